This is an optimization exercise on Yosys and OpenROAD, whose aim is small area, not a production implementation.
At most, simulation tests tie the RTL to the original design; equivalence was not proved.
The runs stand in the order in which they began. Some may have run side by side, so a run need not build on the results above it, and the first need not be the original design.
Some runs may be left out. An edit can pass the tests and still lose a function that they never use.
The RTL of runs 3, 6, 7 and 10 was laid out without a check of its function.

==> design.v <==
module ringbuf_vga #(
    parameter W               = 20,    
    parameter CAP_LINES       = 6,     
    parameter LOW_WATER_LINES = 2,     
    parameter H               = 30,    
    parameter N               = 3,     
    parameter V_OFFSET        = 5,     
    parameter HOFF            = 2,     
    parameter L               = 24,    
    parameter SCAN_BITS       = 16,
    parameter CNT_BITS        = 16,
    parameter [7:0] CMD_DATA  = 8'h01,
    parameter [7:0] CMD_END   = 8'h02,
    parameter [7:0] CMD_REQ   = 8'h03,
    parameter [7:0] CMD_IDLE  = 8'h04,
    parameter [7:0] CMD_SOF   = 8'h05
) (
    input  wire                   clk,
    input  wire                   rst,
    input  wire                   rx_valid,
    input  wire [7:0]             rx_data,
    input  wire                   rx_last,
    input  wire                   line_tick,
    input  wire                   frame_tick,
    input  wire                   poll_tick,
    input  wire                   gl_valid,
    input  wire [SCAN_BITS-1:0]   gl_row,
    output reg                    gl_done,
    output reg                    gl_ok,
    output reg                    tx_valid,
    output wire [7:0]             tx_byte,
    output reg                    scan_valid,
    output wire [L*8-1:0]         scan_data,
    output wire [2:0]             avail_lines,
    output wire [CNT_BITS-1:0]    frame_count,
    output wire [CNT_BITS-1:0]    rx_count,
    output wire [CNT_BITS-1:0]    proc_count
);
    localparam C       = CAP_LINES * W;          
    localparam T       = LOW_WATER_LINES * W;    
    localparam WC_BITS = $clog2(C);
    localparam RC_BITS = $clog2(CAP_LINES);
    localparam AV_BITS = $clog2(C + 1);
    localparam [1:0] ST_IDLE      = 2'd0;
    localparam [1:0] ST_RECEIVING = 2'd1;
    localparam [1:0] ST_COMPLETE  = 2'd2;
    reg [C*8-1:0]          storage;      
    reg [WC_BITS-1:0]      wc;           
    reg [RC_BITS-1:0]      rc;           
    reg [AV_BITS-1:0]      avail;        
    reg [1:0]              st;
    reg [CNT_BITS-1:0]     received;
    reg [CNT_BITS-1:0]     processed;
    reg [CNT_BITS-1:0]     frame_counter;
    reg [W*8-1:0]          line_buf;     
    reg [SCAN_BITS-1:0]    scanline;
    reg [SCAN_BITS-1:0]    last_row;
    reg                    last_none;    
    reg                    in_block;     
    wire                 visible   = (scanline >= V_OFFSET) && (scanline < V_OFFSET + N * H);
    wire [SCAN_BITS-1:0] tick_row  = (scanline - V_OFFSET) / N;
    wire                 fetch_req = (line_tick && visible) || gl_valid;
    wire [SCAN_BITS-1:0] fetch_row = gl_valid ? gl_row : tick_row;
    wire                 fetch_new = fetch_req && (last_none || (last_row != fetch_row));
    wire                 fetch_ok  = fetch_new && (avail >= W);
    wire [AV_BITS-1:0]   avail_c   = fetch_ok ? avail - W : avail;
    wire                 flow_check = fetch_ok || poll_tick;
    wire                 req_emit   = flow_check && (avail_c <= T);
    wire rx_cmd   = rx_valid && !in_block && rx_last;   
    wire rx_pay   = rx_valid && !rx_cmd;                
    wire do_sof   = rx_cmd && (rx_data == CMD_SOF);
    wire do_data  = rx_cmd && (rx_data == CMD_DATA);
    wire do_end   = rx_cmd && (rx_data == CMD_END);
    wire flush    = do_sof || do_end || (do_data && st != ST_RECEIVING);
    wire wr_en    = rx_pay && (st == ST_RECEIVING) && (avail_c < C);
    always @(posedge clk) begin
        if (wr_en)
            storage[wc*8 +: 8] <= rx_data;
    end
    always @(posedge clk) begin
        if (rst) begin
            wc            <= 0;
            rc            <= 0;
            avail         <= 0;
            st            <= ST_IDLE;
            received      <= 0;
            processed     <= 0;
            frame_counter <= 0;
            line_buf      <= 0;
            scanline      <= 0;
            last_row      <= 0;
            last_none     <= 1'b1;
            in_block      <= 1'b0;
        end else begin
            if (rx_valid)
                in_block <= !rx_last;
            if (frame_tick)
                scanline <= 0;
            else if (line_tick)
                scanline <= scanline + 1'b1;
            if (frame_tick)
                last_none <= 1'b1;
            else if (fetch_new) begin
                last_row  <= fetch_row;
                last_none <= 1'b0;
            end
            if (fetch_ok)
                line_buf <= storage[rc*W*8 +: W*8];
            if (flush) begin
                wc        <= 0;
                rc        <= 0;
                avail     <= 0;
                received  <= 0;
                processed <= 0;
            end else begin
                if (fetch_ok) begin
                    rc        <= (rc == CAP_LINES - 1) ? 0 : rc + 1'b1;
                    processed <= processed + W;
                end
                if (wr_en) begin
                    wc       <= (wc == C - 1) ? 0 : wc + 1'b1;
                    received <= received + 1'b1;
                end
                avail <= avail_c + wr_en;
            end
            if (do_sof || do_data)
                st <= ST_RECEIVING;
            else if (do_end)
                st <= ST_COMPLETE;
            if (do_end && st == ST_RECEIVING)
                frame_counter <= frame_counter + 1'b1;
        end
    end
    always @(posedge clk) begin
        if (rst) begin
            gl_done    <= 1'b0;
            gl_ok      <= 1'b0;
            tx_valid   <= 1'b0;
            scan_valid <= 1'b0;
        end else begin
            gl_done    <= gl_valid;
            gl_ok      <= gl_valid && fetch_ok;
            tx_valid   <= req_emit;
            scan_valid <= line_tick && visible;
        end
    end
    assign tx_byte     = CMD_REQ;
    assign scan_data   = {{(L - HOFF - W){8'h00}}, line_buf, {HOFF{8'h00}}};
    wire [AV_BITS-1:0] avail_div = avail / W;
    assign avail_lines = avail_div[2:0];
    assign frame_count = frame_counter;
    assign rx_count    = received;
    assign proc_count  = processed;
endmodule
==> run.sh <==
#!/bin/bash
# synth_recipe.tcl (not shown) runs the flow's synth.tcl, then flattens the netlist and writes it again
# the make line also repeats each setting of config.mk as NAME=value (left out here)
make -C /OpenROAD-flow-scripts/flow DESIGN_CONFIG=/design/flow/config.mk WORK_HOME=/design/flow/orfs CLKGATE_MAP_FILE= SYNTH_SCRIPT=/design/flow/synth_recipe.tcl finish
==> config.mk <==
export PLATFORM = sky130hd
export DESIGN_NAME = ringbuf_vga
export DESIGN_NICKNAME = ringbuf_vga
export VERILOG_FILES = /design/flow/design.v
export SDC_FILE = /design/flow/constraint.sdc
export NUM_CORES = 4
export LEC_CHECK = 0
export CAP_MARGIN = 20
export CORE_MARGIN = 2
export CORE_UTILIZATION = 40
export SLEW_MARGIN = 20
==> constraint.sdc <==
create_clock -name core_clock -period 12.0 [get_ports {clk}]
set_input_delay 2.4000 -clock core_clock [delete_from_list [all_inputs] [get_ports {clk}]]
set_output_delay 2.4000 -clock core_clock [all_outputs]
set_load 0.01 [all_outputs]
==> metrics.md, run 1 <==
| Metric | Value |
|---|---|
| R2r setup slk | `0.99 ns` |
| Routed WL per cell | `23.9 µm` |
| Non-Filler Instances | `7075` |
| Post-synth top area cell | `edfxtp_1` |
| Tightest Pin Transition | `1.22 ns` |
| Cell Area, Placed | `67500 µm²` |
| Worst min path class | `reg2reg` |
| Worst Skew | `0.0281 ns` |
| Largest delay contributor family on the critical path | `simple AND/OR/NAND/NOR gates` |
| Top-area cell type share of the netlist area | `0.457` |
| Vias | `40100` |
| TritonCTS clock tree | `built` |
| Compound-Gate Fraction of Synth Area | `0.0541` |
| IO Port Bufs | `244` |
| Syn-to-layout area delta | `14.3%` |
| ANT nets after route | `0` |
| EDFF count, synth | `960` |
| CP Depth | `44` |
| Die area | `161000 µm²` |
| RD Place Congestion | `0.858` |
| Initial antenna violation count | `1` |
| CP most frequent cell | `xnor2_1` |
| Relative slew slack | `0.188` |
| Finished Cell Area | `72100 µm²` |
| Die Ht | `401 µm` |
| Worst Path Required | `12.63 ns` |
| CTS Buf Count | `140` |
| Synth Flop Type | `edfxtp_1` |
| Final setup margin | `0.993 ns` |
| Simple-Gate Fraction of Synth Area | `0.0629` |
| Total negative slack | `0 ns` |
| Vias/cell | `5.67` |
| Initial core utilization | `0.403` |
| Unique cell type count in the Yosys netlist | `97` |
| Post-Place Setup Slack | `0.572 ns` |
| RSZ-0062 raised after global routing | `false` |
| Crit. End Element | `flip-flop` |
| Largest net degree at the start of global routing | `128` |
| Busiest grt layer | `met2` |
| Crit share post-route | `0.917` |
| Dpl hpwl | `107000 µm` |
| Die width | `401 µm` |
| Post-Syn Area | `63100 µm²` |
| Status | `no timing/DRC/antenna violations` |
| Avg Inst Size Synth | `13.2 µm²` |
| Dpl cells | `6813` |
| Final setup violating endpoints | `0` |
| Crit path arrival time | `11.64 ns` |
| Root Driver | `clkbuf_16` |
| YS warnings | `1` |
| Cell at the slowest stage of the critical path | `or4b_1` |
| #FFs+latches synth | `1223` |
| Total buffers and inverters traversed by the critical path | `3` |
| Total track usage | `0.205` |
| Met2 Resource Use GR | `0.328` |
| Largest family of logic cells by synthesized area | `multiplexers` |
| 1st-pass router iterations | `5` |
| Critical path class | `reg2reg` |
| Worst-Skew Late Latency | `0.78 ns` |
| Worst R2R Path Depth | `44` |
| Clock sinks | `1223` |
| Hold buffers post-CTS | `0` |
| Xor and xnor area share after synthesis | `0.0140` |
| Adder-cell share of the synthesized area | `0.00472` |
| Core Area | `156000 µm²` |
| Fin crit period | `11.01 ns` |
| Hold Path Cell Cnt | `2` |
| Nets | `4952` |
| GR met1 Demand/Resource | `0.282` |
| CP max FO | `21` |
| CP Launch Type | `flip-flop` |
| DRT iter0 DRCs | `3326` |
| Share of cells above drive strength 1 | `0.298` |
| Clk buf depth | `3` |
| WL final | `169000 µm` |
| Final Hold Vio Count | `0` |
| Vias in the first global route | `39500` |
| Crit path largest cell delay | `0.82 ns` |
| Residual DRC | `0` |
| Grt met3 use | `0.0403` |
| CTS HTree Levels | `4` |
| Max Cap Viol | `0` |
| Asr flop ratio synth | `0` |
| Final-report max-slew violation count | `0` |
| First-pass GRT wire length | `255000 µm` |
| Achievable Freq | `90.8 MHz` |
| Sequential fraction of the synthesis area | `0.540` |
| GR Overflow Total | `0` |
| Top cells by area, synth | `edfxtp_1 46%, mux2_2 17%, dfxtp_1 8.3%` |
| Clock Pin Slew Worst Setup and Hold Paths | `0.06 ns` |
| Post-Syn Instances | `4796` |
| # rows | `145` |
| Mux share of post-synthesis cell area | `0.284` |
| Ports | `287` |
cell usage after synthesis (31+ instances only):
library cell and number:
xor2_1 50, dfxtp_1 263, buf_4 56, nor3_1 31, nand3_1 49, o21ai_0 59, xnor2_1 51, nor2_1 325
a21oi_1 94, nand2_1 253, clkbuf_1 299, mux2i_1 344, inv_1 194, mux4_2 160, edfxtp_1 960, o22ai_1 173
mux2_2 964
final cells by class:
cell class	count	area [µm²]
multi-input cells	3017	27000
well taps	2058	2570
repair buffers	318	3150
fillers	14000	84300
flip-flops and latches	1223	34100
inverters	197	766
diodes	2	5.00
clock buffers	196	3990
clock inverters	64	526
per-stage QoR:
stage / hold slack (ns) / utilization
finish: 0.460 / 0.461
global route: 0.501 / 0.461
CTS: 0.461 / 0.461
detailed placement: 0.452 / 0.432
global placement: 0.445 / 0.432
floorplan: 0.436 / -
worst reg2reg max path, delay by kind of cell, from the launching register on:
| family | cells | cell delay (ns) |
|---|---|---|
| buffers and inverters | 3 | 0.71 |
| DFF | 1 | 0.45 |
| AOI/OAI and AO/OA | 17 | 3.47 |
| adders and majority gates | 3 | 0.85 |
| and+or+nand+nor | 18 | 5.00 |
| xor gates and xnor gates | 3 | 0.40 |
final timing paths:
| kind | start | to |
|---|---|---|
| worst max-delay path | scanline[8] | avail[5] |
| worst min-delay path | last_row[10] | last_row[10] |
| worst max register to register | scanline[8] | avail[5] |
| worst min register to register | last_row[10] | last_row[10] |
cell families (layout without fill, tap and decap cells):
kind of cell	count (synthesis)	after routing
compound gates	513	513
xor+xnor	101	101
fa+ha+maj	24	24
buf+inv	603	775
flops	1223	1223
mux	1468	1468
other cells	2	51
simple gates	862	862
state kept, by name, indices dropped and copies added (netlist names), 14 cells and up:
name           flops
frame_counter     16
last_row          16
line_buf         160
processed         14
received          16
scanline          16
storage          960
cells in the final DEF (no fill, tap or decap), types with 19 or more instances in the layout:
cell type	synthesis	layout
clkinv_1	2	23
nand2_1	253	250
clkdlybuf4s50_1	0	235
conb_1	2	49
and3_1	23	21
nor2b_1	26	20
mux2_2	964	964
nand3_1	49	49
xor2_1	50	50
a211oi_1	19	19
a21oi_1	94	94
mux4_2	160	160
o21ai_0	59	58
nor3_1	31	29
nor2_1	325	321
dfxtp_1	263	258
clkbuf_1	299	34
xnor2_1	51	51
mux2i_1	344	344
buf_4	56	68
or3_1	21	21
o22ai_1	173	172
inv_1	194	188
edfxtp_1	960	960
clkbuf_16	0	146
nand4_1	23	23
routing by layer:
layer  part of all wire  vias to the layer above
met2               0.47                     1016
met5                  0                        -
met4              0.022                        0
met3              0.058                      192
met1               0.45                    20600
li1                   -                    18300
repair_timing:
action | 4_1_cts | 5_1_grt
endpoints found under the setup margin | 0 | 767
resized for setup | 0 | 3
hold endpoints to repair | 0 | 0
setup buffers | 0 | 0
Power of run 1 is not shown: the default activity estimate is doubtful for this run.
==> run 2: changes to the inputs <==
==> design.v (replaced) <==
module ringbuf_vga (
    input  wire          clk,
    input  wire          rst,
    input  wire          rx_valid,
    input  wire [7:0]    rx_data,
    input  wire          rx_last,
    input  wire          line_tick,
    input  wire          frame_tick,
    input  wire          poll_tick,
    input  wire          gl_valid,
    input  wire [15:0]   gl_row,
    output reg           gl_done,
    output reg           gl_ok,
    output reg           tx_valid,
    output wire [7:0]    tx_byte,
    output reg           scan_valid,
    output wire [191:0]  scan_data,
    output wire [2:0]    avail_lines,
    output wire [15:0]   frame_count,
    output wire [15:0]   rx_count,
    output wire [15:0]   proc_count
);
    reg [159:0] line0, line1, line2, line3, line4, line5;   
    reg [159:0] line_buf;      
    reg [2:0]   rc;            
    reg [2:0]   wl;            
    reg [2:0]   al;            
    reg [4:0]   ab;            
    reg         receiving;     
    reg [15:0]  received;
    reg [13:0]  proc_q;        
    reg [15:0]  frame_counter;
    reg [15:0]  scanline;
    reg [15:0]  last_row;
    reg         last_none;
    reg         in_block;
    wire       s_hi0   = (scanline[15:7] == 9'd0);
    wire [6:0] s_lo    = scanline[6:0];
    wire       visible = s_hi0 && (s_lo >= 7'd5) && (s_lo < 7'd95);
    wire [6:0] s_off   = s_lo - 7'd5;
    wire [4:0] tick_row = s_off / 7'd3;    
    wire        fetch_req = (line_tick && visible) || gl_valid;
    wire [15:0] fetch_row = gl_valid ? gl_row : {11'd0, tick_row};
    wire        fetch_new = fetch_req && (last_none || (last_row != fetch_row));
    wire        fetch_ok  = fetch_new && (al != 3'd0);
    wire [2:0]  al_c = fetch_ok ? al - 3'd1 : al;
    wire flow_check = fetch_ok || poll_tick;
    wire req_emit   = flow_check && ((al_c[2:1] == 2'b00) || (al_c == 3'd2 && ab == 5'd0));
    wire rx_cmd  = rx_valid && !in_block && rx_last;
    wire rx_pay  = rx_valid && !rx_cmd;
    wire do_sof  = rx_cmd && (rx_data == 8'h05);
    wire do_data = rx_cmd && (rx_data == 8'h01);
    wire do_end  = rx_cmd && (rx_data == 8'h02);
    wire flush   = do_sof || do_end || (do_data && !receiving);
    wire wr_en   = rx_pay && receiving && (al_c != 3'd6);
    wire ab_wrap = (ab == 5'd19);
    reg [19:0] col_sel;
    integer k;
    always @* begin
        for (k = 0; k < 20; k = k + 1)
            col_sel[k] = (ab == k);
    end
    wire [5:0] line_we;
    assign line_we[0] = wr_en && (wl == 3'd0);
    assign line_we[1] = wr_en && (wl == 3'd1);
    assign line_we[2] = wr_en && (wl == 3'd2);
    assign line_we[3] = wr_en && (wl == 3'd3);
    assign line_we[4] = wr_en && (wl == 3'd4);
    assign line_we[5] = wr_en && (wl == 3'd5);
    genvar c;
    generate
        for (c = 0; c < 20; c = c + 1) begin : g_col
            always @(posedge clk) begin
                if (line_we[0] && col_sel[c]) line0[8*c +: 8] <= rx_data;
                if (line_we[1] && col_sel[c]) line1[8*c +: 8] <= rx_data;
                if (line_we[2] && col_sel[c]) line2[8*c +: 8] <= rx_data;
                if (line_we[3] && col_sel[c]) line3[8*c +: 8] <= rx_data;
                if (line_we[4] && col_sel[c]) line4[8*c +: 8] <= rx_data;
                if (line_we[5] && col_sel[c]) line5[8*c +: 8] <= rx_data;
            end
        end
    endgenerate
    reg [159:0] rd_line;
    always @* begin
        case (rc)
            3'd0:    rd_line = line0;
            3'd1:    rd_line = line1;
            3'd2:    rd_line = line2;
            3'd3:    rd_line = line3;
            3'd4:    rd_line = line4;
            default: rd_line = line5;
        endcase
    end
    always @(posedge clk) begin
        if (rst) begin
            rc            <= 3'd0;
            wl            <= 3'd0;
            al            <= 3'd0;
            ab            <= 5'd0;
            receiving     <= 1'b0;
            received      <= 16'd0;
            proc_q        <= 14'd0;
            frame_counter <= 16'd0;
            line_buf      <= 160'd0;
            scanline      <= 16'd0;
            last_row      <= 16'd0;
            last_none     <= 1'b1;
            in_block      <= 1'b0;
        end else begin
            if (rx_valid)
                in_block <= !rx_last;
            if (frame_tick)
                scanline <= 16'd0;
            else if (line_tick)
                scanline <= scanline + 16'd1;
            if (frame_tick)
                last_none <= 1'b1;
            else if (fetch_new) begin
                last_row  <= fetch_row;
                last_none <= 1'b0;
            end
            if (fetch_ok)
                line_buf <= rd_line;
            if (flush) begin
                rc       <= 3'd0;
                wl       <= 3'd0;
                al       <= 3'd0;
                ab       <= 5'd0;
                received <= 16'd0;
                proc_q   <= 14'd0;
            end else begin
                if (fetch_ok) begin
                    rc     <= (rc == 3'd5) ? 3'd0 : rc + 3'd1;
                    proc_q <= proc_q + 14'd5;
                end
                if (wr_en) begin
                    ab       <= ab_wrap ? 5'd0 : ab + 5'd1;
                    received <= received + 16'd1;
                    if (ab_wrap)
                        wl <= (wl == 3'd5) ? 3'd0 : wl + 3'd1;
                end
                al <= al_c + {2'b00, wr_en && ab_wrap};
            end
            if (do_sof || do_data)
                receiving <= 1'b1;
            else if (do_end)
                receiving <= 1'b0;
            if (do_end && receiving)
                frame_counter <= frame_counter + 16'd1;
        end
    end
    always @(posedge clk) begin
        if (rst) begin
            gl_done    <= 1'b0;
            gl_ok      <= 1'b0;
            tx_valid   <= 1'b0;
            scan_valid <= 1'b0;
        end else begin
            gl_done    <= gl_valid;
            gl_ok      <= gl_valid && fetch_ok;
            tx_valid   <= req_emit;
            scan_valid <= line_tick && visible;
        end
    end
    assign tx_byte     = 8'h03;
    assign scan_data   = {16'd0, line_buf, 16'd0};
    assign avail_lines = al;
    assign frame_count = frame_counter;
    assign rx_count    = received;
    assign proc_count  = {proc_q, 2'b00};
endmodule
==> run 2 against run 1 <==
  * Fmax rose by 49%
  * Routed wire length shrank 26%
  * Sequential share of layout area increased by 14 points
  * Via count decreased by 25%
  * Critical path depth fell by 29
  * Global-route usage is 0.27 points lower
  * Final area fell by 23%
  * Register-to-register slack better by 3.6 ns
  * Synthesized cell count down 25%
  * Worst setup slack improved by 3.6 ns
  * Still clean
==> metrics.md, run 2 <==
| Metric | Value |
|---|---|
| Status | `no timing/DRC/antenna violations` |
| Crit path largest cell delay | `1.10 ns` |
| Compound-Gate Fraction of Synth Area | `0.0923` |
| Ports | `287` |
| Clk buf depth | `3` |
| Crit-path cells | `inv_1 > ha_1 > nor2b_1 > nor3_1 > or3_4 > o32ai_1 > nor3_1 > ha_1 > a2111oi_2 > and4b_1 > nor3_1 > nor4_2 > o21ai_1 > nand3_2 > nor2_1` |
| Sequential fraction of the synthesis area | `0.714` |
| #FFs+latches synth | `1219` |
| Finished Cell Area | `55600 µm²` |
| Share of cells above drive strength 1 | `0.0773` |
| Final-layout fill cell count | `10300` |
| Post-Syn Instances | `3613` |
| Post-layout util | `0.471` |
| Xor and xnor area share after synthesis | `0.0103` |
| Final setup margin | `4.61 ns` |
| Post-CTS setup buffer count | `0` |
| RSZ-0062 raised after global routing | `false` |
| YS warnings | `1` |
| Largest delay contributor family on the critical path | `simple AND/OR/NAND/NOR gates` |
| Clock Pin Slew Worst Setup and Hold Paths | `0.06 ns` |
| Worst Skew | `0.0306 ns` |
| R2r setup slk | `4.61 ns` |
| Final setup violating endpoints | `0` |
| CP Depth | `15` |
| Start point of the critical path | `scanline[0]` |
| IO Port Bufs | `244` |
| Critical path class | `reg2reg` |
| Commonest non-fill, non-tap cells in the layout | `960 x edfxtp_1, 677 x nor2_1, 256 x dfxtp_1` |
| Post-Syn Area | `47600 µm²` |
| Worst-Skew Late Latency | `0.73 ns` |
| Post-synth top cells | `960 x edfxtp_1, 679 x nor2_1, 259 x dfxtp_1, 213 x a21oi_1, 208 x o21ai_0` |
| EDFF count, synth | `960` |
| Die Ht | `349 µm` |
| Synth Flop Type | `edfxtp_1` |
| Commonest non-fill, non-tap cell in the layout | `edfxtp_1` |
| Crit. End Element | `flip-flop` |
| Cell at the slowest stage of the critical path | `nand3_2` |
| Simple-Gate Fraction of Synth Area | `0.109` |
| Nets | `3851` |
| Final-report max-slew violation count | `0` |
| ANT nets after route | `0` |
| CP most frequent cell | `nor3_1` |
| CTS HTree Levels | `4` |
| WL final | `125000 µm` |
| Diode count | `0` |
| Largest family of logic cells by synthesized area | `simple AND/OR/NAND/NOR gates` |
| Dpl hpwl | `75800 µm` |
| Top cells by area, synth | `edfxtp_1 61%, dfxtp_1 11%, nor2_1 5.4%` |
| Mux share of post-synthesis cell area | `0.0386` |
| Crit path arrival time | `7.74 ns` |
| Vias in the first global route | `29600` |
| TritonCTS clock tree | `built` |
| FF+latch area | `34000 µm²` |
| Unique cell type count in the Yosys netlist | `84` |
| Root Driver | `clkbuf_16` |
| Worst Path Required | `12.34 ns` |
| Initial core utilization | `0.403` |
| First-pass GRT wire length | `186000 µm` |
| Adder-cell share of the synthesized area | `0.00520` |
| Achievable Freq | `135 MHz` |
| DRT iter0 DRCs | `3425` |
| Final Hold Vio Count | `0` |
| Post-Place Setup Slack | `4.24 ns` |
| 1st-pass router iterations | `8` |
| Initial antenna violation count | `3` |
| Cts repair resizes | `0` |
| Total negative slack | `0 ns` |
| Total buffers and inverters traversed by the critical path | `1` |
| # rows | `126` |
| Crit share post-route | `0.616` |
| Hold Crit Start | `received[15]` |
| Worst Setup EP | `line3[18]` |
| Vias/cell | `5.53` |
| Vias | `30100` |
| Clock sinks | `1219` |
| Fin crit period | `7.39 ns` |
| Asr flop ratio synth | `0` |
| RD Place Congestion | `0.815` |
| Worst R2R Path Depth | `15` |
| Residual DRC | `0` |
| CTS Buf Count | `130` |
| Largest net degree at the start of global routing | `88` |
| Max Cap Viol | `0` |
| GR Overflow Total | `0` |
| Relative slew slack | `0.227` |
| CP Launch Type | `flip-flop` |
| Most common cell in the synthesized netlist | `edfxtp_1` |
| Hold buffers post-CTS | `0` |
| CP max FO | `20` |
| Top-area cell type share of the netlist area | `0.606` |
| Worst reg2reg endpoint | `line3[18]` |
| Die width | `349 µm` |
| Tightest Pin Transition | `1.16 ns` |
| Post-synth top area cell | `edfxtp_1` |
| Core Area | `118000 µm²` |
| Die area | `122000 µm²` |
| Avg Inst Size Synth | `13.2 µm²` |
| Syn-to-layout area delta | `16.8%` |
| Worst min path class | `reg2reg` |
| Cell Area, Placed | `51300 µm²` |
| Area occupied by multi-input gates | `12400 µm²` |
| Routed WL per cell | `23.0 µm` |
| Total track usage | `0.202` |
| R2R Path Start | `scanline[0]` |
run 2: worst register-to-register path: cells and delay by family (launching register included):
| family | cells | cell delay (ns) |
|---|---|---|
| and+or+nand+nor | 9 | 4.21 |
| AOI/OAI and AO/OA | 3 | 1.32 |
| adders and majority gates | 2 | 0.76 |
| DFF | 1 | 0.58 |
| buffers and inverters | 1 | 0.14 |
run 2: layout make-up:
class	instances	area share
timing repair buffer	295	0.0508
multi-input combinational	2117	0.223
sequential	1219	0.612
inverter	37	0.00250
clock inverter	72	0.0141
tap	1536	0.0346
clock buffer	166	0.0634
run 2: how the worst min path moves through the flow:
stage                                to  cells past startpoint
after global routing      line_buf[146]                      2
after detailed placement   received[15]                      2
after floorplan               last_none                      1
final                      received[15]                      2
after CTS                  received[15]                      2
after global placement     received[15]                      2
run 2: through the flow:
| stage | hold slack [ns] | std cells |
|---|---|---|
| floorplan | 0.427 | 3653 |
| global placement | 0.462 | 5203 |
| detailed placement | 0.477 | 5203 |
| CTS | 0.487 | 5441 |
| global route | 0.512 | 5442 |
| finish | 0.478 | 5442 |
run 2: logic make-up (layout without fill, tap and decap cells):
family	after synthesis	in the layout
buf+inv	317	570
fa+ha+maj	20	20
mux	183	183
compound gates	663	663
flops	1219	1219
other cells	2	42
xor+xnor	55	55
simple gates	1154	1154
run 2: per-layer routing:
layer | share of wire | global-route usage
met5 | 0 | 0
met4 | 0.027 | 0.0659
met3 | 0.067 | 0.0351
met2 | 0.48 | 0.328
met1 | 0.43 | 0.276
Power of run 2 is not shown: the default activity estimate is doubtful for this run.
==> run 3: changes to the inputs <==
--- a/design.v
+++ b/design.v
@@ -80,17 +80,26 @@
             end
         end
     endgenerate
-    reg [159:0] rd_line;
-    always @* begin
-        case (rc)
-            3'd0:    rd_line = line0;
-            3'd1:    rd_line = line1;
-            3'd2:    rd_line = line2;
-            3'd3:    rd_line = line3;
-            3'd4:    rd_line = line4;
-            default: rd_line = line5;
-        endcase
-    end
+    wire [5:0] rsel;
+    assign rsel[0] = !rst && fetch_ok && (rc == 3'd0);
+    assign rsel[1] = !rst && fetch_ok && (rc == 3'd1);
+    assign rsel[2] = !rst && fetch_ok && (rc == 3'd2);
+    assign rsel[3] = !rst && fetch_ok && (rc == 3'd3);
+    assign rsel[4] = !rst && fetch_ok && (rc == 3'd4);
+    assign rsel[5] = !rst && fetch_ok && (rc == 3'd5);
+    wire hold = !rst && !fetch_ok;
+    wire [159:0] line_buf_d;
+    genvar b;
+    generate
+        for (b = 0; b < 160; b = b + 1) begin : g_lb
+            ringbuf_vga_sel7 u_sel (
+                .s ({hold, rsel}),
+                .d ({line_buf[b], line5[b], line4[b], line3[b], line2[b], line1[b], line0[b]}),
+                .y (line_buf_d[b]));
+        end
+    endgenerate
+    always @(posedge clk)
+        line_buf <= line_buf_d;
     always @(posedge clk) begin
         if (rst) begin
             rc            <= 3'd0;
@@ -101,7 +110,6 @@
             received      <= 16'd0;
             proc_q        <= 14'd0;
             frame_counter <= 16'd0;
-            line_buf      <= 160'd0;
             scanline      <= 16'd0;
             last_row      <= 16'd0;
             last_none     <= 1'b1;
@@ -119,8 +127,6 @@
                 last_row  <= fetch_row;
                 last_none <= 1'b0;
             end
-            if (fetch_ok)
-                line_buf <= rd_line;
             if (flush) begin
                 rc       <= 3'd0;
                 wl       <= 3'd0;
@@ -169,3 +175,10 @@
     assign rx_count    = received;
     assign proc_count  = {proc_q, 2'b00};
 endmodule
+module ringbuf_vga_sel7 (
+    input  wire [6:0] s,
+    input  wire [6:0] d,
+    output wire       y
+);
+    assign y = |(s & d);
+endmodule
--- a/config.mk
+++ b/config.mk
@@ -8,4 +8,6 @@
 export CAP_MARGIN = 20
 export CORE_MARGIN = 2
 export CORE_UTILIZATION = 40
+export CTS_BUF_LIST = sky130_fd_sc_hd__clkbuf_4
 export SLEW_MARGIN = 20
+export SYNTH_HIERARCHICAL = 1
==> run 3 against run 2 <==
  * Final area down 5.6%
  * Global-route usage up 0.22 points
  * Final cell count down 7.4%
  * Worst setup slack worse by 1.5 ns
  * Worst hold slack worse by 0.057 ns
  * Via count down 7.2%
  * Die area down 7.3%
  * Largest cell class unchanged
==> metrics.md, run 3 <==
| Metric | Value |
|---|---|
| Worst-Skew Late Latency | `1.17 ns` |
| Core Area | `109000 µm²` |
| Crit path arrival time | `9.63 ns` |
| CTS HTree Levels | `5` |
| Avg Inst Size Synth | `15.9 µm²` |
| Worst Skew | `0.114 ns` |
| Top-area cell type share of the netlist area | `0.654` |
| Achievable Freq | `112 MHz` |
| Post-layout util | `0.481` |
| Worst reg2reg endpoint | `line1[2]` |
| Worst min path class | `reg2reg` |
| IO Port Bufs | `244` |
| Max Cap Viol | `0` |
| Relative slew slack | `0.197` |
| Synth Flop Type | `edfxtp_1` |
| Vias | `27900` |
| YS warnings | `7` |
| Final-layout fill cell count | `9509` |
| Largest delay contributor family on the critical path | `simple AND/OR/NAND/NOR gates` |
| Post-Syn Instances | `2775` |
| ANT nets after route | `0` |
| WHS Endpoint | `line_buf[126]` |
| Crit. End Element | `flip-flop` |
| Post-synth top cells | `960 x edfxtp_1, 325 x a22oi_1, 259 x dfxtp_1, 215 x nor2_1, 196 x nand3_1` |
| Share of cells above drive strength 1 | `0.166` |
| Ports | `287` |
| DRT iter0 DRCs | `2915` |
| Critical path class | `reg2reg` |
| Top cells by area, synth | `edfxtp_1 65%, dfxtp_1 12%, a22oi_1 5.5%` |
| Final-report max-slew violation count | `0` |
| Finished Cell Area | `52500 µm²` |
| Unique cell type count in the Yosys netlist | `79` |
| First-pass GRT wire length | `173000 µm` |
| Crit-path cells | `inv_1 > ha_1 > nor2b_1 > o21a_1 > nor2_1 > inv_1 > ha_1 > inv_1 > and2_1 > a21oi_1 > nand3_1 > a32oi_2 > ha_1 > a21oi_1 > nor4_1 > and3_1 > a221o_1 > or4_4 > a21o_4 > a211oi_4 > nand3_2 > nor2_1` |
| TritonCTS clock tree | `built` |
| 1st-pass router iterations | `6` |
| RSZ-0062 raised after global routing | `false` |
| Sequential fraction of the synthesis area | `0.771` |
| Vias/cell | `5.54` |
| Final setup violating endpoints | `0` |
| Clock Pin Slew Worst Setup and Hold Paths | `0.07 ns` |
| Most common cell in the synthesized netlist | `edfxtp_1` |
| Clock sinks | `1219` |
| Residual DRC | `0` |
| Syn-to-layout area delta | `19.0%` |
| Tightest Pin Transition | `1.20 ns` |
| RD Place Congestion | `0.832` |
| Commonest non-fill, non-tap cells in the layout | `960 x edfxtp_1, 492 x clkbuf_4, 325 x a22oi_1` |
| Worst Path Required | `12.69 ns` |
| Nets | `3378` |
| # rows | `121` |
| R2r setup slk | `3.06 ns` |
| Clk buf depth | `4` |
| Largest net degree at the start of global routing | `161` |
| Commonest non-fill, non-tap cell in the layout | `edfxtp_1` |
| EDFF count, synth | `960` |
| Die Ht | `336 µm` |
| Final Hold Vio Count | `0` |
| Total track usage | `0.204` |
| CP Launch Type | `flip-flop` |
| Initial core utilization | `0.404` |
| Crit share post-route | `0.745` |
| Crit path largest cell delay | `1.10 ns` |
| Total buffers and inverters traversed by the critical path | `3` |
| Total negative slack | `0 ns` |
| Status | `no timing/DRC/antenna violations` |
| Cell at the slowest stage of the critical path | `nand3_2` |
| Cts repair resizes | `0` |
| Cell Area, Placed | `48400 µm²` |
| Post-Syn Area | `44100 µm²` |
| WL final | `117000 µm` |
| CP Depth | `22` |
| Post-synth top area cell | `edfxtp_1` |
| R2R Path Start | `scanline[0]` |
| Initial antenna violation count | `5` |
| Hold Crit Start | `line4[126]` |
| Asr flop ratio synth | `0` |
| #FFs+latches synth | `1219` |
| Die area | `113000 µm²` |
| Post-CTS setup buffer count | `0` |
| Fin crit period | `8.94 ns` |
| Die width | `336 µm` |
| CTS Buf Count | `325` |
| Dpl hpwl | `63800 µm` |
| Start point of the critical path | `scanline[0]` |
| Root Driver | `clkbuf_4` |
| Hold buffers post-CTS | `0` |
| Routed WL per cell | `23.1 µm` |
| Worst R2R Path Depth | `22` |
| Vias in the first global route | `28100` |
| Hold Path Cell Cnt | `2` |
| CP max FO | `19` |
| GR Overflow Total | `0` |
-- run 3: cell count changes in the layout (fill, tap and decap cells not counted), sizes merged, moves of 22 or more --
cell / delta
nor2: -475
a22oi: +320
clkbuf: +326
nand2: +22
nand3: +158
nor3: -162
mux2i: -173
o21ai: -168
a21oi: -159
-- run 3: final cells by class --
cell class | instances | area, µm² | area share
Inverter | 36 | 135 | 0.00257
Tap cell | 1476 | 1850 | 0.0352
Antenna cell | 2 | 5.00 | 0.0000953
Clock buffer | 492 | 3690 | 0.0704
Multi-Input combinational cell | 1465 | 9640 | 0.184
Sequential cell | 1219 | 34000 | 0.648
Timing Repair Buffer | 278 | 2750 | 0.0524
Clock inverter | 73 | 414 | 0.00789
-- run 3: worst max-delay path by stage --
stage / end
after global placement: line5[90]
after floorplan: line_buf[0]
final: line1[2]
after detailed placement: line1[59]
after CTS: line1[60]
after global routing: line1[136]
-- run 3: layer usage --
metal  vias up  wire [µm]  global-route usage
met5         -          0                   0
met1     13900      48700               0.270
li1      12600          -                   -
met3       173      10200              0.0549
met2      1220      55000               0.324
met4         0       2710              0.0728
-- run 3: metrics by stage --
step | setup slack (ns) | hold slack [ns] | std cells
floorplan | 1.08 | 0.427 | 2815
global route | 2.49 | 0.441 | 5040
finish | 3.06 | 0.420 | 5041
CTS | 3.26 | 0.416 | 5039
global placement | 3.30 | 0.446 | 4474
detailed placement | 3.29 | 0.460 | 4474
-- run 3: worst reg2reg max path, cell delays in order (launching register included) --
cell and delay, ns:
dfxtp_1 0.54, inv_1 0.16, ha_1 0.37, nor2b_1 0.46, o21a_1 0.30, nor2_1 0.13, inv_1 0.08, ha_1 0.44
inv_1 0.20, and2_1 0.22, a21oi_1 0.45, nand3_1 0.16, a32oi_2 0.36, ha_1 0.30, a21oi_1 0.14, nor4_1 0.09
and3_1 0.24, a221o_1 0.35, or4_4 0.47, a21o_4 0.30, a211oi_4 0.68, nand3_2 1.10, nor2_1 1.00
-- run 3: kinds of logic after synthesis --
group / Yosys count / synth area share
flip-flops: 1219 / 0.771
AO/OA/AOI/OAI: 673 / 0.121
AND/OR/NAND/NOR: 664 / 0.0724
buffers and inverters: 131 / 0.0155
XOR/XNOR: 56 / 0.0113
adder cells (fa/ha/maj): 21 / 0.00596
multiplexers: 9 / 0.00210
other: 2 / 0.000170
-- run 3: modules after synthesis, one instance, submodules excluded --
module            cells inside  times used  flip-flops and latches
ringbuf_vga               2135           1                    1219
ringbuf_vga_sel7             4         160                       0
Power of run 3 is not shown: the default activity estimate is doubtful for this run.
==> run 4: changes to the inputs <==
--- a/design.v
+++ b/design.v
@@ -67,19 +67,27 @@
     assign line_we[3] = wr_en && (wl == 3'd3);
     assign line_we[4] = wr_en && (wl == 3'd4);
     assign line_we[5] = wr_en && (wl == 3'd5);
-    genvar c;
+    wire [959:0] st_q = {line5, line4, line3, line2, line1, line0};
+    wire [959:0] st_d;
+    genvar c, l, b;
     generate
-        for (c = 0; c < 20; c = c + 1) begin : g_col
-            always @(posedge clk) begin
-                if (line_we[0] && col_sel[c]) line0[8*c +: 8] <= rx_data;
-                if (line_we[1] && col_sel[c]) line1[8*c +: 8] <= rx_data;
-                if (line_we[2] && col_sel[c]) line2[8*c +: 8] <= rx_data;
-                if (line_we[3] && col_sel[c]) line3[8*c +: 8] <= rx_data;
-                if (line_we[4] && col_sel[c]) line4[8*c +: 8] <= rx_data;
-                if (line_we[5] && col_sel[c]) line5[8*c +: 8] <= rx_data;
+        for (l = 0; l < 6; l = l + 1) begin : g_line
+            for (c = 0; c < 20; c = c + 1) begin : g_col
+                wire we = line_we[l] && col_sel[c];
+                wire wen = !we;
+                for (b = 0; b < 8; b = b + 1) begin : g_bit
+                    ringbuf_vga_wbit u_wb (
+                        .d   (rx_data[b]),
+                        .q   (st_q[160*l + 8*c + b]),
+                        .we  (we),
+                        .wen (wen),
+                        .y   (st_d[160*l + 8*c + b]));
+                end
             end
         end
     endgenerate
+    always @(posedge clk)
+        {line5, line4, line3, line2, line1, line0} <= st_d;
     wire [5:0] rsel;
     assign rsel[0] = !rst && fetch_ok && (rc == 3'd0);
     assign rsel[1] = !rst && fetch_ok && (rc == 3'd1);
@@ -89,7 +97,6 @@
     assign rsel[5] = !rst && fetch_ok && (rc == 3'd5);
     wire hold = !rst && !fetch_ok;
     wire [159:0] line_buf_d;
-    genvar b;
     generate
         for (b = 0; b < 160; b = b + 1) begin : g_lb
             ringbuf_vga_sel7 u_sel (
@@ -182,3 +189,12 @@
 );
     assign y = |(s & d);
 endmodule
+module ringbuf_vga_wbit (
+    input  wire d,
+    input  wire q,
+    input  wire we,
+    input  wire wen,
+    output wire y
+);
+    assign y = (d & we) | (q & wen);
+endmodule
==> flow/run.sh (new file) <==
#!/bin/bash
set -e
export BUFFER_PORTS_ARGS="-buffer_cell sky130_fd_sc_hd__buf_1"
export CTS_ARGS="-sink_clustering_enable -repair_clock_nets -dont_use_dummy_load -buf_list sky130_fd_sc_hd__clkbuf_4 -sink_clustering_size 10 -sink_clustering_max_diameter 40"
bash standard.sh > standard.log 2>&1
==> standard.sh (new file) <==
#!/bin/bash
# synth_recipe.tcl (not shown) runs the flow's synth.tcl, then flattens the netlist and writes it again
# the make line also repeats each setting of config.mk as NAME=value (left out here)
make -C /OpenROAD-flow-scripts/flow DESIGN_CONFIG=/design/flow/config.mk WORK_HOME=/design/flow/orfs CLKGATE_MAP_FILE= SYNTH_SCRIPT=/design/flow/synth_recipe.tcl "${@:-finish}"
--- a/config.mk
+++ b/config.mk
@@ -7,7 +7,6 @@
 export LEC_CHECK = 0
 export CAP_MARGIN = 20
 export CORE_MARGIN = 2
-export CORE_UTILIZATION = 40
-export CTS_BUF_LIST = sky130_fd_sc_hd__clkbuf_4
+export CORE_UTILIZATION = 55
 export SLEW_MARGIN = 20
 export SYNTH_HIERARCHICAL = 1
removed: run.sh
==> run 4 against run 3 <==
  * First-iteration DRC count up 39%
  * Routed wire length up 17%
  * Worst hold slack worse by 0.0014 ns
==> metrics.md, run 4 <==
| Metric | Value |
|---|---|
| Status | `no timing/DRC/antenna violations` |
| Cts repair resizes | `0` |
| Syn-to-layout area delta | `7.88%` |
| Avg Inst Size Synth | `11.2 µm²` |
| Post-CTS setup buffer count | `0` |
| Post-synth top cells | `1219 x dfxtp_1, 961 x a22o_1, 324 x a22oi_1, 240 x nand3_1, 175 x nor2_1` |
| Core Area | `78700 µm²` |
| Largest net degree at the start of global routing | `161` |
| Tightest Pin Transition | `1.20 ns` |
| Asr flop ratio synth | `0` |
| IO Port Bufs | `244` |
| # rows | `103` |
| Area occupied by multi-input gates | `18500 µm²` |
| Crit path largest cell delay | `0.90 ns` |
| 1st-pass router iterations | `7` |
| Busiest grt layer | `met2` |
| ANT nets after route | `0` |
| Residual DRC | `0` |
| GR Overflow Total | `0` |
| Worst-Skew Late Latency | `1.07 ns` |
| Commonest non-fill, non-tap cell in the layout | `dfxtp_1` |
| Post-Syn Area | `43600 µm²` |
| Hold buffers post-CTS | `0` |
| Initial antenna violation count | `2` |
| Vias in the first global route | `34200` |
| YS warnings | `7` |
| Vias | `35900` |
| Final-report max-slew violation count | `0` |
| Commonest non-fill, non-tap cells in the layout | `1218 x dfxtp_1, 961 x a22o_1, 324 x a22oi_1` |
| Clock sinks | `1219` |
| Post-Syn Instances | `3911` |
| TritonCTS clock tree | `built` |
| Initial core utilization | `0.554` |
| RSZ-0062 raised after global routing | `false` |
| Unique cell type count in the Yosys netlist | `81` |
| Critical path class | `reg2reg` |
| Crit-path cells | `inv_1 > ha_1 > nand2b_1 > a21oi_1 > nor4_1 > o211a_1 > or2_2 > a2111oi_0 > o21ai_0 > o211a_1 > o211ai_1 > o211ai_1 > buf_4 > nand2b_2 > nor2_1 > a22o_1` |
| Final-layout fill cell count | `6724` |
| Crit. End Element | `flip-flop` |
| CTS HTree Levels | `4` |
| Post-synth top area cell | `dfxtp_1` |
| Nets | `4328` |
| Die width | `286 µm` |
| Ports | `287` |
| Routed WL per cell | `25.6 µm` |
| Root Driver | `clkbuf_4` |
| WHS | `0.419 ns` |
| Achievable Freq | `138 MHz` |
| Final setup margin | `4.74 ns` |
| GR met1 Demand/Resource | `0.457` |
| CP max FO | `41` |
| Start point of the critical path | `scanline[0]` |
| Top-area cell type share of the netlist area | `0.559` |
| Synth Flop Type | `dfxtp_1` |
| Most common cell in the synthesized netlist | `dfxtp_1` |
| Hold Crit Start | `line3[112]` |
| Max Cap Viol | `0` |
| Final Hold Vio Count | `0` |
| FF+latch area | `24400 µm²` |
| EDFF count, synth | `0` |
| Top cells by area, synth | `dfxtp_1 56%, a22o_1 19%, a22oi_1 5.6%` |
| Crit path arrival time | `8.18 ns` |
| CTS Buf Count | `159` |
| Total track usage | `0.324` |
| R2R Path Start | `scanline[0]` |
| Clk buf depth | `3` |
| Fin crit period | `7.26 ns` |
| #FFs+latches synth | `1219` |
| Worst min path class | `reg2reg` |
| Relative slew slack | `0.199` |
| Met2 Resource Use GR | `0.504` |
| Cell at the slowest stage of the critical path | `nor2_1` |
| Crit share post-route | `0.605` |
| Total buffers and inverters traversed by the critical path | `2` |
| Sequential fraction of the synthesis area | `0.559` |
| WL final | `136000 µm` |
| DRT iter0 DRCs | `4063` |
| Share of cells above drive strength 1 | `0.0604` |
| Vias/cell | `6.74` |
| Total negative slack | `0 ns` |
| Post-Place Setup Slack | `4.36 ns` |
| Worst Path Required | `12.93 ns` |
| Final setup violating endpoints | `0` |
| Worst Skew | `0.129 ns` |
| RD Place Congestion | `0.859` |
| Die area | `81600 µm²` |
| CP Launch Type | `flip-flop` |
| Grt met3 use | `0.0513` |
| Clock Pin Slew Worst Setup and Hold Paths | `0.10 ns` |
| First-pass GRT wire length | `209000 µm` |
| Dpl hpwl | `80200 µm` |
| Largest delay contributor family on the critical path | `compound AO/OA/AOI/OAI gates` |
| Die Ht | `286 µm` |
-- run 4: cell count changes after synthesis, moves of 39 or more --
cell,change
inv_1,+39
a22o_1,+959
nor2_1,-40
nand3_1,+44
edfxtp_1,-960
nand2_1,+59
dfxtp_1,+960
-- run 4: final cells by class --
cell class,instances,area share
clock buffer,159,0.0254
timing repair buffer,293,0.0286
tap,1050,0.0279
multi-input combinational,2528,0.393
sequential,1219,0.519
inverter,76,0.00606
antenna,3,0.000160
-- run 4: final timing paths --
check	endpoint	cells past startpoint	slack [ns]
worst max-delay path	line5[114]	16	4.74
worst min-delay path	line_buf[112]	2	0.42
worst max register to register	line5[114]	16	4.74
worst min register to register	line_buf[112]	2	0.42
-- run 4: cells by family (layout without fill, tap and decap cells) --
group                      Yosys count  in the layout  synth area share
and+or+nand+nor                    755            755            0.0829
muxes                               15             15           0.00381
DFF                               1219           1219             0.559
buffers and inverters              204            528            0.0220
adders and majority gates           19             19           0.00545
other                                2             45          0.000172
xor gates and xnor gates            54             54            0.0108
AOI/OAI and AO/OA                 1643           1643             0.315
-- run 4: Yosys stat by module, one instance, submodules excluded --
module            copies in the design  flip-flops and latches  cell area, µm²
ringbuf_vga                          1                    1219           30400
ringbuf_vga_sel7                   160                       0            30.0
ringbuf_vga_wbit                   960                       0            8.76
-- run 4: worst register-to-register path, delay by kind of cell, from the launching register on --
family                   cells  cell delay (ns)
adder cells (fa/ha/maj)      1             0.49
flip-flops                   1             0.75
AO/OA/AOI/OAI                8             2.91
buffers and inverters        2             0.48
AND/OR/NAND/NOR              5             2.52
-- run 4: stage by stage --
stage / instances / util / area (µm²)
final: 5328 / 0.598 / 47100
after global routing: 5328 / 0.598 / 47100
after CTS: 5324 / 0.597 / 47000
after detailed placement: 5165 / 0.582 / 45800
after global placement: 5165 / 0.582 / 45800
after floorplan: 3951 / - / 43800
-- run 4: routing by layer --
| metal | wire length (µm) | share of wire |
|---|---|---|
| met5 | 0 | 0 |
| met2 | 61800 | 0.45 |
| met4 | 4170 | 0.031 |
| met3 | 10600 | 0.077 |
| met1 | 60000 | 0.44 |
Power of run 4 is not shown: the default activity estimate is doubtful for this run.
==> run 5: changes to the inputs <==
==> flow/run.sh (replaced) <==
#!/bin/bash
set -e
export BUFFER_PORTS_ARGS="-buffer_cell sky130_fd_sc_hd__buf_1"
export CTS_ARGS="-sink_clustering_enable -repair_clock_nets -dont_use_dummy_load -buf_list sky130_fd_sc_hd__clkbuf_4 -sink_clustering_size 8 -sink_clustering_max_diameter 40"
bash standard.sh > standard.log 2>&1
--- a/config.mk
+++ b/config.mk
@@ -7,6 +7,6 @@
 export LEC_CHECK = 0
 export CAP_MARGIN = 20
 export CORE_MARGIN = 2
-export CORE_UTILIZATION = 55
+export CORE_UTILIZATION = 40
 export SLEW_MARGIN = 20
 export SYNTH_HIERARCHICAL = 1
==> run 5 against run 4 <==
  * Critical path depth did not move
  * Final cell count rose by 7.4%
  * Non-clock buffer count down 6
  * Largest cell class unchanged
  * Worst hold slack improved by 0.011 ns
  * Worst setup slack got worse by 0.38 ns
  * Register-to-register slack lost 0.38 ns
  * Clock skew fell by 0.018 ns
  * Routed wire length up 4.3%
  * First-iteration DRC count fell by 3.3%
  * Die area grew 37%
  * Critical endpoint is now line_buf[49]
  * Via count increased by 0.63%
==> metrics.md, run 5 <==
| Metric | Value |
|---|---|
| Core Area | `109000 µm²` |
| #FFs+latches synth | `1219` |
| Critical path class | `reg2reg` |
| Relative slew slack | `0.194` |
| Worst R2R Path Depth | `16` |
| Sequential fraction of the synthesis area | `0.559` |
| 1st-pass router iterations | `9` |
| Post-CTS setup buffer count | `0` |
| Initial core utilization | `0.402` |
| Initial antenna violation count | `2` |
| Syn-to-layout area delta | `9.39%` |
| Tightest Pin Transition | `1.21 ns` |
| Vias/cell | `6.32` |
| Worst Skew | `0.111 ns` |
| Worst-Skew Late Latency | `1.16 ns` |
| Die area | `112000 µm²` |
| Crit path arrival time | `8.61 ns` |
| YS warnings | `7` |
| Nets | `4351` |
| Worst Setup EP | `line_buf[49]` |
| First-pass GRT wire length | `217000 µm` |
| Largest net degree at the start of global routing | `161` |
| Clock Pin Slew Worst Setup and Hold Paths | `0.10 ns` |
| Achievable Freq | `131 MHz` |
| Dpl hpwl | `83800 µm` |
| RD Place Congestion | `0.835` |
| Start point of the critical path | `scanline[0]` |
| Top cells by area, synth | `dfxtp_1 56%, a22o_1 19%, a22oi_1 5.6%` |
| ANT nets after route | `0` |
| Grt met3 use | `0.0441` |
| # rows | `121` |
| Worst min path class | `reg2reg` |
| Post-synth top area cell | `dfxtp_1` |
| Total track usage | `0.247` |
| TritonCTS clock tree | `built` |
| Asr flop ratio synth | `0` |
| Commonest non-fill, non-tap cells in the layout | `1218 x dfxtp_1, 961 x a22o_1, 324 x a22oi_1` |
| Crit path largest cell delay | `0.89 ns` |
| Crit-path cells | `inv_1 > ha_1 > nand2b_1 > a21oi_1 > nor2_1 > xnor2_1 > a2111o_1 > or3_1 > mux2_4 > mux2_4 > a211oi_4 > nand3b_1 > nor2_4 > buf_4 > a22oi_1 > nand3_1` |
| Fin crit period | `7.63 ns` |
| Hold buffers post-CTS | `0` |
| Clk buf depth | `3` |
| Max Cap Viol | `0` |
| Vias in the first global route | `34500` |
| Status | `no timing/DRC/antenna violations` |
| CTS Buf Count | `188` |
| Die Ht | `334 µm` |
| Worst reg2reg endpoint | `line_buf[49]` |
| EDFF count, synth | `0` |
| Hold Path Cell Cnt | `2` |
| IO Port Bufs | `244` |
| Final Hold Vio Count | `0` |
| Vias | `36100` |
| WL final | `142000 µm` |
| Synth Flop Type | `dfxtp_1` |
| Residual DRC | `0` |
| Cell at the slowest stage of the critical path | `nor2_4` |
| DRT iter0 DRCs | `3928` |
| Top-area cell type share of the netlist area | `0.559` |
| Root Driver | `clkbuf_4` |
| Post-Syn Area | `43600 µm²` |
| GR Overflow Total | `0` |
| Post-synth top cells | `1219 x dfxtp_1, 961 x a22o_1, 324 x a22oi_1, 240 x nand3_1, 175 x nor2_1` |
| CP most frequent cell | `mux2_4` |
| Commonest non-fill, non-tap cell in the layout | `dfxtp_1` |
| Post-Syn Instances | `3911` |
| Clock sinks | `1219` |
| Busiest grt layer | `met2` |
| RSZ-0062 raised after global routing | `false` |
| Avg Inst Size Synth | `11.2 µm²` |
| Final-report max-slew violation count | `0` |
| Worst Path Required | `12.97 ns` |
| CTS HTree Levels | `4` |
| Cts repair resizes | `0` |
| Routed WL per cell | `24.9 µm` |
| Most common cell in the synthesized netlist | `dfxtp_1` |
| Met2 Resource Use GR | `0.373` |
| Crit share post-route | `0.636` |
| Final setup violating endpoints | `0` |
| R2r setup slk | `4.37 ns` |
| Die width | `334 µm` |
| Ports | `287` |
| Crit. End Element | `flip-flop` |
| GR met1 Demand/Resource | `0.352` |
| Unique cell type count in the Yosys netlist | `81` |
| CP max FO | `64` |
| Total negative slack | `0 ns` |
| CP Launch Type | `flip-flop` |
| R2R Path Start | `scanline[0]` |
| Share of cells above drive strength 1 | `0.0654` |
-- run 5: cell counts after synthesis --
No cell type changed its count.
-- run 5: stage by stage --
step | cells | hold WS (ns) | utilization | setup WS, ns | cell area [µm²]
2_1_floorplan | 3951 | 0.427 | - | 1.67 | 43800
3_3_place_gp | 5523 | 0.454 | 0.426 | 4.60 | 46300
3_5_place_dp | 5523 | 0.454 | 0.426 | 4.48 | 46300
4_1_cts | 5711 | 0.440 | 0.439 | 4.46 | 47700
5_1_grt | 5722 | 0.470 | 0.440 | 3.93 | 47700
6_report | 5722 | 0.429 | 0.440 | 4.37 | 47700
-- run 5: final cells by class --
cell class	count	area (µm²)
Multi-Input combinational cell	2528	18500
Sequential cell	1219	24400
Inverter	76	285
Antenna cell	10	25.0
Fill cell	10400	60800
Tap cell	1414	1770
Timing Repair Buffer	287	1320
Clock buffer	188	1410
-- run 5: worst min-delay path by stage --
stage | from | end | slack (ns)
5_1_grt | line5[65] | line_buf[65] | 0.47
6_report | line5[65] | line_buf[65] | 0.43
3_3_place_gp | line0[97] | line0[97] | 0.45
4_1_cts | line4[65] | line_buf[65] | 0.44
2_1_floorplan | last_none | last_none | 0.43
3_5_place_dp | line3[42] | line3[42] | 0.45
-- run 5: cell families (layout without fill, tap and decap cells) --
logic type                 Yosys count  count (layout)  share of synthesized area
AOI/OAI and AO/OA                 1643            1643                      0.315
xor gates and xnor gates            54              54                     0.0108
adders and majority gates           19              19                    0.00545
buffers and inverters              204             551                     0.0220
DFF                               1219            1219                      0.559
muxes                               15              15                    0.00381
other                                2              52                   0.000172
and+or+nand+nor                    755             755                     0.0829
-- run 5: worst max-delay path: cells and delay by family (launching register included) --
family	cells	cell delay, ns
AND/OR/NAND/NOR	6	2.38
AO/OA/AOI/OAI	4	2.07
buffers and inverters	2	1.10
flip-flops	1	0.67
multiplexers	2	0.63
adder cells (fa/ha/maj)	1	0.48
XOR/XNOR	1	0.18
-- run 5: per-module statistics from Yosys, one instance, submodules excluded --
module            cell area, µm²  flops+latches
ringbuf_vga_sel7            30.0              0
ringbuf_vga_wbit            8.76              0
ringbuf_vga                30400           1219
-- run 5: per-layer routing --
layer	routed length [µm]	up-vias	part of all wire
met5	0	-	0
met4	4300	0	0.030
met3	11000	283	0.077
met2	62100	1599	0.44
met1	65000	17800	0.46
li1	-	16500	-
Power of run 5 is not shown: the default activity estimate is doubtful for this run.
==> run 6: changes to the inputs <==
--- a/design.v
+++ b/design.v
@@ -107,6 +107,35 @@
     endgenerate
     always @(posedge clk)
         line_buf <= line_buf_d;
+    wire [15:0] rcv_s, frm_s, scn_s;
+    wire [13:0] prc_s;
+    wire [16:0] rcv_c, frm_c, scn_c;
+    wire [14:0] prc_c;
+    assign rcv_c[0] = wr_en;
+    assign frm_c[0] = do_end && receiving;
+    assign scn_c[0] = line_tick;
+    assign prc_c[0] = fetch_ok;
+    genvar ci;
+    generate
+        for (ci = 0; ci < 16; ci = ci + 1) begin : g_cnt
+            ringbuf_vga_hadd u_rcv (.a(received[ci]),      .b(rcv_c[ci]), .s(rcv_s[ci]), .c(rcv_c[ci+1]));
+            ringbuf_vga_hadd u_frm (.a(frame_counter[ci]), .b(frm_c[ci]), .s(frm_s[ci]), .c(frm_c[ci+1]));
+            ringbuf_vga_hadd u_scn (.a(scanline[ci]),      .b(scn_c[ci]), .s(scn_s[ci]), .c(scn_c[ci+1]));
+        end
+        for (ci = 0; ci < 14; ci = ci + 1) begin : g_prc
+            if (ci == 2) begin : g_fa
+                ringbuf_vga_fadd u_prc (.a(proc_q[ci]), .b(prc_c[ci]), .ci(fetch_ok), .s(prc_s[ci]), .c(prc_c[ci+1]));
+            end else begin : g_ha
+                ringbuf_vga_hadd u_prc (.a(proc_q[ci]), .b(prc_c[ci]), .s(prc_s[ci]), .c(prc_c[ci+1]));
+            end
+        end
+    endgenerate
+    always @(posedge clk) begin
+        received      <= (rst || flush) ? 16'd0 : rcv_s;
+        proc_q        <= (rst || flush) ? 14'd0 : prc_s;
+        frame_counter <= rst ? 16'd0 : frm_s;
+        scanline      <= (rst || frame_tick) ? 16'd0 : scn_s;
+    end
     always @(posedge clk) begin
         if (rst) begin
             rc            <= 3'd0;
@@ -114,10 +143,6 @@
             al            <= 3'd0;
             ab            <= 5'd0;
             receiving     <= 1'b0;
-            received      <= 16'd0;
-            proc_q        <= 14'd0;
-            frame_counter <= 16'd0;
-            scanline      <= 16'd0;
             last_row      <= 16'd0;
             last_none     <= 1'b1;
             in_block      <= 1'b0;
@@ -125,10 +150,6 @@
             if (rx_valid)
                 in_block <= !rx_last;
             if (frame_tick)
-                scanline <= 16'd0;
-            else if (line_tick)
-                scanline <= scanline + 16'd1;
-            if (frame_tick)
                 last_none <= 1'b1;
             else if (fetch_new) begin
                 last_row  <= fetch_row;
@@ -139,16 +160,11 @@
                 wl       <= 3'd0;
                 al       <= 3'd0;
                 ab       <= 5'd0;
-                received <= 16'd0;
-                proc_q   <= 14'd0;
             end else begin
-                if (fetch_ok) begin
+                if (fetch_ok)
                     rc     <= (rc == 3'd5) ? 3'd0 : rc + 3'd1;
-                    proc_q <= proc_q + 14'd5;
-                end
                 if (wr_en) begin
                     ab       <= ab_wrap ? 5'd0 : ab + 5'd1;
-                    received <= received + 16'd1;
                     if (ab_wrap)
                         wl <= (wl == 3'd5) ? 3'd0 : wl + 3'd1;
                 end
@@ -158,8 +174,6 @@
                 receiving <= 1'b1;
             else if (do_end)
                 receiving <= 1'b0;
-            if (do_end && receiving)
-                frame_counter <= frame_counter + 16'd1;
         end
     end
     always @(posedge clk) begin
@@ -198,3 +212,20 @@
 );
     assign y = (d & we) | (q & wen);
 endmodule
+module ringbuf_vga_hadd (
+    input  wire a,
+    input  wire b,
+    output wire s,
+    output wire c
+);
+    assign {c, s} = {1'b0, a} + {1'b0, b};
+endmodule
+module ringbuf_vga_fadd (
+    input  wire a,
+    input  wire b,
+    input  wire ci,
+    output wire s,
+    output wire c
+);
+    assign {c, s} = {1'b0, a} + {1'b0, b} + {1'b0, ci};
+endmodule
==> run 6 against run 5 <==
  * Critical path depth rose by 18
  * Flip-flop and latch count did not move
  * Final area rose by 0.25%
  * Clock skew rose by 0.025 ns
  * Final cell count fell by 1.7%
  * First-iteration DRC count fell by 2.3%
==> metrics.md, run 6 <==
| Metric | Value |
|---|---|
| YS warnings | `7` |
| Non-Filler Instances | `5624` |
| Worst-Skew Late Latency | `1.14 ns` |
| Worst min path class | `reg2reg` |
| Ports | `287` |
| FF+latch area | `24400 µm²` |
| RD Place Congestion | `0.834` |
| Status | `no timing/DRC/antenna violations` |
| Residual DRC | `0` |
| EDFF count, synth | `0` |
| Die Ht | `335 µm` |
| Synth Flop Type | `dfxtp_1` |
| Root Driver | `clkbuf_4` |
| Cts repair resizes | `0` |
| Core Area | `109000 µm²` |
| Top cells by area, synth | `dfxtp_1 56%, a22o_1 19%, a22oi_1 5.6%` |
| Avg Inst Size Synth | `11.5 µm²` |
| Die width | `335 µm` |
| Final-layout fill cell count | `10300` |
| Post-CTS setup buffer count | `0` |
| Dpl cells | `5431` |
| Share of cells above drive strength 1 | `0.0713` |
| Worst Path Required | `12.95 ns` |
| Sequential fraction of the synthesis area | `0.558` |
| TritonCTS clock tree | `built` |
| Commonest non-fill, non-tap cell in the layout | `dfxtp_1` |
| Vias/cell | `6.27` |
| 1st-pass router iterations | `9` |
| Area occupied by multi-input gates | `18800 µm²` |
| Unique cell type count in the Yosys netlist | `89` |
| Initial antenna violation count | `3` |
| Final setup violating endpoints | `0` |
| Critical path class | `reg2reg` |
| Post-Syn Instances | `3804` |
| CP Launch Type | `flip-flop` |
| Top-area cell type share of the netlist area | `0.558` |
| IO Port Bufs | `244` |
| Crit path arrival time | `9.15 ns` |
| Hold buffers post-CTS | `0` |
| Crit share post-route | `0.683` |
| Syn-to-layout area delta | `9.34%` |
| WL final | `143000 µm` |
| Clock sinks | `1219` |
| Dpl hpwl | `82100 µm` |
| Worst Skew | `0.135 ns` |
| Achievable Freq | `122 MHz` |
| Post-synth top area cell | `dfxtp_1` |
| Crit. End Element | `flip-flop` |
| Post-Syn Area | `43800 µm²` |
| Relative slew slack | `0.216` |
| Commonest non-fill, non-tap cells in the layout | `1219 x dfxtp_1, 962 x a22o_1, 325 x a22oi_1` |
| Tightest Pin Transition | `1.18 ns` |
| Nets | `4318` |
| Post-synth top cells | `1219 x dfxtp_1, 962 x a22o_1, 325 x a22oi_1, 186 x nand3_1, 180 x nor2_1` |
| Die area | `112000 µm²` |
| CP most frequent cell | `ha_1` |
| Routed WL per cell | `25.4 µm` |
| #FFs+latches synth | `1219` |
| CP max FO | `32` |
| Clk buf depth | `3` |
| Crit path largest cell delay | `0.67 ns` |
| Asr flop ratio synth | `0` |
| RSZ-0062 raised after global routing | `false` |
| Total track usage | `0.247` |
| Cell at the slowest stage of the critical path | `dfxtp_1` |
| Fin crit period | `8.20 ns` |
| Vias in the first global route | `33900` |
| First-pass GRT wire length | `215000 µm` |
| CTS HTree Levels | `4` |
| DRT iter0 DRCs | `3837` |
| ANT nets after route | `0` |
| Final-report max-slew violation count | `0` |
| GR Overflow Total | `0` |
| Initial core utilization | `0.403` |
| Most common cell in the synthesized netlist | `dfxtp_1` |
| Largest net degree at the start of global routing | `161` |
| CTS Buf Count | `189` |
| Vias | `35300` |
| Max Cap Viol | `0` |
| Clock Pin Slew Worst Setup and Hold Paths | `0.09 ns` |
| Total negative slack | `0 ns` |
| Final Hold Vio Count | `0` |
| # rows | `121` |
[run 6: final timing paths]
| kind | from | endpoint | slack [ns] | cells past startpoint |
|---|---|---|---|---|
| worst min register to register | line4[76] | line_buf[76] | 0.43 | 2 |
| worst min-delay path | line4[76] | line_buf[76] | 0.43 | 2 |
| worst max-delay path | scanline[0] | received[15] | 3.80 | 34 |
| worst max register to register | scanline[0] | received[15] | 3.80 | 34 |
[run 6: critical path: cells and delay by family (launching register included)]
family / cells / cell delay (ns)
AOI/OAI and AO/OA: 6 / 1.64
xor gates and xnor gates: 1 / 0.21
adders and majority gates: 18 / 3.44
buffers and inverters: 3 / 0.50
DFF: 1 / 0.67
and+or+nand+nor: 6 / 1.64
[run 6: final cells by class]
type	count	share of cell area
Inverter	31	0.00243
Multi-Input combinational cell	2481	0.393
Sequential cell	1219	0.510
Antenna cell	3	0.000157
Clock buffer	189	0.0297
Timing Repair Buffer	287	0.0275
Tap cell	1414	0.0370
[run 6: cell families (layout without fill, tap and decap cells)]
kind of cell	count (synthesis)	after routing	share of synthesized area
muxes	23	23	0.00532
DFF	1219	1219	0.558
xor gates and xnor gates	19	19	0.00397
AOI/OAI and AO/OA	1586	1586	0.308
adders and majority gates	77	77	0.0222
and+or+nand+nor	734	734	0.0842
buffers and inverters	144	507	0.0181
other	2	45	0.000172
[run 6: metrics by stage]
| stage | cell area (µm²) | utilization | hold WS (ns) | setup slack, ns |
|---|---|---|---|---|
| global placement | 46400 | 0.427 | 0.454 | 3.50 |
| CTS | 47800 | 0.440 | 0.427 | 3.86 |
| global route | 47800 | 0.440 | 0.465 | 3.20 |
| finish | 47800 | 0.440 | 0.425 | 3.80 |
| floorplan | 43900 | - | 0.420 | 0.483 |
| detailed placement | 46400 | 0.427 | 0.453 | 3.48 |
[run 6: metal layers]
layer / wire, µm / track usage / up-vias
met1: 63600 / 0.345 / 17300
met2: 63300 / 0.376 / 1556
li1: - / - / 16100
met4: 4530 / 0.0889 / 2
met5: 19 / 0 / -
met3: 11300 / 0.0503 / 276
[run 6: Yosys stat by module, one instance, submodules excluded]
| module | area (µm²) | cells | flops+latches |
|---|---|---|---|
| ringbuf_vga_wbit | 8.76 | 1 | 0 |
| ringbuf_vga_sel7 | 30.0 | 4 | 0 |
| ringbuf_vga_fadd | 20.0 | 1 | 0 |
| ringbuf_vga | 29800 | 2142 | 1219 |
| ringbuf_vga_hadd | 12.5 | 1 | 0 |
Power of run 6 is not shown: the default activity estimate is doubtful for this run.
==> run 7: changes to the inputs <==
--- a/design.v
+++ b/design.v
@@ -107,35 +107,6 @@
     endgenerate
     always @(posedge clk)
         line_buf <= line_buf_d;
-    wire [15:0] rcv_s, frm_s, scn_s;
-    wire [13:0] prc_s;
-    wire [16:0] rcv_c, frm_c, scn_c;
-    wire [14:0] prc_c;
-    assign rcv_c[0] = wr_en;
-    assign frm_c[0] = do_end && receiving;
-    assign scn_c[0] = line_tick;
-    assign prc_c[0] = fetch_ok;
-    genvar ci;
-    generate
-        for (ci = 0; ci < 16; ci = ci + 1) begin : g_cnt
-            ringbuf_vga_hadd u_rcv (.a(received[ci]),      .b(rcv_c[ci]), .s(rcv_s[ci]), .c(rcv_c[ci+1]));
-            ringbuf_vga_hadd u_frm (.a(frame_counter[ci]), .b(frm_c[ci]), .s(frm_s[ci]), .c(frm_c[ci+1]));
-            ringbuf_vga_hadd u_scn (.a(scanline[ci]),      .b(scn_c[ci]), .s(scn_s[ci]), .c(scn_c[ci+1]));
-        end
-        for (ci = 0; ci < 14; ci = ci + 1) begin : g_prc
-            if (ci == 2) begin : g_fa
-                ringbuf_vga_fadd u_prc (.a(proc_q[ci]), .b(prc_c[ci]), .ci(fetch_ok), .s(prc_s[ci]), .c(prc_c[ci+1]));
-            end else begin : g_ha
-                ringbuf_vga_hadd u_prc (.a(proc_q[ci]), .b(prc_c[ci]), .s(prc_s[ci]), .c(prc_c[ci+1]));
-            end
-        end
-    endgenerate
-    always @(posedge clk) begin
-        received      <= (rst || flush) ? 16'd0 : rcv_s;
-        proc_q        <= (rst || flush) ? 14'd0 : prc_s;
-        frame_counter <= rst ? 16'd0 : frm_s;
-        scanline      <= (rst || frame_tick) ? 16'd0 : scn_s;
-    end
     always @(posedge clk) begin
         if (rst) begin
             rc            <= 3'd0;
@@ -143,12 +114,20 @@
             al            <= 3'd0;
             ab            <= 5'd0;
             receiving     <= 1'b0;
+            received      <= 16'd0;
+            proc_q        <= 14'd0;
+            frame_counter <= 16'd0;
+            scanline      <= 16'd0;
             last_row      <= 16'd0;
             last_none     <= 1'b1;
             in_block      <= 1'b0;
         end else begin
             if (rx_valid)
                 in_block <= !rx_last;
+            if (frame_tick)
+                scanline <= 16'd0;
+            else if (line_tick)
+                scanline <= scanline + 16'd1;
             if (frame_tick)
                 last_none <= 1'b1;
             else if (fetch_new) begin
@@ -160,11 +139,16 @@
                 wl       <= 3'd0;
                 al       <= 3'd0;
                 ab       <= 5'd0;
+                received <= 16'd0;
+                proc_q   <= 14'd0;
             end else begin
-                if (fetch_ok)
+                if (fetch_ok) begin
                     rc     <= (rc == 3'd5) ? 3'd0 : rc + 3'd1;
+                    proc_q <= proc_q + 14'd5;
+                end
                 if (wr_en) begin
                     ab       <= ab_wrap ? 5'd0 : ab + 5'd1;
+                    received <= received + 16'd1;
                     if (ab_wrap)
                         wl <= (wl == 3'd5) ? 3'd0 : wl + 3'd1;
                 end
@@ -174,6 +158,8 @@
                 receiving <= 1'b1;
             else if (do_end)
                 receiving <= 1'b0;
+            if (do_end && receiving)
+                frame_counter <= frame_counter + 16'd1;
         end
     end
     always @(posedge clk) begin
@@ -201,7 +187,17 @@
     input  wire [6:0] d,
     output wire       y
 );
-    assign y = |(s & d);
+    wire n_lo, n_hi;
+    ringbuf_vga_aoi3 u_lo (.s(s[2:0]), .d(d[2:0]), .y(n_lo));
+    ringbuf_vga_aoi3 u_hi (.s(s[5:3]), .d(d[5:3]), .y(n_hi));
+    assign y = ~(n_lo & n_hi & ~(s[6] & d[6]));
+endmodule
+module ringbuf_vga_aoi3 (
+    input  wire [2:0] s,
+    input  wire [2:0] d,
+    output wire       y
+);
+    assign y = ~|(s & d);
 endmodule
 module ringbuf_vga_wbit (
     input  wire d,
@@ -212,20 +208,3 @@
 );
     assign y = (d & we) | (q & wen);
 endmodule
-module ringbuf_vga_hadd (
-    input  wire a,
-    input  wire b,
-    output wire s,
-    output wire c
-);
-    assign {c, s} = {1'b0, a} + {1'b0, b};
-endmodule
-module ringbuf_vga_fadd (
-    input  wire a,
-    input  wire b,
-    input  wire ci,
-    output wire s,
-    output wire c
-);
-    assign {c, s} = {1'b0, a} + {1'b0, b} + {1'b0, ci};
-endmodule
==> run 7 against run 6 <==
  * Critical path depth decreased by 15
  * Area after synthesis increased by 0.62%
  * Still clean
  * First-iteration DRC count increased by 25%
  * Critical endpoint is now line_buf[127]
  * Non-clock buffer count increased by 13
==> metrics.md, run 7 <==
| Metric | Value |
|---|---|
| Status | `no timing/DRC/antenna violations` |
| CTS HTree Levels | `4` |
| Worst Path Required | `12.93 ns` |
| YS warnings | `7` |
| Commonest non-fill, non-tap cells in the layout | `1218 x dfxtp_1, 961 x a22o_1, 331 x nand2_1` |
| Crit. End Element | `flip-flop` |
| Achievable Freq | `135 MHz` |
| Post-synth top area cell | `dfxtp_1` |
| Critical path class | `reg2reg` |
| Vias | `37400` |
| Worst Skew | `0.128 ns` |
| Top-area cell type share of the netlist area | `0.554` |
| GR Overflow Total | `0` |
| Clock sinks | `1219` |
| Cell at the slowest stage of the critical path | `dfxtp_1` |
| Worst min path class | `reg2reg` |
| First-pass GRT wire length | `226000 µm` |
| Commonest non-fill, non-tap cell in the layout | `dfxtp_1` |
| Asr flop ratio synth | `0` |
| Fin crit period | `7.42 ns` |
| Post-CTS setup buffer count | `0` |
| Largest net degree at the start of global routing | `161` |
| Die area | `113000 µm²` |
| Vias in the first global route | `35900` |
| Tightest Pin Transition | `1.26 ns` |
| IO Port Bufs | `244` |
| Total negative slack | `0 ns` |
| Max Cap Viol | `0` |
| Final-layout fill cell count | `10400` |
| Final setup violating endpoints | `0` |
| DRT iter0 DRCs | `4811` |
| Dpl hpwl | `86800 µm` |
| Clock Pin Slew Worst Setup and Hold Paths | `0.08 ns` |
| Cts repair resizes | `0` |
| #FFs+latches synth | `1219` |
| TritonCTS clock tree | `built` |
| CP Launch Type | `flip-flop` |
| CP most frequent cell | `buf_4` |
| Top cells by area, synth | `dfxtp_1 55%, a22o_1 19%, a222oi_1 7.3%` |
| 1st-pass router iterations | `7` |
| RD Place Congestion | `0.833` |
| Final Hold Vio Count | `0` |
| Most common cell in the synthesized netlist | `dfxtp_1` |
| Crit share post-route | `0.619` |
| CP max FO | `86` |
| Initial antenna violation count | `3` |
| Unique cell type count in the Yosys netlist | `82` |
| ANT nets after route | `0` |
| Relative slew slack | `0.161` |
| Ports | `287` |
| Post-Syn Area | `44000 µm²` |
| Vias/cell | `6.45` |
| Crit path arrival time | `8.36 ns` |
| Crit-path cells | `inv_1 > ha_1 > buf_4 > nor2b_1 > o21ai_1 > nand2_1 > and3_1 > a22oi_1 > ha_1 > a21o_1 > or4_1 > a311o_1 > a221oi_4 > or3_1 > nor3_4 > buf_4 > buf_4 > a222oi_1 > nand3_1` |
| EDFF count, synth | `0` |
| Sequential fraction of the synthesis area | `0.554` |
| Root Driver | `clkbuf_4` |
| Nets | `4420` |
| Die Ht | `336 µm` |
| Worst-Skew Late Latency | `1.13 ns` |
| WL final | `151000 µm` |
| Syn-to-layout area delta | `9.27%` |
| Core Area | `109000 µm²` |
| Final-report max-slew violation count | `0` |
| Crit path largest cell delay | `0.76 ns` |
| Initial core utilization | `0.404` |
| Hold buffers post-CTS | `0` |
| Share of cells above drive strength 1 | `0.0696` |
| Clk buf depth | `3` |
| CTS Buf Count | `181` |
| Avg Inst Size Synth | `11.0 µm²` |
| Total track usage | `0.258` |
| Synth Flop Type | `dfxtp_1` |
| Post-Syn Instances | `3995` |
| Residual DRC | `0` |
| RSZ-0062 raised after global routing | `false` |
| Die width | `336 µm` |
| Post-synth top cells | `1219 x dfxtp_1, 961 x a22o_1, 332 x nand2_1, 321 x a222oi_1, 223 x nand3_1` |
| # rows | `121` |
| Routed WL per cell | `26.0 µm` |
run 7: changes by cell type in the layout (fill, tap and decap cells not counted), sizes merged, moves of 24 or more:
cell    change
a21oi      +42
a222oi    +161
a22oi     -322
and2       -54
ha         -57
nand2     +212
nand3      +33
nor3       +41
or4        +24
run 7: critical path: cells and delay by family, from the launching register on:
kind                     cells  cell delay (ns)
adder cells (fa/ha/maj)      2             0.55
AND/OR/NAND/NOR              7             2.34
buffers and inverters        4             1.52
AO/OA/AOI/OAI                6             2.02
flip-flops                   1             0.76
run 7: kinds of logic (layout without fill, tap and decap cells):
kind of cell	count (synthesis)	after routing	share of synthesized area
other	2	52	0.000171
buffers and inverters	186	518	0.0217
muxes	11	11	0.00253
and+or+nand+nor	990	990	0.106
adders and majority gates	19	19	0.00540
AOI/OAI and AO/OA	1510	1510	0.298
xor gates and xnor gates	58	58	0.0119
DFF	1219	1219	0.554
run 7: final cells by class:
class	count	area, µm²	area share
Timing Repair Buffer	300	1410	0.0294
Sequential cell	1219	24400	0.507
Inverter	37	139	0.00289
Clock buffer	181	1360	0.0282
Antenna cell	10	25.0	0.000520
Multi-Input combinational cell	2630	19000	0.395
Tap cell	1414	1770	0.0368
run 7: per-module statistics from Yosys, one instance, submodules excluded:
module / flip-flops and latches / copies in the design / cells inside
ringbuf_vga_aoi3: 0 / 320 / 1
ringbuf_vga_wbit: 0 / 960 / 1
ringbuf_vga_sel7: 0 / 160 / 2
ringbuf_vga: 1219 / 1 / 2395
run 7: worst paths after layout:
kind / cells past startpoint / from / to / slack (ns)
hold reg to reg: 2 / line5[85] / line_buf[85] / 0.43
hold / removal: 2 / line5[85] / line_buf[85] / 0.43
setup / recovery: 19 / scanline[0] / line_buf[127] / 4.58
setup reg to reg: 19 / scanline[0] / line_buf[127] / 4.58
run 7: metal layers:
metal | vias to the layer above | part of all wire | track usage
li1 | 16800 | - | -
met1 | 18300 | 0.43 | 0.351
met2 | 1915 | 0.44 | 0.400
met3 | 309 | 0.096 | 0.0552
met4 | 2 | 0.032 | 0.0958
met5 | - | 0.00031 | 0
run 7: stage by stage:
stage | cell area (µm²) | std cells | hold WS [ns] | setup slack, ns | util
final | 48100 | 5791 | 0.425 | 4.58 | 0.441
after CTS | 48000 | 5779 | 0.396 | 4.64 | 0.441
after global placement | 46700 | 5598 | 0.452 | 3.96 | 0.428
after global routing | 48100 | 5790 | 0.409 | 4.01 | 0.441
after floorplan | 44200 | 4035 | 0.423 | 0.372 | -
after detailed placement | 46700 | 5598 | 0.453 | 3.84 | 0.428
Power of run 7 is not shown: the default activity estimate is doubtful for this run.
==> run 8: changes to the inputs <==
--- a/design.v
+++ b/design.v
@@ -128,12 +128,12 @@
                 scanline <= 16'd0;
             else if (line_tick)
                 scanline <= scanline + 16'd1;
+            if (fetch_req)
+                last_row <= fetch_row;
             if (frame_tick)
                 last_none <= 1'b1;
-            else if (fetch_new) begin
-                last_row  <= fetch_row;
+            else if (fetch_req)
                 last_none <= 1'b0;
-            end
             if (flush) begin
                 rc       <= 3'd0;
                 wl       <= 3'd0;
==> flow/run.sh (replaced) <==
#!/bin/bash
set -e
export BUFFER_PORTS_ARGS="-buffer_cell sky130_fd_sc_hd__buf_1"
export CTS_ARGS="-sink_clustering_enable -repair_clock_nets -dont_use_dummy_load -buf_list sky130_fd_sc_hd__clkbuf_4 -sink_clustering_size 10 -sink_clustering_max_diameter 35"
bash standard.sh > standard.log 2>&1
--- a/config.mk
+++ b/config.mk
@@ -7,6 +7,6 @@
 export LEC_CHECK = 0
 export CAP_MARGIN = 20
 export CORE_MARGIN = 2
-export CORE_UTILIZATION = 40
+export CORE_UTILIZATION = 70
 export SLEW_MARGIN = 20
 export SYNTH_HIERARCHICAL = 1
==> run 8 against run 7 <==
  * Final area fell by 4.0%
  * Critical path type is now in2reg
  * Worst hold slack improved by 0.037 ns
  * First-iteration DRC count is 7.2% higher
  * Sequential share of layout area increased by 2.1 points
  * Area after synthesis decreased by 2.0%
  * Non-clock buffer count shrank 15
  * Critical path depth fell by 4
  * Count of clock-buffer cells in the layout shrank 21
  * Still clean
  * Final cell count fell by 13%
==> metrics.md, run 8 <==
| Metric | Value |
|---|---|
| Total track usage | `0.386` |
| IO Port Bufs | `244` |
| FF+latch area | `24400 µm²` |
| Initial antenna violation count | `2` |
| Nets | `4288` |
| Mux share of post-synthesis cell area | `0.00244` |
| Achievable Freq | `137 MHz` |
| Vias/cell | `7.24` |
| Area occupied by multi-input gates | `18100 µm²` |
| Final-layout fill cell count | `4461` |
| CTS Buf Count | `160` |
| Initial core utilization | `0.703` |
| Sequential fraction of the synthesis area | `0.566` |
| Crit. End Element | `flip-flop` |
| Commonest non-fill, non-tap cells in the layout | `1219 x dfxtp_1, 961 x a22o_1, 321 x a222oi_1` |
| CP Launch Type | `primary input` |
| Dpl hpwl | `74400 µm` |
| Final-report max-slew violation count | `0` |
| Total buffers and inverters traversed by the critical path | `3` |
| Routed WL per cell | `25.3 µm` |
| Crit path arrival time | `8.23 ns` |
| Synth Flop Type | `dfxtp_1` |
| Worst min path class | `reg2reg` |
| Total negative slack | `0 ns` |
| Syn-to-layout area delta | `7.07%` |
| Compound-Gate Fraction of Synth Area | `0.297` |
| Crit share post-route | `0.609` |
| Share of cells above drive strength 1 | `0.0579` |
| YS warnings | `7` |
| Avg Inst Size Synth | `11.2 µm²` |
| Asr flop ratio synth | `0` |
| R2R Path Start | `scanline[0]` |
| Post-synth top area cell | `dfxtp_1` |
| Hold buffers post-CTS | `0` |
| Die Ht | `252 µm` |
| Status | `no timing/DRC/antenna violations` |
| Post-synth top cells | `1219 x dfxtp_1, 961 x a22o_1, 321 x a222oi_1, 318 x nand2_1, 229 x nand3_1` |
| Largest family of logic cells by synthesized area | `compound AO/OA/AOI/OAI gates` |
| R2r setup slk | `4.71 ns` |
| First-pass GRT wire length | `195000 µm` |
| Adder-cell share of the synthesized area | `0.00551` |
| Final Hold Vio Count | `0` |
| RSZ-0062 raised after global routing | `false` |
| Cts repair resizes | `0` |
| RD Place Congestion | `0.893` |
| Worst Path Required | `12.92 ns` |
| Max Cap Viol | `0` |
| WHS Endpoint | `line_buf[2]` |
| Crit path largest cell delay | `1.02 ns` |
| Worst reg2reg endpoint | `line_buf[133]` |
| Critical path class | `in2reg` |
| Hold Path Cell Cnt | `2` |
| Clk buf depth | `3` |
| Die width | `252 µm` |
| TritonCTS clock tree | `built` |
| #FFs+latches synth | `1219` |
| Residual DRC | `0` |
| Top cells by area, synth | `dfxtp_1 57%, a22o_1 20%, a222oi_1 7.4%` |
| Root Driver | `clkbuf_4` |
| Final setup violating endpoints | `0` |
| Worst R2R Path Depth | `23` |
| CP Depth | `15` |
| Post-layout util | `0.753` |
| Core Area | `61400 µm²` |
| Clock sinks | `1219` |
| Vias | `36400` |
| Top-area cell type share of the netlist area | `0.566` |
| Ports | `287` |
| Simple-Gate Fraction of Synth Area | `0.0966` |
| 1st-pass router iterations | `20` |
| Cell at the slowest stage of the critical path | `nand3_2` |
| Relative slew slack | `0.148` |
| EDFF count, synth | `0` |
| Worst-Skew Late Latency | `1.05 ns` |
| Unique cell type count in the Yosys netlist | `72` |
| Tightest Pin Transition | `1.28 ns` |
| Post-CTS setup buffer count | `0` |
| Most common cell in the synthesized netlist | `dfxtp_1` |
| CP max FO | `59` |
| WL final | `127000 µm` |
| Post-Syn Area | `43100 µm²` |
| ANT nets after route | `0` |
| Die area | `63600 µm²` |
| Crit-path cells | `clkbuf_2 > inv_1 > nor2_1 > a22o_1 > a2111oi_0 > nand3_1 > or4_1 > nor4_1 > nand4_1 > o21ai_2 > buf_4 > mux2_4 > nand3_2 > nor2_1 > a22o_1` |
| # rows | `91` |
| Clock Pin Slew Worst Setup and Hold Paths | `0.09 ns` |
| Xor and xnor area share after synthesis | `0.0105` |
| Fin crit period | `7.30 ns` |
| CTS HTree Levels | `4` |
| Vias in the first global route | `34300` |
| GR Overflow Total | `0` |
| Largest delay contributor family on the critical path | `simple AND/OR/NAND/NOR gates` |
| Post-Syn Instances | `3868` |
| Worst Skew | `0.113 ns` |
| Commonest non-fill, non-tap cell in the layout | `dfxtp_1` |
| DRT iter0 DRCs | `5156` |
| Largest net degree at the start of global routing | `86` |
| Hold Crit Start | `line4[2]` |
run 8: cell types whose count changed in the layout (fill, tap and decap cells not counted), sizes merged, moves of 8 or more:
cell,delta
nand2,-11
inv,+35
nor3,-42
nor2b,-8
buf,-14
nor4,-12
clkbuf,-22
or4,-15
o21ai,-15
nor2,+19
or2,-11
nand4,+11
run 8: area by class of cell:
cell class              count  area share
well taps                 790      0.0214
repair buffers            285      0.0272
inverters                  72     0.00585
flip-flops and latches   1219       0.528
multi-input cells        2499       0.391
clock buffers             160      0.0260
diodes                      5    0.000271
run 8: modules after synthesis, one instance, submodules excluded:
module	copies in the design	area, µm²	cells
ringbuf_vga_aoi3	320	10.0	1
ringbuf_vga_wbit	960	8.76	1
ringbuf_vga_sel7	160	8.76	2
ringbuf_vga	1	30100	2268
run 8: cell families after synthesis:
| logic type | count (synthesis) |
|---|---|
| AOI/OAI and AO/OA | 1468 |
| xor gates and xnor gates | 50 |
| adders and majority gates | 19 |
| buffers and inverters | 190 |
| DFF | 1219 |
| muxes | 10 |
| other | 2 |
| and+or+nand+nor | 910 |
run 8: per-stage QoR:
step                      worst slack, ns  area, µm²  std cells  hold WS (ns)
after floorplan                      1.75      43300       3908         0.423
after global placement               3.92      45000       4865         0.449
after detailed placement             3.85      45000       4865         0.451
after CTS                            4.68      46200       5025         0.454
after global routing                 4.21      46200       5027         0.477
final                                4.70      46200       5030         0.462
run 8: how the worst max path moves through the flow:
stage	start	endpoint	slack [ns]
floorplan	gl_valid	line_buf[0]	1.75
global placement	gl_valid	line2[35]	3.92
finish	gl_valid	line2[111]	4.70
CTS	scanline[0]	line_buf[133]	4.68
detailed placement	gl_valid	line2[37]	3.85
global route	gl_valid	line2[21]	4.21
run 8: worst register-to-register path: stages, from the launching register on:
cell	delay [ns]
dfxtp_1	0.55
inv_1	0.15
ha_1	0.33
nand2b_1	0.24
and3_1	0.27
nor2_1	0.41
o31ai_1	0.18
a211oi_2	0.29
nor2_1	0.11
ha_1	0.29
a21oi_1	0.13
inv_1	0.06
o32ai_2	0.36
or4b_1	0.47
nand4_1	0.11
o21ai_2	0.06
buf_4	0.24
nor2_1	0.28
nand2_1	0.26
nor3b_4	0.24
buf_4	0.78
buf_4	0.96
a222oi_1	0.35
nand3_1	0.17
run 8: layer usage:
layer | global-route usage | part of all wire | up-vias
met4 | 0.161 | 0.037 | 0
met2 | 0.581 | 0.44 | 2290
met3 | 0.0897 | 0.12 | 353
met1 | 0.537 | 0.40 | 17500
met5 | 0 | 0 | -
li1 | - | - | 16200
Power of run 8 is not shown: the default activity estimate is doubtful for this run.
==> run 9: changes to the inputs <==
==> flow/run.sh (replaced) <==
#!/bin/bash
set -e
export BUFFER_PORTS_ARGS="-buffer_cell sky130_fd_sc_hd__buf_1"
export CTS_ARGS="-sink_clustering_enable -repair_clock_nets -dont_use_dummy_load -buf_list sky130_fd_sc_hd__clkbuf_4 -sink_clustering_size 8 -sink_clustering_max_diameter 40"
bash standard.sh > standard.log 2>&1
--- a/config.mk
+++ b/config.mk
@@ -7,6 +7,6 @@
 export LEC_CHECK = 0
 export CAP_MARGIN = 20
 export CORE_MARGIN = 2
-export CORE_UTILIZATION = 70
+export CORE_UTILIZATION = 55
 export SLEW_MARGIN = 20
 export SYNTH_HIERARCHICAL = 1
==> run 9 against run 8 <==
  * Count of clock-buffer cells in the layout is 18 higher
  * Non-clock buffer count rose by 1
  * Final area increased by 1.1%
  * Worst setup slack worse by 0.32 ns
  * First-iteration DRC count shrank 13%
==> metrics.md, run 9 <==
| Metric | Value |
|---|---|
| Vias | `36000` |
| Relative slew slack | `0.197` |
| RSZ-0062 raised after global routing | `false` |
| Root Driver | `clkbuf_4` |
| Achievable Freq | `131 MHz` |
| Post-Syn Instances | `3868` |
| Unique cell type count in the Yosys netlist | `72` |
| Final setup violating endpoints | `0` |
| Clk buf depth | `3` |
| Total buffers and inverters traversed by the critical path | `3` |
| R2R Path Start | `scanline[0]` |
| Worst Skew | `0.107 ns` |
| # rows | `102` |
| Die area | `80700 µm²` |
| Crit-path cells | `inv_1 > ha_1 > xor2_1 > nor2_1 > a31oi_1 > o31ai_1 > a211oi_2 > nor2_1 > ha_1 > a21oi_1 > inv_1 > o32ai_2 > or4b_1 > nand4_1 > o21ai_2 > buf_4 > mux2_4 > nand3_2 > nor2_1 > a22o_1` |
| Status | `no timing/DRC/antenna violations` |
| Total track usage | `0.324` |
| #FFs+latches synth | `1219` |
| CTS HTree Levels | `4` |
| Post-CTS setup buffer count | `0` |
| Sequential fraction of the synthesis area | `0.566` |
| Total negative slack | `0 ns` |
| Nets | `4307` |
| Die width | `284 µm` |
| Ports | `287` |
| Worst min path class | `reg2reg` |
| Worst reg2reg endpoint | `line2[14]` |
| Hold buffers post-CTS | `0` |
| Critical path class | `reg2reg` |
| Top-area cell type share of the netlist area | `0.566` |
| Tightest Pin Transition | `1.20 ns` |
| CTS Buf Count | `178` |
| 1st-pass router iterations | `9` |
| Commonest non-fill, non-tap cell in the layout | `dfxtp_1` |
| IO Port Bufs | `244` |
| Fin crit period | `7.63 ns` |
| Cts repair resizes | `0` |
| Routed WL per cell | `25.6 µm` |
| Crit path arrival time | `8.58 ns` |
| Vias in the first global route | `34000` |
| Asr flop ratio synth | `0` |
| CP Launch Type | `flip-flop` |
| Die Ht | `284 µm` |
| Syn-to-layout area delta | `8.26%` |
| Clock sinks | `1219` |
| Start point of the critical path | `scanline[0]` |
| RD Place Congestion | `0.845` |
| Most common cell in the synthesized netlist | `dfxtp_1` |
| Worst Setup EP | `line2[14]` |
| ANT nets after route | `0` |
| Top cells by area, synth | `dfxtp_1 57%, a22o_1 20%, a222oi_1 7.4%` |
| Final-layout fill cell count | `6697` |
| Dpl hpwl | `78900 µm` |
| Worst-Skew Late Latency | `1.07 ns` |
| TritonCTS clock tree | `built` |
| Residual DRC | `0` |
| Post-Syn Area | `43100 µm²` |
| Clock Pin Slew Worst Setup and Hold Paths | `0.10 ns` |
| Largest net degree at the start of global routing | `161` |
| Synth Flop Type | `dfxtp_1` |
| Commonest non-fill, non-tap cells in the layout | `1219 x dfxtp_1, 961 x a22o_1, 321 x a222oi_1` |
| R2r setup slk | `4.37 ns` |
| Share of cells above drive strength 1 | `0.0621` |
| Largest delay contributor family on the critical path | `simple AND/OR/NAND/NOR gates` |
| CP max FO | `59` |
| Initial core utilization | `0.556` |
| Final Hold Vio Count | `0` |
| Post-synth top area cell | `dfxtp_1` |
| Crit share post-route | `0.636` |
| Crit path largest cell delay | `1.10 ns` |
| Max Cap Viol | `0` |
| CP Depth | `20` |
| Crit. End Element | `flip-flop` |
| Post-synth top cells | `1219 x dfxtp_1, 961 x a22o_1, 321 x a222oi_1, 318 x nand2_1, 229 x nand3_1` |
| Initial antenna violation count | `3` |
| Core Area | `77600 µm²` |
| First-pass GRT wire length | `207000 µm` |
| EDFF count, synth | `0` |
| WL final | `136000 µm` |
| Vias/cell | `6.79` |
| CP most frequent cell | `nor2_1` |
| DRT iter0 DRCs | `4510` |
| Worst Path Required | `12.95 ns` |
| YS warnings | `7` |
| GR Overflow Total | `0` |
| Worst R2R Path Depth | `20` |
| Cell at the slowest stage of the critical path | `nand3_2` |
| Final-report max-slew violation count | `0` |
| Avg Inst Size Synth | `11.2 µm²` |
[run 9: Yosys stat by module (local to each module, per instance)]
module	cells	copies in the design	area [µm²]	flops+latches
ringbuf_vga_aoi3	1	320	10.0	0
ringbuf_vga	2268	1	30100	1219
ringbuf_vga_wbit	1	960	8.76	0
ringbuf_vga_sel7	2	160	8.76	0
[run 9: per-layer routing]
layer	vias to the layer above	track usage	share of wire
met1	17500	0.466	0.43
met3	273	0.0649	0.097
met4	0	0.112	0.030
met5	-	0	0
li1	16300	-	-
met2	1931	0.486	0.44
[run 9: layout make-up]
type                    instances  area [µm²]  area share
flip-flops and latches       1219       24400       0.523
multi-input cells            2499       18100       0.387
repair buffers                286        1320      0.0282
clock buffers                 178        1340      0.0286
inverters                      72         270     0.00579
diodes                          7        17.5    0.000375
well taps                    1040        1300      0.0279
[run 9: worst min path at each step]
stage          depth (start not counted)  startpoint             to
2_1_floorplan                          1   last_none      last_none
3_3_place_gp                           1   last_none      last_none
3_5_place_dp                           1   last_none      last_none
4_1_cts                                2   line4[89]   line_buf[89]
5_1_grt                                2  line1[140]  line_buf[140]
6_report                               2   line4[89]   line_buf[89]
[run 9: stage by stage]
| step | worst slack (ns) | hold WS, ns | area (µm²) | utilization | cells |
|---|---|---|---|---|---|
| after global routing | 4.16 | 0.465 | 46700 | 0.602 | 5299 |
| after detailed placement | 3.67 | 0.440 | 45300 | 0.584 | 5115 |
| after global placement | 3.80 | 0.442 | 45300 | 0.584 | 5114 |
| after CTS | 4.68 | 0.440 | 46700 | 0.602 | 5293 |
| after floorplan | 1.75 | 0.423 | 43300 | - | 3908 |
| final | 4.37 | 0.435 | 46700 | 0.602 | 5301 |
[run 9: kinds of logic (layout without fill, tap and decap cells)]
| group | after synthesis | after routing | share of synthesized area |
|---|---|---|---|
| AOI/OAI and AO/OA | 1468 | 1468 | 0.297 |
| DFF | 1219 | 1219 | 0.566 |
| buffers and inverters | 190 | 536 | 0.0217 |
| muxes | 10 | 10 | 0.00244 |
| xor gates and xnor gates | 50 | 50 | 0.0105 |
| and+or+nand+nor | 910 | 910 | 0.0966 |
| adders and majority gates | 19 | 19 | 0.00551 |
| other | 2 | 49 | 0.000174 |
[run 9: worst register-to-register path, cell delays in order, from the launching register on]
cell and delay, ns:
dfxtp_1 0.55, inv_1 0.18, ha_1 0.32, xor2_1 0.90
nor2_1 0.11, a31oi_1 0.21, o31ai_1 0.12, a211oi_2 0.27
nor2_1 0.09, ha_1 0.29, a21oi_1 0.11, inv_1 0.06
o32ai_2 0.38, or4b_1 0.48, nand4_1 0.11, o21ai_2 0.05
buf_4 0.24, mux2_4 0.90, nand3_2 1.14, nor2_1 0.83
a22o_1 0.24
Power of run 9 is not shown: the default activity estimate is doubtful for this run.
==> run 10: changes to the inputs <==
--- a/design.v
+++ b/design.v
@@ -54,12 +54,6 @@
     wire flush   = do_sof || do_end || (do_data && !receiving);
     wire wr_en   = rx_pay && receiving && (al_c != 3'd6);
     wire ab_wrap = (ab == 5'd19);
-    reg [19:0] col_sel;
-    integer k;
-    always @* begin
-        for (k = 0; k < 20; k = k + 1)
-            col_sel[k] = (ab == k);
-    end
     wire [5:0] line_we;
     assign line_we[0] = wr_en && (wl == 3'd0);
     assign line_we[1] = wr_en && (wl == 3'd1);
@@ -69,20 +63,19 @@
     assign line_we[5] = wr_en && (wl == 3'd5);
     wire [959:0] st_q = {line5, line4, line3, line2, line1, line0};
     wire [959:0] st_d;
-    genvar c, l, b;
+    genvar l, b;
     generate
         for (l = 0; l < 6; l = l + 1) begin : g_line
-            for (c = 0; c < 20; c = c + 1) begin : g_col
-                wire we = line_we[l] && col_sel[c];
-                wire wen = !we;
-                for (b = 0; b < 8; b = b + 1) begin : g_bit
-                    ringbuf_vga_wbit u_wb (
-                        .d   (rx_data[b]),
-                        .q   (st_q[160*l + 8*c + b]),
-                        .we  (we),
-                        .wen (wen),
-                        .y   (st_d[160*l + 8*c + b]));
-                end
+            wire         we  = line_we[l];
+            wire         wen = !line_we[l];
+            wire [159:0] sh  = {rx_data, st_q[160*l + 8 +: 152]};
+            for (b = 0; b < 160; b = b + 1) begin : g_bit
+                ringbuf_vga_wbit u_wb (
+                    .d   (sh[b]),
+                    .q   (st_q[160*l + b]),
+                    .we  (we),
+                    .wen (wen),
+                    .y   (st_d[160*l + b]));
             end
         end
     endgenerate
==> run 10 against run 9 <==
  * Worst hold slack got worse by 0.019 ns
  * Fmax fell by 3.4%
  * Register-to-register slack got worse by 0.27 ns
  * Global-route usage fell by 4.3 points
  * Sequential share of layout area rose by 1.2 points
  * Flip-flop and latch count did not move
  * Utilization barely moved
  * Highest routed layer is now met5
==> metrics.md, run 10 <==
| Metric | Value |
|---|---|
| YS warnings | `7` |
| Post-Syn Area | `42000 µm²` |
| Post-Syn Instances | `3595` |
| Ports | `287` |
| Die area | `78600 µm²` |
| Final-layout fill cell count | `6420` |
| Core Area | `75800 µm²` |
| 1st-pass router iterations | `9` |
| Root Driver | `clkbuf_4` |
| Hold buffers post-CTS | `0` |
| Start point of the critical path | `scanline[0]` |
| Worst min path class | `reg2reg` |
| Dpl hpwl | `63400 µm` |
| Post-synth top area cell | `dfxtp_1` |
| Initial core utilization | `0.554` |
| Most common cell in the synthesized netlist | `dfxtp_1` |
| EDFF count, synth | `0` |
| Share of cells above drive strength 1 | `0.0669` |
| Sequential fraction of the synthesis area | `0.581` |
| Vias/cell | `6.93` |
| Nets | `4057` |
| Hold Crit Start | `line3[126]` |
| Cts repair resizes | `0` |
| Commonest non-fill, non-tap cell in the layout | `dfxtp_1` |
| GR Overflow Total | `0` |
| Worst Path Required | `12.84 ns` |
| Syn-to-layout area delta | `8.73%` |
| # rows | `101` |
| DRT iter0 DRCs | `4437` |
| Commonest non-fill, non-tap cells in the layout | `1219 x dfxtp_1, 960 x a22o_1, 320 x a222oi_1` |
| Routed WL per cell | `22.9 µm` |
| First-pass GRT wire length | `182000 µm` |
| Worst Skew | `0.130 ns` |
| Tightest Pin Transition | `1.16 ns` |
| Synth Flop Type | `dfxtp_1` |
| ANT nets after route | `0` |
| Largest net degree at the start of global routing | `93` |
| Residual DRC | `0` |
| Post-layout util | `0.602` |
| Achievable Freq | `127 MHz` |
| Top cells by area, synth | `dfxtp_1 58%, a22o_1 20%, a222oi_1 7.6%` |
| #FFs+latches synth | `1219` |
| Unique cell type count in the Yosys netlist | `68` |
| Total track usage | `0.281` |
| RSZ-0062 raised after global routing | `false` |
| WL final | `114000 µm` |
| Clock Pin Slew Worst Setup and Hold Paths | `0.08 ns` |
| Worst-Skew Late Latency | `1.06 ns` |
| Top-area cell type share of the netlist area | `0.581` |
| Clock sinks | `1219` |
| Final Hold Vio Count | `0` |
| IO Port Bufs | `244` |
| Post-synth top cells | `1219 x dfxtp_1, 960 x a22o_1, 320 x a222oi_1, 232 x nand2_1, 182 x nand3_1` |
| Vias in the first global route | `33100` |
| Die width | `280 µm` |
| Crit share post-route | `0.658` |
| Initial antenna violation count | `9` |
| Crit path arrival time | `8.74 ns` |
| RD Place Congestion | `0.866` |
| Final-report max-slew violation count | `0` |
| CTS Buf Count | `179` |
| Max Cap Viol | `0` |
| Clk buf depth | `3` |
| Avg Inst Size Synth | `11.7 µm²` |
| Vias | `34600` |
| CTS HTree Levels | `4` |
| Post-CTS setup buffer count | `0` |
| Crit. End Element | `flip-flop` |
| Die Ht | `280 µm` |
| Area occupied by multi-input gates | `17200 µm²` |
| CP max FO | `81` |
| Critical path class | `reg2reg` |
| Asr flop ratio synth | `0` |
| Final setup violating endpoints | `0` |
| Fin crit period | `7.90 ns` |
| CP Launch Type | `flip-flop` |
| FF+latch area | `24400 µm²` |
| Relative slew slack | `0.229` |
| R2R Path Start | `scanline[0]` |
| Status | `no timing/DRC/antenna violations` |
| TritonCTS clock tree | `built` |
-- run 10: cell type report --
type,instances,area share
antenna,5,0.000274
clock buffer,179,0.0294
inverter,36,0.00364
multi-input combinational,2282,0.377
sequential,1219,0.534
tap,978,0.0268
timing repair buffer,291,0.0288
-- run 10: kinds of logic after synthesis --
logic type | Yosys count | synth area share
adder cells (fa/ha/maj) | 16 | 0.00477
other | 2 | 0.000179
AO/OA/AOI/OAI | 1485 | 0.307
flip-flops | 1219 | 0.581
XOR/XNOR | 51 | 0.0106
buffers and inverters | 134 | 0.0168
AND/OR/NAND/NOR | 676 | 0.0761
multiplexers | 12 | 0.00316
-- run 10: through the flow --
stage               std cells  worst slack [ns]  TNS [ns]  hold slack, ns  cell area, µm²
finish                   4990              4.10         0           0.417           45700
floorplan                3635             -1.12   -231.94           0.441           42300
CTS                      4984              4.23         0           0.436           45600
detailed placement       4805              4.02         0           0.452           44300
global route             4990              3.57         0           0.465           45700
global placement         4804              4.23         0           0.449           44300
-- run 10: modules after synthesis (local to each module, per instance) --
module            cells  times used  cell area (µm²)
ringbuf_vga_wbit      1         960             8.76
ringbuf_vga        1995           1            29000
ringbuf_vga_aoi3      1         320             10.0
ringbuf_vga_sel7      2         160             8.76
-- run 10: final timing paths --
kind | endpoint | slack (ns) | cells past startpoint
max | line3[126] | 4.10 | 20
min | line3[118] | 0.42 | 1
max reg2reg | line3[126] | 4.10 | 20
min reg2reg | line3[118] | 0.42 | 1
-- run 10: per-layer routing --
metal / vias up / global-route usage / wire, µm
met5: - / 0 / 68
met4: 10 / 0.0868 / 2440
met3: 187 / 0.0639 / 10800
met2: 1710 / 0.418 / 49600
met1: 17100 / 0.406 / 51400
li1: 15600 / - / -
-- run 10: worst max-delay path: stages, from the launching register on --
cell,delay (ns)
dfxtp_1,0.74
inv_1,0.14
ha_1,0.23
buf_4,0.22
nor2b_1,0.27
buf_4,0.22
o21ai_0,0.14
a211oi_1,0.54
a211oi_1,0.11
nor4_1,0.48
mux2i_1,0.33
mux2i_1,0.21
nand4_1,0.11
a311o_2,0.66
mux2i_4,0.23
buf_4,0.46
nand2b_4,0.22
buf_4,0.83
inv_6,0.50
buf_4,0.56
a22o_1,0.34
Power of run 10 is not shown: the default activity estimate is doubtful for this run.
==> run 11: changes to the inputs <==
--- a/design.v
+++ b/design.v
@@ -37,8 +37,8 @@
     wire       s_hi0   = (scanline[15:7] == 9'd0);
     wire [6:0] s_lo    = scanline[6:0];
     wire       visible = s_hi0 && (s_lo >= 7'd5) && (s_lo < 7'd95);
-    wire [6:0] s_off   = s_lo - 7'd5;
-    wire [4:0] tick_row = s_off / 7'd3;    
+    reg  [4:0] tick_row;
+    reg  [1:0] tick_ph;
     wire        fetch_req = (line_tick && visible) || gl_valid;
     wire [15:0] fetch_row = gl_valid ? gl_row : {11'd0, tick_row};
     wire        fetch_new = fetch_req && (last_none || (last_row != fetch_row));
@@ -111,7 +111,8 @@
             proc_q        <= 14'd0;
             frame_counter <= 16'd0;
             scanline      <= 16'd0;
-            last_row      <= 16'd0;
+            tick_row      <= 5'd0;
+            tick_ph       <= 2'd0;
             last_none     <= 1'b1;
             in_block      <= 1'b0;
         end else begin
@@ -121,6 +122,14 @@
                 scanline <= 16'd0;
             else if (line_tick)
                 scanline <= scanline + 16'd1;
+            if (frame_tick || (line_tick && !visible)) begin
+                tick_row <= 5'd0;
+                tick_ph  <= 2'd0;
+            end else if (line_tick) begin
+                tick_ph  <= (tick_ph == 2'd2) ? 2'd0 : tick_ph + 2'd1;
+                if (tick_ph == 2'd2)
+                    tick_row <= tick_row + 5'd1;
+            end
             if (fetch_req)
                 last_row <= fetch_row;
             if (frame_tick)
==> run 11 against run 10 <==
  * Critical endpoint is now line1[23]
  * Flip-flop and latch count rose by 7
  * Synthesized cell count shrank 6.3%
  * Die area down 2.3%
  * Still clean on timing, DRC and antenna
  * Highest routed layer is now met4
  * Routed wire length rose by 0.23%
  * Utilization about the same
  * Largest cell class unchanged
  * First-iteration DRC count rose by 10%
  * Worst setup slack better by 0.70 ns
  * Via count down 3.6%
  * Sequential share of layout area rose by 1.8 points
  * Worst hold slack improved by 0.050 ns
==> metrics.md, run 11 <==
| Metric | Value |
|---|---|
| Avg Inst Size Synth | `12.2 µm²` |
| Worst Skew | `0.0801 ns` |
| Core Area | `74200 µm²` |
| Routed WL per cell | `24.0 µm` |
| Top-area cell type share of the netlist area | `0.590` |
| Non-Filler Instances | `4766` |
| Cell at the slowest stage of the critical path | `mux2i_4` |
| Hold Crit Start | `line2[80]` |
| Die Ht | `277 µm` |
| CP max FO | `161` |
| Vias/cell | `6.99` |
| Nets | `3842` |
| Unique cell type count in the Yosys netlist | `58` |
| YS warnings | `7` |
| EDFF count, synth | `16` |
| Vias | `33300` |
| IO Port Bufs | `244` |
| Post-Syn Area | `41000 µm²` |
| CTS Buf Count | `177` |
| Syn-to-layout area delta | `8.95%` |
| Commonest non-fill, non-tap cell in the layout | `dfxtp_1` |
| Crit-path cells | `buf_1 > inv_1 > o41a_1 > nor4_4 > nor3_4 > buf_4 > mux2i_4 > nor3_4 > buf_12 > inv_6 > buf_4 > a22o_1` |
| Clk buf depth | `3` |
| ANT nets after route | `0` |
| Relative slew slack | `0.328` |
| Initial antenna violation count | `2` |
| DRT iter0 DRCs | `4880` |
| Total track usage | `0.286` |
| First-pass GRT wire length | `180000 µm` |
| Dpl cells | `4585` |
| Total negative slack | `0 ns` |
| Hold buffers post-CTS | `0` |
| Achievable Freq | `139 MHz` |
| RD Place Congestion | `0.810` |
| Crit path largest cell delay | `0.79 ns` |
| Fin crit period | `7.20 ns` |
| Final Hold Vio Count | `0` |
| Worst min path class | `reg2reg` |
| 1st-pass router iterations | `7` |
| Residual DRC | `0` |
| Initial core utilization | `0.553` |
| Asr flop ratio synth | `0` |
| TritonCTS clock tree | `built` |
| CP Launch Type | `primary input` |
| Largest net degree at the start of global routing | `162` |
| RSZ-0062 raised after global routing | `false` |
| Die area | `76800 µm²` |
| Final setup violating endpoints | `0` |
| WL final | `115000 µm` |
| Dpl hpwl | `59800 µm` |
| Status | `no timing/DRC/antenna violations` |
| Worst Path Required | `12.93 ns` |
| Post-Syn Instances | `3369` |
| Crit. End Element | `flip-flop` |
| Critical path class | `in2reg` |
| Most common cell in the synthesized netlist | `dfxtp_1` |
| Clock Pin Slew Worst Setup and Hold Paths | `0.08 ns` |
| Post-synth top area cell | `dfxtp_1` |
| Crit path arrival time | `8.13 ns` |
| # rows | `100` |
| Synth Flop Type | `dfxtp_1` |
| Vias in the first global route | `31900` |
| Ports | `287` |
| #FFs+latches synth | `1226` |
| Sequential fraction of the synthesis area | `0.602` |
| Post-CTS setup buffer count | `0` |
| Top cells by area, synth | `dfxtp_1 59%, a22o_1 20%, a222oi_1 7.8%` |
| Post-synth top cells | `1210 x dfxtp_1, 960 x a22o_1, 321 x a222oi_1, 207 x nand2_1, 192 x nand3_1` |
| Commonest non-fill, non-tap cells in the layout | `1210 x dfxtp_1, 960 x a22o_1, 321 x a222oi_1` |
| Max Cap Viol | `0` |
| Post-layout util | `0.603` |
| Final-report max-slew violation count | `0` |
| CTS HTree Levels | `4` |
| Post-Place Setup Slack | `3.85 ns` |
| Clock sinks | `1226` |
| R2R Path Start | `scanline[1]` |
| Cts repair resizes | `0` |
| Final setup margin | `4.80 ns` |
| Die width | `277 µm` |
| Share of cells above drive strength 1 | `0.0633` |
| Start point of the critical path | `gl_valid` |
| Worst-Skew Late Latency | `1.03 ns` |
| Tightest Pin Transition | `1.01 ns` |
| Crit share post-route | `0.600` |
| GR Overflow Total | `0` |
| Root Driver | `clkbuf_4` |
## run 11: cell types whose count changed in the layout (fill, tap and decap cells not counted), moves of 9 or more
cell | before | now
buf_4 | 44 | 19
and3_1 | 12 | 3
nor3_1 | 23 | 9
xor2_1 | 17 | 29
nor2_1 | 99 | 78
xnor2_1 | 34 | 22
dfxtp_1 | 1219 | 1210
nand2_1 | 231 | 206
edfxtp_1 | 0 | 16
o21ai_0 | 51 | 11
nor3b_1 | 9 | 0
or3_1 | 27 | 15
a21oi_1 | 64 | 38
o211ai_1 | 9 | 0
## run 11: cell type report
type	instances	area (µm²)
antenna	3	7.51
clock buffer	177	1330
fill	6278	29500
inverter	31	146
multi-input combinational	2086	16000
sequential	1226	24700
tap	969	1210
timing repair buffer	274	1270
## run 11: worst max-delay path, delay by kind of cell
kind | cells | cell delay, ns
muxes | 1 | 0.79
buffers and inverters | 6 | 3.23
AOI/OAI and AO/OA | 2 | 0.78
and+or+nand+nor | 3 | 0.74
## run 11: path summary, 6_finish.rpt
path               endpoint  slack [ns]  cells past startpoint
setup / recovery  line1[23]        4.80                     12
hold / removal    line2[72]        0.47                      1
setup reg to reg  line1[23]        6.65                     14
hold reg to reg   line2[72]        0.47                      1
## run 11: per-module statistics from Yosys (local to each module, per instance)
module            times used  flip-flops and latches  cell area [µm²]  cells
ringbuf_vga_sel7         160                       0             8.76      2
ringbuf_vga_wbit         960                       0             8.76      1
ringbuf_vga                1                    1226            28000   1769
ringbuf_vga_aoi3         320                       0             10.0      1
## run 11: per-stage QoR
step,area [µm²],hold WS (ns)
global route,44700,0.490
detailed placement,43300,0.451
global placement,43300,0.450
finish,44700,0.467
CTS,44700,0.453
floorplan,41200,0.427
## run 11: logic make-up (layout without fill, tap and decap cells)
logic type / count (synthesis) / after routing / share of synthesized area
buffers and inverters: 97 / 482 / 0.0139
xor gates and xnor gates: 51 / 51 / 0.0109
muxes: 16 / 16 / 0.00439
other: 2 / 45 / 0.000183
and+or+nand+nor: 590 / 590 / 0.0680
adders and majority gates: 14 / 14 / 0.00427
DFF: 1226 / 1226 / 0.602
AOI/OAI and AO/OA: 1373 / 1373 / 0.296
## run 11: per-layer routing
layer  vias up  share of wire  GRT usage
met4         0          0.024     0.0935
met1     16400           0.45      0.429
met2      1914           0.42      0.404
met3       203           0.11     0.0669
met5         -              0          0
li1      14800              -          -
Power of run 11 is not shown: the default activity estimate is doubtful for this run.
==> run 12: changes to the inputs <==
--- a/design.v
+++ b/design.v
@@ -100,6 +100,35 @@
     endgenerate
     always @(posedge clk)
         line_buf <= line_buf_d;
+    wire [15:0] rcv_s, frm_s, scn_s;
+    wire [13:0] prc_s;
+    wire [16:0] rcv_c, frm_c, scn_c;
+    wire [14:0] prc_c;
+    assign rcv_c[0] = wr_en;
+    assign frm_c[0] = do_end && receiving;
+    assign scn_c[0] = line_tick;
+    assign prc_c[0] = fetch_ok;
+    genvar ci;
+    generate
+        for (ci = 0; ci < 16; ci = ci + 1) begin : g_cnt
+            ringbuf_vga_hadd u_rcv (.a(received[ci]),      .b(rcv_c[ci]), .s(rcv_s[ci]), .c(rcv_c[ci+1]));
+            ringbuf_vga_hadd u_frm (.a(frame_counter[ci]), .b(frm_c[ci]), .s(frm_s[ci]), .c(frm_c[ci+1]));
+            ringbuf_vga_hadd u_scn (.a(scanline[ci]),      .b(scn_c[ci]), .s(scn_s[ci]), .c(scn_c[ci+1]));
+        end
+        for (ci = 0; ci < 14; ci = ci + 1) begin : g_prc
+            if (ci == 2) begin : g_fa
+                ringbuf_vga_fadd u_prc (.a(proc_q[ci]), .b(prc_c[ci]), .ci(fetch_ok), .s(prc_s[ci]), .c(prc_c[ci+1]));
+            end else begin : g_ha
+                ringbuf_vga_hadd u_prc (.a(proc_q[ci]), .b(prc_c[ci]), .s(prc_s[ci]), .c(prc_c[ci+1]));
+            end
+        end
+    endgenerate
+    always @(posedge clk) begin
+        received      <= (rst || flush) ? 16'd0 : rcv_s;
+        proc_q        <= (rst || flush) ? 14'd0 : prc_s;
+        frame_counter <= rst ? 16'd0 : frm_s;
+        scanline      <= (rst || frame_tick) ? 16'd0 : scn_s;
+    end
     always @(posedge clk) begin
         if (rst) begin
             rc            <= 3'd0;
@@ -107,10 +136,6 @@
             al            <= 3'd0;
             ab            <= 5'd0;
             receiving     <= 1'b0;
-            received      <= 16'd0;
-            proc_q        <= 14'd0;
-            frame_counter <= 16'd0;
-            scanline      <= 16'd0;
             tick_row      <= 5'd0;
             tick_ph       <= 2'd0;
             last_none     <= 1'b1;
@@ -118,10 +143,6 @@
         end else begin
             if (rx_valid)
                 in_block <= !rx_last;
-            if (frame_tick)
-                scanline <= 16'd0;
-            else if (line_tick)
-                scanline <= scanline + 16'd1;
             if (frame_tick || (line_tick && !visible)) begin
                 tick_row <= 5'd0;
                 tick_ph  <= 2'd0;
@@ -141,16 +162,11 @@
                 wl       <= 3'd0;
                 al       <= 3'd0;
                 ab       <= 5'd0;
-                received <= 16'd0;
-                proc_q   <= 14'd0;
             end else begin
-                if (fetch_ok) begin
+                if (fetch_ok)
                     rc     <= (rc == 3'd5) ? 3'd0 : rc + 3'd1;
-                    proc_q <= proc_q + 14'd5;
-                end
                 if (wr_en) begin
                     ab       <= ab_wrap ? 5'd0 : ab + 5'd1;
-                    received <= received + 16'd1;
                     if (ab_wrap)
                         wl <= (wl == 3'd5) ? 3'd0 : wl + 3'd1;
                 end
@@ -160,8 +176,6 @@
                 receiving <= 1'b1;
             else if (do_end)
                 receiving <= 1'b0;
-            if (do_end && receiving)
-                frame_counter <= frame_counter + 16'd1;
         end
     end
     always @(posedge clk) begin
@@ -210,3 +224,20 @@
 );
     assign y = (d & we) | (q & wen);
 endmodule
+module ringbuf_vga_hadd (
+    input  wire a,
+    input  wire b,
+    output wire s,
+    output wire c
+);
+    assign {c, s} = {1'b0, a} + {1'b0, b};
+endmodule
+module ringbuf_vga_fadd (
+    input  wire a,
+    input  wire b,
+    input  wire ci,
+    output wire s,
+    output wire c
+);
+    assign {c, s} = {1'b0, a} + {1'b0, b} + {1'b0, ci};
+endmodule
==> run 12 against run 11 <==
  * Still clean on timing, DRC and antenna
  * Sequential share of layout area rose by 0.24 points
  * Non-clock buffer count rose by 6
  * Area after synthesis fell by 0.79%
  * Critical path type unchanged
  * Largest cell class unchanged
  * Highest routed layer is now met5
==> metrics.md, run 12 <==
| Metric | Value |
|---|---|
| Vias in the first global route | `31800` |
| CTS HTree Levels | `4` |
| Total negative slack | `0 ns` |
| IO Port Bufs | `244` |
| Commonest non-fill, non-tap cells in the layout | `1210 x dfxtp_1, 960 x a22o_1, 320 x a222oi_1` |
| Post-synth top area cell | `dfxtp_1` |
| Largest net degree at the start of global routing | `161` |
| First-pass GRT wire length | `176000 µm` |
| Crit. End Element | `flip-flop` |
| Clock sinks | `1226` |
| 1st-pass router iterations | `19` |
| Worst-Skew Late Latency | `1.06 ns` |
| Worst Skew | `0.0971 ns` |
| Post-Syn Instances | `3245` |
| RSZ-0062 raised after global routing | `false` |
| Sequential fraction of the synthesis area | `0.607` |
| Nets | `3796` |
| Final-report max-slew violation count | `0` |
| Worst Path Required | `12.89 ns` |
| Top cells by area, synth | `dfxtp_1 59%, a22o_1 21%, a222oi_1 7.9%` |
| Vias/cell | `6.86` |
| Critical path class | `in2reg` |
| RD Place Congestion | `0.825` |
| Fin crit period | `7.35 ns` |
| Initial antenna violation count | `5` |
| Vias | `31900` |
| Unique cell type count in the Yosys netlist | `56` |
| TritonCTS clock tree | `built` |
| Core Area | `73100 µm²` |
| Total buffers and inverters traversed by the critical path | `4` |
| Hold buffers post-CTS | `0` |
| CP Launch Type | `primary input` |
| CP max FO | `15` |
| DRT iter0 DRCs | `4168` |
| Crit path arrival time | `8.24 ns` |
| Share of cells above drive strength 1 | `0.0661` |
| Tightest Pin Transition | `1.17 ns` |
| Cts repair resizes | `0` |
| Crit share post-route | `0.613` |
| Crit path largest cell delay | `0.58 ns` |
| Die Ht | `276 µm` |
| Root Driver | `clkbuf_4` |
| Avg Inst Size Synth | `12.5 µm²` |
| Die width | `276 µm` |
| # rows | `99` |
| Initial core utilization | `0.557` |
| Total track usage | `0.277` |
| R2r setup slk | `6.09 ns` |
| Most common cell in the synthesized netlist | `dfxtp_1` |
| Commonest non-fill, non-tap cell in the layout | `dfxtp_1` |
| Cell at the slowest stage of the critical path | `buf_1` |
| Largest delay contributor family on the critical path | `adder cells` |
| Relative slew slack | `0.222` |
| CP most frequent cell | `ha_1` |
| Die area | `76200 µm²` |
| Post-CTS setup buffer count | `0` |
| Top-area cell type share of the netlist area | `0.595` |
| ANT nets after route | `0` |
| CTS Buf Count | `178` |
| WHS | `0.454 ns` |
| Post-Syn Area | `40700 µm²` |
| Final Hold Vio Count | `0` |
| Worst min path class | `reg2reg` |
| Final setup violating endpoints | `0` |
| Synth Flop Type | `dfxtp_1` |
| EDFF count, synth | `16` |
| Asr flop ratio synth | `0` |
| Residual DRC | `0` |
| Post-synth top cells | `1210 x dfxtp_1, 960 x a22o_1, 320 x a222oi_1, 184 x nand2_1, 171 x nand3_1` |
| Max Cap Viol | `0` |
| Clock Pin Slew Worst Setup and Hold Paths | `0.09 ns` |
| Dpl hpwl | `59400 µm` |
| #FFs+latches synth | `1226` |
| WL final | `109000 µm` |
| Ports | `287` |
| Status | `no timing/DRC/antenna violations` |
| YS warnings | `7` |
| Routed WL per cell | `23.3 µm` |
| Achievable Freq | `136 MHz` |
| GR Overflow Total | `0` |
| Syn-to-layout area delta | `9.34%` |
| Clk buf depth | `3` |
run 12: changes by cell type after synthesis, moves of 16 or more:
| cell | change |
|---|---|
| a21oi_1 | -25 |
| and2_1 | +43 |
| ha_1 | +56 |
| nand2_1 | -23 |
| nand3_1 | -21 |
| nor2_1 | -47 |
| nor2b_1 | +18 |
| xnor2_1 | -16 |
| xor2_1 | -24 |
run 12: modules after synthesis (local to each module, per instance):
module,flops+latches,area [µm²]
ringbuf_vga_hadd,0,12.5
ringbuf_vga_wbit,0,8.76
ringbuf_vga_sel7,0,8.76
ringbuf_vga_aoi3,0,10.0
ringbuf_vga,1226,26900
ringbuf_vga_fadd,0,20.0
run 12: final timing paths:
kind,start,to,cells past startpoint
worst min-delay path,line5[142],line5[134],1
worst max register to register,last_row[0],received[15],26
worst min register to register,line5[142],line5[134],1
worst max-delay path,gl_valid,received[15],26
run 12: final cells by class:
type / instances / area (µm²)
antenna: 5 / 12.5
clock buffer: 178 / 1340
fill: 6095 / 28600
inverter: 28 / 111
multi-input combinational: 1979 / 15900
sequential: 1226 / 24700
tap: 959 / 1200
timing repair buffer: 280 / 1300
run 12: metrics by stage:
| step | std cells | utilization | worst slack, ns | area [µm²] |
|---|---|---|---|---|
| floorplan | 3285 | - | -0.582 | 40900 |
| finish | 4655 | 0.609 | 4.65 | 44500 |
| CTS | 4645 | 0.607 | 4.76 | 44400 |
| global route | 4655 | 0.609 | 4.34 | 44500 |
| global placement | 4467 | 0.589 | 3.81 | 43100 |
| detailed placement | 4467 | 0.589 | 3.69 | 43100 |
run 12: metal layers:
metal / global-route usage / vias up / part of all wire
met5: 0 / - / 0.00032
met4: 0.0880 / 6 / 0.020
met3: 0.0670 / 173 / 0.095
met2: 0.428 / 1543 / 0.45
met1: 0.384 / 15900 / 0.44
li1: - / 14300 / -
run 12: cells by family (layout without fill, tap and decap cells):
logic type      count (synthesis)  in the layout  share of synthesized area
compound gates               1333           1333                      0.294
flops                        1226           1226                      0.607
simple gates                  512            512                     0.0603
buf+inv                        80            486                     0.0117
fa+ha+maj                      71             71                     0.0220
xor+xnor                       11             11                    0.00237
mux                            10             10                    0.00255
other cells                     2             47                   0.000184
Power of run 12 is not shown: the default activity estimate is doubtful for this run.
==> run 13: changes to the inputs <==
==> flow/run.sh (replaced) <==
#!/bin/bash
set -e
export BUFFER_PORTS_ARGS="-buffer_cell sky130_fd_sc_hd__buf_1"
export CTS_ARGS="-sink_clustering_enable -repair_clock_nets -dont_use_dummy_load -buf_list sky130_fd_sc_hd__clkbuf_4 -sink_clustering_size 9 -sink_clustering_max_diameter 50"
bash standard.sh > standard.log 2>&1
==> run 13 against run 12 <==
  * Count of clock-buffer cells in the layout fell by 23
  * Clock skew rose by 0.0013 ns
  * Via count fell by 0.19%
  * Largest cell class unchanged
  * Final cell count fell by 0.56%
  * Non-clock buffer count did not move
  * Final area fell by 0.40%
  * Still clean
  * First-iteration DRC count fell by 6.0%
  * Global-route usage fell by 0.066 points
  * Flip-flop and latch count did not move
  * Fmax fell by 0.67%
  * Register-to-register slack barely moved
==> metrics.md, run 13 <==
| Metric | Value |
|---|---|
| Status | `no timing/DRC/antenna violations` |
| Crit share post-route | `0.617` |
| Worst min path class | `reg2reg` |
| Residual DRC | `0` |
| Clock Pin Slew Worst Setup and Hold Paths | `0.10 ns` |
| WL final | `108000 µm` |
| 1st-pass router iterations | `18` |
| Dpl cells | `4467` |
| R2R Path Start | `last_row[0]` |
| Final setup violating endpoints | `0` |
| Vias | `31900` |
| First-pass GRT wire length | `175000 µm` |
| Commonest non-fill, non-tap cells in the layout | `1210 x dfxtp_1, 960 x a22o_1, 320 x a222oi_1` |
| ANT nets after route | `0` |
| Critical path class | `in2reg` |
| Die width | `276 µm` |
| Crit. End Element | `flip-flop` |
| Crit path largest cell delay | `0.58 ns` |
| EDFF count, synth | `16` |
| YS warnings | `7` |
| Post-layout util | `0.607` |
| Initial core utilization | `0.557` |
| Commonest non-fill, non-tap cell in the layout | `dfxtp_1` |
| Ports | `287` |
| Relative slew slack | `0.226` |
| Final Hold Vio Count | `0` |
| Worst Path Required | `12.87 ns` |
| Fin crit period | `7.40 ns` |
| CTS HTree Levels | `4` |
| Post-synth top cells | `1210 x dfxtp_1, 960 x a22o_1, 320 x a222oi_1, 184 x nand2_1, 171 x nand3_1` |
| DRT iter0 DRCs | `3920` |
| Post-CTS setup buffer count | `0` |
| Clock sinks | `1226` |
| Vias/cell | `6.88` |
| Dpl hpwl | `59400 µm` |
| TritonCTS clock tree | `built` |
| Unique cell type count in the Yosys netlist | `56` |
| Root Driver | `clkbuf_4` |
| CP Launch Type | `primary input` |
| Asr flop ratio synth | `0` |
| Hold buffers post-CTS | `0` |
| Syn-to-layout area delta | `8.89%` |
| RD Place Congestion | `0.825` |
| Worst R2R Path Depth | `26` |
| Worst reg2reg endpoint | `received[15]` |
| CP max FO | `15` |
| Worst-Skew Late Latency | `1.03 ns` |
| Achievable Freq | `135 MHz` |
| Die Ht | `276 µm` |
| Crit path arrival time | `8.27 ns` |
| Post-synth top area cell | `dfxtp_1` |
| # rows | `99` |
| IO Port Bufs | `244` |
| Avg Inst Size Synth | `12.5 µm²` |
| Cts repair resizes | `0` |
| Clk buf depth | `3` |
| Max Cap Viol | `0` |
| Post-Syn Area | `40700 µm²` |
| Worst Skew | `0.0984 ns` |
| Post-Syn Instances | `3245` |
| Total track usage | `0.276` |
| Worst Setup EP | `received[15]` |
| Largest net degree at the start of global routing | `161` |
| R2r setup slk | `6.10 ns` |
| Vias in the first global route | `31700` |
| #FFs+latches synth | `1226` |
| RSZ-0062 raised after global routing | `false` |
| CP most frequent cell | `ha_1` |
| Cell at the slowest stage of the critical path | `buf_1` |
| Total buffers and inverters traversed by the critical path | `4` |
| Most common cell in the synthesized netlist | `dfxtp_1` |
| Non-Filler Instances | `4629` |
| Synth Flop Type | `dfxtp_1` |
| Share of cells above drive strength 1 | `0.0603` |
| Die area | `76200 µm²` |
| Sequential fraction of the synthesis area | `0.607` |
| Initial antenna violation count | `5` |
| Tightest Pin Transition | `1.16 ns` |
| Nets | `3773` |
| Top-area cell type share of the netlist area | `0.595` |
| Largest delay contributor family on the critical path | `adder cells` |
| Routed WL per cell | `23.4 µm` |
| CTS Buf Count | `155` |
| Start point of the critical path | `gl_valid` |
| Core Area | `73100 µm²` |
| Final-report max-slew violation count | `0` |
| Top cells by area, synth | `dfxtp_1 59%, a22o_1 21%, a222oi_1 7.9%` |
| CP Depth | `26` |
| GR Overflow Total | `0` |
[run 13: cell counts after synthesis]
No cell type changed its count.
[run 13: metrics by stage]
stage	instance area, µm²	hold WS, ns	setup TNS [ns]	worst slack (ns)
6_report	44300	0.470	0	4.60
5_1_grt	44300	0.497	0	4.31
4_1_cts	44200	0.464	0	4.74
3_5_place_dp	43100	0.452	0	3.69
3_3_place_gp	43100	0.449	0	3.81
2_1_floorplan	40900	0.423	-186.15	-0.582
[run 13: Yosys stat by module, one instance, submodules excluded]
module	times used	area, µm²	cells inside
ringbuf_vga_aoi3	320	10.0	1
ringbuf_vga_sel7	160	8.76	2
ringbuf_vga_fadd	1	20.0	1
ringbuf_vga_wbit	960	8.76	1
ringbuf_vga_hadd	61	12.5	1
ringbuf_vga	1	26900	1583
[run 13: kinds of logic (layout without fill, tap and decap cells)]
group | after synthesis | after routing | share of synthesized area
mux | 10 | 10 | 0.00255
simple gates | 512 | 512 | 0.0603
other cells | 2 | 44 | 0.000184
compound gates | 1333 | 1333 | 0.294
buf+inv | 80 | 463 | 0.0117
xor+xnor | 11 | 11 | 0.00237
fa+ha+maj | 71 | 71 | 0.0220
flops | 1226 | 1226 | 0.607
[run 13: how the worst min path moves through the flow]
| stage | from | end | slack (ns) | depth (start not counted) |
|---|---|---|---|---|
| global placement | line_buf[80] | line_buf[80] | 0.45 | 2 |
| CTS | line0[158] | line0[150] | 0.46 | 1 |
| global route | line_buf[127] | line_buf[127] | 0.50 | 2 |
| finish | line5[92] | line5[84] | 0.47 | 1 |
| floorplan | last_none | last_none | 0.42 | 2 |
| detailed placement | line_buf[26] | line_buf[26] | 0.45 | 2 |
[run 13: layout make-up]
cell class / count / area (µm²)
Sequential cell: 1226 / 24700
Inverter: 28 / 111
Tap cell: 959 / 1200
Clock buffer: 155 / 1160
Multi-Input combinational cell: 1979 / 15900
Fill cell: 6123 / 28700
Timing Repair Buffer: 280 / 1300
Antenna cell: 2 / 5.00
[run 13: layer usage]
layer	global-route usage	wire (µm)	vias up
li1	-	-	14300
met5	0	35	-
met1	0.385	47600	15900
met2	0.422	48100	1525
met4	0.0918	2480	6
met3	0.0675	10300	193
[run 13: worst reg2reg max path: cells and delay by family, from the launching register on]
| kind | cells | cell delay, ns |
|---|---|---|
| compound gates | 3 | 0.73 |
| mux | 1 | 0.45 |
| fa+ha+maj | 16 | 3.04 |
| flops | 1 | 0.42 |
| buf+inv | 2 | 0.44 |
| simple gates | 4 | 0.72 |
Power of run 13 is not shown: the default activity estimate is doubtful for this run.
==> run 14: changes to the inputs <==
--- a/config.mk
+++ b/config.mk
@@ -7,6 +7,6 @@
 export LEC_CHECK = 0
 export CAP_MARGIN = 20
 export CORE_MARGIN = 2
-export CORE_UTILIZATION = 55
+export CORE_UTILIZATION = 60
 export SLEW_MARGIN = 20
 export SYNTH_HIERARCHICAL = 1
==> run 14 against run 13 <==
  * Still clean
  * Routed wire length fell by 1.6%
  * Non-clock buffer count is 2 lower
  * Flip-flop and latch count unchanged
  * Final area is 0.25% lower
  * Via count rose by 0.67%
  * Register-to-register slack got worse by 0.04 ns
  * Die area is 8.2% lower
  * Sequential share of layout area is 0.14 points higher
  * Critical endpoint unchanged
  * Highest routed layer unchanged
==> metrics.md, run 14 <==
| Metric | Value |
|---|---|
| Mux share of post-synthesis cell area | `0.00255` |
| Top-area cell type share of the netlist area | `0.595` |
| R2r setup slk | `6.06 ns` |
| Worst-Skew Late Latency | `1.04 ns` |
| YS warnings | `7` |
| Die Ht | `265 µm` |
| DRT iter0 DRCs | `4366` |
| Max Cap Viol | `0` |
| Post-CTS setup buffer count | `0` |
| Critical path class | `in2reg` |
| Residual DRC | `0` |
| Post-Syn Area | `40700 µm²` |
| ANT nets after route | `0` |
| Clock sinks | `1226` |
| Top cells by area, synth | `dfxtp_1 59%, a22o_1 21%, a222oi_1 7.9%` |
| Final setup violating endpoints | `0` |
| Initial antenna violation count | `4` |
| Commonest non-fill, non-tap cell in the layout | `dfxtp_1` |
| CP Launch Type | `primary input` |
| Xor and xnor area share after synthesis | `0.00237` |
| Clk buf depth | `3` |
| Synth Flop Type | `dfxtp_1` |
| Tightest Pin Transition | `1.19 ns` |
| First-pass GRT wire length | `173000 µm` |
| Unique cell type count in the Yosys netlist | `56` |
| RSZ-0062 raised after global routing | `false` |
| Ports | `287` |
| Cts repair resizes | `0` |
| Fin crit period | `7.41 ns` |
| Dpl hpwl | `58800 µm` |
| Worst min path class | `reg2reg` |
| Initial core utilization | `0.606` |
| RD Place Congestion | `0.828` |
| WHS | `0.461 ns` |
| Worst Skew | `0.0922 ns` |
| Routed WL per cell | `23.5 µm` |
| Largest net degree at the start of global routing | `161` |
| Clock Pin Slew Worst Setup and Hold Paths | `0.09 ns` |
| Root Driver | `clkbuf_4` |
| Most common cell in the synthesized netlist | `dfxtp_1` |
| EDFF count, synth | `16` |
| Hold Path Cell Cnt | `2` |
| # rows | `95` |
| R2R Path Start | `last_row[0]` |
| Asr flop ratio synth | `0` |
| Nets | `3772` |
| Adder-cell share of the synthesized area | `0.0220` |
| Vias in the first global route | `32100` |
| Die area | `70000 µm²` |
| Worst R2R Path Depth | `26` |
| Vias | `32100` |
| Final-report max-slew violation count | `0` |
| Final Hold Vio Count | `0` |
| Largest family of logic cells by synthesized area | `compound AO/OA/AOI/OAI gates` |
| CTS HTree Levels | `4` |
| CTS Buf Count | `156` |
| Compound-Gate Fraction of Synth Area | `0.294` |
| Post-synth top cells | `1210 x dfxtp_1, 960 x a22o_1, 320 x a222oi_1, 184 x nand2_1, 171 x nand3_1` |
| Simple-Gate Fraction of Synth Area | `0.0603` |
| Vias/cell | `7.06` |
| Crit share post-route | `0.617` |
| Cell Area, Placed | `43000 µm²` |
| Avg Inst Size Synth | `12.5 µm²` |
| Finished Cell Area | `44200 µm²` |
| Total negative slack | `0 ns` |
| #FFs+latches synth | `1226` |
| Die width | `265 µm` |
| Post-Syn Instances | `3245` |
| WL final | `107000 µm` |
| Relative slew slack | `0.205` |
| Hold buffers post-CTS | `0` |
| Share of cells above drive strength 1 | `0.0600` |
| Commonest non-fill, non-tap cells in the layout | `1210 x dfxtp_1, 960 x a22o_1, 320 x a222oi_1` |
| TritonCTS clock tree | `built` |
| 1st-pass router iterations | `10` |
| Hold Crit Start | `last_none` |
| Status | `no timing/DRC/antenna violations` |
| CP max FO | `15` |
| Final-layout fill cell count | `5342` |
| Achievable Freq | `135 MHz` |
| Crit. End Element | `flip-flop` |
| Sequential fraction of the synthesis area | `0.607` |
| Total track usage | `0.298` |
| Core Area | `67200 µm²` |
| Post-synth top area cell | `dfxtp_1` |
| WHS Endpoint | `last_none` |
| Syn-to-layout area delta | `8.62%` |
| Worst reg2reg endpoint | `received[15]` |
| Worst Path Required | `12.85 ns` |
| Crit path arrival time | `8.26 ns` |
| IO Port Bufs | `244` |
| GR Overflow Total | `0` |
run 14: metal layers:
layer  GRT usage  vias up  part of all wire
met2       0.464     1706              0.44
met4       0.108        4             0.024
met5           0        -           0.00027
met3      0.0630      182              0.10
met1       0.412    15900              0.43
li1            -    14300                 -
run 14: worst max-delay path: stages:
cell and delay, ns:
buf_1 0.57, mux2i_1 0.39, o2111a_1 0.24, o221ai_2 0.12, o41ai_4 0.29, buf_4 0.26
mux2_2 0.44, nand2_1 0.20, inv_2 0.18, ha_1 0.23, ha_1 0.18, ha_1 0.18
ha_1 0.18, ha_1 0.18, ha_1 0.18, ha_1 0.18, ha_1 0.18, ha_1 0.19
ha_1 0.18, ha_1 0.18, ha_1 0.18, ha_1 0.18, ha_1 0.18, ha_1 0.19
ha_1 0.26, and2_1 0.13
run 14: Yosys stat by module, one instance, submodules excluded:
module / flops+latches / cells
ringbuf_vga_wbit: 0 / 1
ringbuf_vga: 1226 / 1583
ringbuf_vga_hadd: 0 / 1
ringbuf_vga_sel7: 0 / 2
ringbuf_vga_fadd: 0 / 1
ringbuf_vga_aoi3: 0 / 1
run 14: area by class of cell:
type / instances / area, µm² / area share
inverters: 28 / 111 / 0.00252
multi-input cells: 1979 / 15900 / 0.358
diodes: 2 / 5.00 / 0.000113
well taps: 873 / 1090 / 0.0247
repair buffers: 278 / 1290 / 0.0292
flip-flops and latches: 1226 / 24700 / 0.559
clock buffers: 156 / 1170 / 0.0265
run 14: stage by stage:
stage / setup WS [ns] / std cells / utilization
after global routing: 4.28 / 4542 / 0.659
after global placement: 3.80 / 4381 / 0.640
after CTS: 4.69 / 4538 / 0.657
after detailed placement: 3.71 / 4382 / 0.640
after floorplan: -0.582 / 3285 / -
final: 4.59 / 4542 / 0.659
run 14: logic make-up (layout without fill, tap and decap cells):
family | Yosys count | in the layout
buf+inv | 80 | 462
xor+xnor | 11 | 11
flops | 1226 | 1226
compound gates | 1333 | 1333
other cells | 2 | 44
mux | 10 | 10
fa+ha+maj | 71 | 71
simple gates | 512 | 512
run 14: worst max-delay path by stage:
stage,startpoint,cells after the start,slack (ns),to
2_1_floorplan,gl_valid,11,-0.58,line1[0]
3_3_place_gp,gl_valid,26,3.80,received[15]
3_5_place_dp,gl_valid,26,3.71,received[15]
4_1_cts,gl_valid,26,4.69,received[15]
5_1_grt,gl_valid,26,4.28,received[15]
6_report,gl_valid,26,4.59,received[15]
Power of run 14 is not shown: the default activity estimate is doubtful for this run.

[static timing again, ports no longer ideal]
How much do the figures lean on ideal ports? The routed layouts below were timed once more, with nothing changed but the port constraints. Step 1, drivers: a clkbuf_16 drives clk and a buf_2 each remaining input, both assumed. Step 2 times the ports against the registers' clock, not the clock port: input delays grow and output delays shrink by t, the midpoint of the rising clock arrivals with the driver on. Slacks: no drivers / after step 1 / after step 2; pairs: no drivers / after step 1.
| run | t, ns | setup slack, ns | worst setup path at the end | worst register clock-pin slew, ns |
|---|---|---|---|---|
| run 1 | 0.853 | 0.993 / 0.993 / 0.993 | register to register | 0.07 / 0.07 |
| run 2 | 0.790 | 4.606 / 4.606 / 4.174 | input to register | 0.07 / 0.07 |
| run 3 | 1.181 | 3.064 / 3.064 / 3.064 | register to register | 0.08 / 0.08 |
| run 4 | 1.079 | 4.743 / 4.743 / 4.167 | input to register | 0.11 / 0.11 |
| run 5 | 1.152 | 4.367 / 4.367 / 4.367 | register to register | 0.10 / 0.10 |
| run 6 | 1.143 | 3.802 / 3.802 / 3.474 | input to register | 0.10 / 0.10 |
| run 7 | 1.136 | 4.576 / 4.576 / 3.804 | input to register | 0.10 / 0.10 |
| run 8 | 1.056 | 4.695 / 4.714 / 3.682 | input to register | 0.11 / 0.11 |
| run 9 | 1.084 | 4.372 / 4.372 / 3.437 | input to register | 0.10 / 0.10 |
| run 10 | 1.047 | 4.101 / 4.101 / 3.826 | input to register | 0.09 / 0.09 |
| run 11 | 1.056 | 4.802 / 4.844 / 3.788 | input to register | 0.09 / 0.09 |
| run 12 | 1.076 | 4.649 / 4.683 / 3.607 | input to register | 0.09 / 0.09 |
| run 13 | 1.045 | 4.600 / 4.633 / 3.588 | input to register | 0.10 / 0.10 |
| run 14 | 1.056 | 4.594 / 4.624 / 3.568 | input to register | 0.10 / 0.10 |
After both steps setup and hold are still met in every run listed. For run 12, which loses most, drivers alone change the setup slack by +0.034 ns; drivers and shift together by -1.042 ns.
